This is an optimization exercise on Yosys and OpenROAD, whose aim is small area, a short achievable clock period and few clock cycles per item, not a production implementation.
Function was checked by simulation only, so behaviour that the tests miss may differ from the original.
Runs are listed by start time; runs that overlapped did not see each other's results, and the first one shown may already differ from the original design.
The series may have gaps, and a smaller design here may also do less where the tests do not look.

`design.v`:
```
module sm4_sbox (
    input  wire [7:0] x,
    output reg  [7:0] y
);
    always @(*) begin
        case (x)
            8'h00: y = 8'hD6;
            8'h01: y = 8'h90;
            8'h02: y = 8'hE9;
            8'h03: y = 8'hFE;
            8'h04: y = 8'hCC;
            8'h05: y = 8'hE1;
            8'h06: y = 8'h3D;
            8'h07: y = 8'hB7;
            8'h08: y = 8'h16;
            8'h09: y = 8'hB6;
            8'h0A: y = 8'h14;
            8'h0B: y = 8'hC2;
            8'h0C: y = 8'h28;
            8'h0D: y = 8'hFB;
            8'h0E: y = 8'h2C;
            8'h0F: y = 8'h05;
            8'h10: y = 8'h2B;
            8'h11: y = 8'h67;
            8'h12: y = 8'h9A;
            8'h13: y = 8'h76;
            8'h14: y = 8'h2A;
            8'h15: y = 8'hBE;
            8'h16: y = 8'h04;
            8'h17: y = 8'hC3;
            8'h18: y = 8'hAA;
            8'h19: y = 8'h44;
            8'h1A: y = 8'h13;
            8'h1B: y = 8'h26;
            8'h1C: y = 8'h49;
            8'h1D: y = 8'h86;
            8'h1E: y = 8'h06;
            8'h1F: y = 8'h99;
            8'h20: y = 8'h9C;
            8'h21: y = 8'h42;
            8'h22: y = 8'h50;
            8'h23: y = 8'hF4;
            8'h24: y = 8'h91;
            8'h25: y = 8'hEF;
            8'h26: y = 8'h98;
            8'h27: y = 8'h7A;
            8'h28: y = 8'h33;
            8'h29: y = 8'h54;
            8'h2A: y = 8'h0B;
            8'h2B: y = 8'h43;
            8'h2C: y = 8'hED;
            8'h2D: y = 8'hCF;
            8'h2E: y = 8'hAC;
            8'h2F: y = 8'h62;
            8'h30: y = 8'hE4;
            8'h31: y = 8'hB3;
            8'h32: y = 8'h1C;
            8'h33: y = 8'hA9;
            8'h34: y = 8'hC9;
            8'h35: y = 8'h08;
            8'h36: y = 8'hE8;
            8'h37: y = 8'h95;
            8'h38: y = 8'h80;
            8'h39: y = 8'hDF;
            8'h3A: y = 8'h94;
            8'h3B: y = 8'hFA;
            8'h3C: y = 8'h75;
            8'h3D: y = 8'h8F;
            8'h3E: y = 8'h3F;
            8'h3F: y = 8'hA6;
            8'h40: y = 8'h47;
            8'h41: y = 8'h07;
            8'h42: y = 8'hA7;
            8'h43: y = 8'hFC;
            8'h44: y = 8'hF3;
            8'h45: y = 8'h73;
            8'h46: y = 8'h17;
            8'h47: y = 8'hBA;
            8'h48: y = 8'h83;
            8'h49: y = 8'h59;
            8'h4A: y = 8'h3C;
            8'h4B: y = 8'h19;
            8'h4C: y = 8'hE6;
            8'h4D: y = 8'h85;
            8'h4E: y = 8'h4F;
            8'h4F: y = 8'hA8;
            8'h50: y = 8'h68;
            8'h51: y = 8'h6B;
            8'h52: y = 8'h81;
            8'h53: y = 8'hB2;
            8'h54: y = 8'h71;
            8'h55: y = 8'h64;
            8'h56: y = 8'hDA;
            8'h57: y = 8'h8B;
            8'h58: y = 8'hF8;
            8'h59: y = 8'hEB;
            8'h5A: y = 8'h0F;
            8'h5B: y = 8'h4B;
            8'h5C: y = 8'h70;
            8'h5D: y = 8'h56;
            8'h5E: y = 8'h9D;
            8'h5F: y = 8'h35;
            8'h60: y = 8'h1E;
            8'h61: y = 8'h24;
            8'h62: y = 8'h0E;
            8'h63: y = 8'h5E;
            8'h64: y = 8'h63;
            8'h65: y = 8'h58;
            8'h66: y = 8'hD1;
            8'h67: y = 8'hA2;
            8'h68: y = 8'h25;
            8'h69: y = 8'h22;
            8'h6A: y = 8'h7C;
            8'h6B: y = 8'h3B;
            8'h6C: y = 8'h01;
            8'h6D: y = 8'h21;
            8'h6E: y = 8'h78;
            8'h6F: y = 8'h87;
            8'h70: y = 8'hD4;
            8'h71: y = 8'h00;
            8'h72: y = 8'h46;
            8'h73: y = 8'h57;
            8'h74: y = 8'h9F;
            8'h75: y = 8'hD3;
            8'h76: y = 8'h27;
            8'h77: y = 8'h52;
            8'h78: y = 8'h4C;
            8'h79: y = 8'h36;
            8'h7A: y = 8'h02;
            8'h7B: y = 8'hE7;
            8'h7C: y = 8'hA0;
            8'h7D: y = 8'hC4;
            8'h7E: y = 8'hC8;
            8'h7F: y = 8'h9E;
            8'h80: y = 8'hEA;
            8'h81: y = 8'hBF;
            8'h82: y = 8'h8A;
            8'h83: y = 8'hD2;
            8'h84: y = 8'h40;
            8'h85: y = 8'hC7;
            8'h86: y = 8'h38;
            8'h87: y = 8'hB5;
            8'h88: y = 8'hA3;
            8'h89: y = 8'hF7;
            8'h8A: y = 8'hF2;
            8'h8B: y = 8'hCE;
            8'h8C: y = 8'hF9;
            8'h8D: y = 8'h61;
            8'h8E: y = 8'h15;
            8'h8F: y = 8'hA1;
            8'h90: y = 8'hE0;
            8'h91: y = 8'hAE;
            8'h92: y = 8'h5D;
            8'h93: y = 8'hA4;
            8'h94: y = 8'h9B;
            8'h95: y = 8'h34;
            8'h96: y = 8'h1A;
            8'h97: y = 8'h55;
            8'h98: y = 8'hAD;
            8'h99: y = 8'h93;
            8'h9A: y = 8'h32;
            8'h9B: y = 8'h30;
            8'h9C: y = 8'hF5;
            8'h9D: y = 8'h8C;
            8'h9E: y = 8'hB1;
            8'h9F: y = 8'hE3;
            8'hA0: y = 8'h1D;
            8'hA1: y = 8'hF6;
            8'hA2: y = 8'hE2;
            8'hA3: y = 8'h2E;
            8'hA4: y = 8'h82;
            8'hA5: y = 8'h66;
            8'hA6: y = 8'hCA;
            8'hA7: y = 8'h60;
            8'hA8: y = 8'hC0;
            8'hA9: y = 8'h29;
            8'hAA: y = 8'h23;
            8'hAB: y = 8'hAB;
            8'hAC: y = 8'h0D;
            8'hAD: y = 8'h53;
            8'hAE: y = 8'h4E;
            8'hAF: y = 8'h6F;
            8'hB0: y = 8'hD5;
            8'hB1: y = 8'hDB;
            8'hB2: y = 8'h37;
            8'hB3: y = 8'h45;
            8'hB4: y = 8'hDE;
            8'hB5: y = 8'hFD;
            8'hB6: y = 8'h8E;
            8'hB7: y = 8'h2F;
            8'hB8: y = 8'h03;
            8'hB9: y = 8'hFF;
            8'hBA: y = 8'h6A;
            8'hBB: y = 8'h72;
            8'hBC: y = 8'h6D;
            8'hBD: y = 8'h6C;
            8'hBE: y = 8'h5B;
            8'hBF: y = 8'h51;
            8'hC0: y = 8'h8D;
            8'hC1: y = 8'h1B;
            8'hC2: y = 8'hAF;
            8'hC3: y = 8'h92;
            8'hC4: y = 8'hBB;
            8'hC5: y = 8'hDD;
            8'hC6: y = 8'hBC;
            8'hC7: y = 8'h7F;
            8'hC8: y = 8'h11;
            8'hC9: y = 8'hD9;
            8'hCA: y = 8'h5C;
            8'hCB: y = 8'h41;
            8'hCC: y = 8'h1F;
            8'hCD: y = 8'h10;
            8'hCE: y = 8'h5A;
            8'hCF: y = 8'hD8;
            8'hD0: y = 8'h0A;
            8'hD1: y = 8'hC1;
            8'hD2: y = 8'h31;
            8'hD3: y = 8'h88;
            8'hD4: y = 8'hA5;
            8'hD5: y = 8'hCD;
            8'hD6: y = 8'h7B;
            8'hD7: y = 8'hBD;
            8'hD8: y = 8'h2D;
            8'hD9: y = 8'h74;
            8'hDA: y = 8'hD0;
            8'hDB: y = 8'h12;
            8'hDC: y = 8'hB8;
            8'hDD: y = 8'hE5;
            8'hDE: y = 8'hB4;
            8'hDF: y = 8'hB0;
            8'hE0: y = 8'h89;
            8'hE1: y = 8'h69;
            8'hE2: y = 8'h97;
            8'hE3: y = 8'h4A;
            8'hE4: y = 8'h0C;
            8'hE5: y = 8'h96;
            8'hE6: y = 8'h77;
            8'hE7: y = 8'h7E;
            8'hE8: y = 8'h65;
            8'hE9: y = 8'hB9;
            8'hEA: y = 8'hF1;
            8'hEB: y = 8'h09;
            8'hEC: y = 8'hC5;
            8'hED: y = 8'h6E;
            8'hEE: y = 8'hC6;
            8'hEF: y = 8'h84;
            8'hF0: y = 8'h18;
            8'hF1: y = 8'hF0;
            8'hF2: y = 8'h7D;
            8'hF3: y = 8'hEC;
            8'hF4: y = 8'h3A;
            8'hF5: y = 8'hDC;
            8'hF6: y = 8'h4D;
            8'hF7: y = 8'h20;
            8'hF8: y = 8'h79;
            8'hF9: y = 8'hEE;
            8'hFA: y = 8'h5F;
            8'hFB: y = 8'h3E;
            8'hFC: y = 8'hD7;
            8'hFD: y = 8'hCB;
            8'hFE: y = 8'h39;
            8'hFF: y = 8'h48;
            default: y = 8'h00;
        endcase
    end
endmodule
module sm4_tau (
    input  wire [31:0] x,
    output wire [31:0] y
);
    sm4_sbox s0 (.x(x[31:24]), .y(y[31:24]));
    sm4_sbox s1 (.x(x[23:16]), .y(y[23:16]));
    sm4_sbox s2 (.x(x[15:8]),  .y(y[15:8]));
    sm4_sbox s3 (.x(x[7:0]),   .y(y[7:0]));
endmodule
module sm4_core (
    input  wire         clk,
    input  wire         rst,         
    input  wire         cmd_valid,   
    input  wire         cmd_key,     
    input  wire         cmd_dec,     
    input  wire [127:0] key_in,      
    input  wire [127:0] data_in,     
    output wire         ready,
    output wire         done,        
    output wire [127:0] data_out     
);
    localparam [127:0] FK = 128'hA3B1BAC6_56AA3350_677D9197_B27022DC;
    localparam [1:0] S_IDLE = 2'd0, S_PRE = 2'd1, S_ENC = 2'd2, S_DEC = 2'd3;
    function [31:0] rotl;
        input [31:0] x;
        input [4:0]  n;
        begin
            rotl = (x << n) | (x >> (6'd32 - {1'b0, n}));
        end
    endfunction
    function [31:0] ck_of;
        input [4:0] i;
        begin
            case (i)
            5'd0: ck_of = 32'h00070E15;
            5'd1: ck_of = 32'h1C232A31;
            5'd2: ck_of = 32'h383F464D;
            5'd3: ck_of = 32'h545B6269;
            5'd4: ck_of = 32'h70777E85;
            5'd5: ck_of = 32'h8C939AA1;
            5'd6: ck_of = 32'hA8AFB6BD;
            5'd7: ck_of = 32'hC4CBD2D9;
            5'd8: ck_of = 32'hE0E7EEF5;
            5'd9: ck_of = 32'hFC030A11;
            5'd10: ck_of = 32'h181F262D;
            5'd11: ck_of = 32'h343B4249;
            5'd12: ck_of = 32'h50575E65;
            5'd13: ck_of = 32'h6C737A81;
            5'd14: ck_of = 32'h888F969D;
            5'd15: ck_of = 32'hA4ABB2B9;
            5'd16: ck_of = 32'hC0C7CED5;
            5'd17: ck_of = 32'hDCE3EAF1;
            5'd18: ck_of = 32'hF8FF060D;
            5'd19: ck_of = 32'h141B2229;
            5'd20: ck_of = 32'h30373E45;
            5'd21: ck_of = 32'h4C535A61;
            5'd22: ck_of = 32'h686F767D;
            5'd23: ck_of = 32'h848B9299;
            5'd24: ck_of = 32'hA0A7AEB5;
            5'd25: ck_of = 32'hBCC3CAD1;
            5'd26: ck_of = 32'hD8DFE6ED;
            5'd27: ck_of = 32'hF4FB0209;
            5'd28: ck_of = 32'h10171E25;
            5'd29: ck_of = 32'h2C333A41;
            5'd30: ck_of = 32'h484F565D;
            5'd31: ck_of = 32'h646B7279;
            endcase
        end
    endfunction
    reg  [1:0]  st;
    reg  [5:0]  cnt;
    reg         done_r;
    reg         wend;        
    reg         svalid;      
    reg  [31:0] x0, x1, x2, x3;      
    reg  [31:0] w0, w1, w2, w3;      
    reg  [31:0] s0, s1, s2, s3;      
    wire idle    = (st == S_IDLE);
    wire dec_run = (st == S_DEC);
    wire [31:0] ck    = ck_of(dec_run ? ~cnt[4:0] : cnt[4:0]);
    wire [31:0] ks_in = w1 ^ w2 ^ (dec_run ? w0 : w3) ^ ck;
    wire [31:0] ks_tau;
    sm4_tau u_tau_ks (.x(ks_in), .y(ks_tau));
    wire [31:0] ks_new = (dec_run ? w3 : w0) ^ ks_tau ^ rotl(ks_tau, 5'd13) ^ rotl(ks_tau, 5'd23);
    wire [31:0] rf_in = x1 ^ x2 ^ x3 ^ w3;
    wire [31:0] rf_tau;
    sm4_tau u_tau_rf (.x(rf_in), .y(rf_tau));
    wire [31:0] x_new = x0 ^ rf_tau ^ rotl(rf_tau, 5'd2) ^ rotl(rf_tau, 5'd10)
                      ^ rotl(rf_tau, 5'd18) ^ rotl(rf_tau, 5'd24);
    always @(posedge clk) begin
        done_r <= 1'b0;
        if (rst) begin
            st     <= S_IDLE;
            cnt    <= 6'd0;
            wend   <= 1'b1;
            svalid <= 1'b0;
        end else begin
            case (st)
                S_IDLE: if (cmd_valid) begin
                    if (cmd_key) begin
                        done_r <= 1'b1;
                        wend   <= 1'b1;
                        svalid <= 1'b0;
                    end else if (!cmd_dec) begin
                        st  <= S_ENC;
                        cnt <= 6'd1;
                    end else if (!wend || svalid) begin
                        st  <= S_DEC;
                        cnt <= 6'd0;
                    end else begin
                        st  <= S_PRE;
                        cnt <= 6'd1;
                    end
                end
                S_PRE: begin
                    cnt <= cnt + 6'd1;
                    if (cnt == 6'd31) begin
                        st  <= S_DEC;
                        cnt <= 6'd0;
                    end
                end
                S_ENC: begin
                    cnt <= cnt + 6'd1;
                    if (cnt == 6'd32) begin
                        st     <= S_IDLE;
                        cnt    <= 6'd0;
                        done_r <= 1'b1;
                        wend   <= 1'b0;
                        svalid <= 1'b1;
                    end
                end
                default: begin  
                    cnt <= cnt + 6'd1;
                    if (cnt == 6'd31) begin
                        st     <= S_IDLE;
                        cnt    <= 6'd0;
                        done_r <= 1'b1;
                        wend   <= 1'b1;
                        svalid <= 1'b1;
                    end
                end
            endcase
        end
    end
    always @(posedge clk) begin
        if (idle) begin
            {x0, x1, x2, x3} <= data_in;
        end else if (st != S_PRE) begin
            {x0, x1, x2, x3} <= {x1, x2, x3, x_new};
        end
        if (idle) begin
            if (cmd_valid) begin
                if (cmd_key)
                    {w0, w1, w2, w3} <= key_in ^ FK;
                else if (cmd_dec ? (wend && svalid) : !wend)
                    {w0, w1, w2, w3} <= {s0, s1, s2, s3};
                else if (wend)
                    {w0, w1, w2, w3} <= {w1, w2, w3, ks_new};
            end
        end else if (dec_run) begin
            {w0, w1, w2, w3} <= {ks_new, w0, w1, w2};
        end else if (!cnt[5]) begin
            {w0, w1, w2, w3} <= {w1, w2, w3, ks_new};
        end
        if ((st == S_ENC && cnt == 6'd1) || (dec_run && cnt == 6'd0))
            {s0, s1, s2, s3} <= {w0, w1, w2, w3};
    end
    assign ready    = idle;
    assign done     = done_r;
    assign data_out = {x3, x2, x1, x0};
endmodule
```
`run.sh`:
```
#!/bin/bash
# synth_recipe.tcl (not shown) runs the flow's synth.tcl, then flattens the netlist and writes it again
# the make line also repeats each setting of config.mk as NAME=value (left out here)
make -C /OpenROAD-flow-scripts/flow DESIGN_CONFIG=/design/flow/config.mk WORK_HOME=/design/flow/orfs CLKGATE_MAP_FILE= SYNTH_SCRIPT=/design/flow/synth_recipe.tcl finish
```
`config.mk`:
```
export PLATFORM = sky130hd
export DESIGN_NAME = sm4_core
export DESIGN_NICKNAME = sm4_core
export VERILOG_FILES = /design/flow/design.v
export SDC_FILE = /design/flow/constraint.sdc
export NUM_CORES = 4
export LEC_CHECK = 0
export CAP_MARGIN = 20
export CORE_MARGIN = 2
export CORE_UTILIZATION = 40
export PLACE_DENSITY = 0.6
export SLEW_MARGIN = 20
```
`constraint.sdc`:
```
create_clock -name core_clock -period 9.0 [get_ports {clk}]
set_input_delay 1.8000 -clock core_clock [delete_from_list [all_inputs] [get_ports {clk}]]
set_output_delay 1.8000 -clock core_clock [all_outputs]
set_load 0.01 [all_outputs]
```
==> flow_results.org, run 1 <==
** CTS
- The clock drives 395 sinks.
- Insertion delay to the later sink of the worst-skew pair :: between 0.6 and 0.7 ns
- Clock tree from TritonCTS :: done
- After clock tree synthesis, the setup repair step added 0 buffers.
- Hold-fix buffers at CTS :: 0
- H-Tree Level Count :: 2
- Buffer levels on the longest clock path :: 3
- Worst-path clk slew :: ~0.060 ns
- Buffers inserted during clock tree synthesis total 50.
- The number of gates resized after CTS was 0.
- The cell sitting at the root of the clock tree is a clkbuf_16.

** Timing
- Final setup vio count :: 0
- In the finished design, the share of the clock period the worst path needs comes to 0.740.
- Hold slack :: about 0.52 ns
- For the final routed database, the setup TNS stands at 0 ns.
- Max-slew violation count :: 0
- After layout, the minimum clock period comes to roughly 6.7 ns.
- Normalized max-slew margin :: 0.156
- The final count of hold timing violations is 0.
- Least-Margin Pin Slew :: 1.26 ns
- On the final layout, the worst clock skew is roughly 0.022 ns.
- F_max :: between 150 and 200 MHz
- Setup repair after global routing left no endpoint under its margin.

** Routing
- After detailed routing, the total wire length is 286000 um.
- DR vias/cell :: roughly 7.5
- Detailed routing inserted a total of 62.2k vias.
- Residual DRC count :: 0
- Antenna-violating nets left :: 0
- Post-detailed-route wirelength per cell :: 34.4 um
- First drt pass iteration count :: 10
- For this block, the initial DRC count from the detailed router was roughly 12k.

** Worst setup path
- At the worst endpoint, the arrival time is between 7 and 8 ns.
- At the worst endpoint, the required time is 9.40 ns.
- Of all nets on the critical path, the largest fanout is 52.
- Type of element capturing the critical path :: flip-flop
- Launching element type of the critical path :: flip-flop
- The worst setup path is of the flip-flop to flip-flop kind.
- Internal reg-to-reg setup slack :: between 2 and 2.5 ns

** Yosys
- Cells after synthesis :: between 6k and 7k
- Yosys printed 2 warnings.
- Post-Syn Nets :: between 6k and 7k
- Among all flip-flop cells after synthesis, the most frequent one is edfxtp_1.
- Of the synthesized area, sequential elements account for 0.230.
- Counting distinct cell types in the post-synthesis netlist gives between 100 and 150.
- By area the synthesized netlist is led by edfxtp_1 (23%), nand2_1 (5.6%), a21oi_1 (5.6%).
- In this run the mean area of a mapped cell was between 7 and 8 um^2.
- Share of synthesized flip-flops with an asynchronous set or reset :: 0
- Of the post-synthesis cell area, the dominant cell type holds 0.226.
- Largest area contributor in the netlist :: edfxtp_1
- Number of enable-type register cells in the synthesized netlist :: between 300 and 400
- After synthesis the cells add up to between 0.05 and 0.06 mm^2.
- Synthesis inferred about 400 register bits.

** Global route
- Pin count of the biggest net entering global routing :: 78
- Wire length of the first global-routing pass :: just over 400000 um
- Vias in the first global route :: ~56k
- Gr usage total :: 0.415
- Total global routing overflow :: 0
- The initial antenna violation count is 13.

** Final layout
- The area growth from synthesis to layout is 13.4%.
- Share of final-layout standard cells stronger than drive strength 1 :: 0.0958
- In the layout the commonest cells are nand2_1 (755), a21oi_1 (568), o21ai_0 (553).
- For this run, the post-layout net count is between 6k and 7k.
- Post-route insts no fill :: between 8k and 9k
- The library cell used most frequently in the layout, excluding fill and tap cells, is nand2_1.

** Floorplan
- Initial Util :: 0.402
- The core region is around 0.13 mm^2.
- Count of pins on the block boundary :: about 400
- The floorplan has between 100 and 150 rows.
- Area of the die :: roughly 0.13 mm^2
- From left edge to right edge, the die measures between 300 and 400 um.
- From bottom edge to top edge, the die measures 361 um.

** Placement
- Port buffering added 390 buffers.
- At the end of routability-driven placement, the weighted congestion stood at 1.07.
- Once placement completed, the tool counted placed cells totaling roughly 8.2k.
- The wire-length estimate of the detail-placed layout is a little under 200000 um.

** Outcome
- Status :: timing/DRC/antenna clean

** Flow run
- Number of max-capacitance violations reported :: 0

** Worst hold path
- Tightest Hold Check Type :: flip-flop to flip-flop
## final timing paths
check                          end  cells after the start          startpoint
setup / recovery  w0[31]$_DFFE_PP_                     17  st[1]$_SDFFE_PP0P_
hold / removal    s0[31]$_DFFE_PP_                      0    w0[31]$_DFFE_PP_
setup reg to reg  w0[31]$_DFFE_PP_                     17  st[1]$_SDFFE_PP0P_
hold reg to reg   s0[31]$_DFFE_PP_                      0    w0[31]$_DFFE_PP_
## through the flow
step | setup slack [ns] | area [um^2] | util
finish | 2.34 | 58000 | 0.456
global route | 2.23 | 58000 | 0.456
CTS | 2.58 | 57900 | 0.455
detailed placement | 2.61 | 56200 | 0.442
global placement | 2.55 | 56200 | 0.442
floorplan | 3.03 | 51100 | -
## synth_stat cells (56+ instances only)
cell	count
nor3_1	173
o21ai_1	91
a22oi_1	92
or2_2	65
o221ai_1	160
xor2_1	106
o211ai_1	182
a21oi_1	568
mux2i_1	141
clkbuf_1	365
o22ai_1	127
buf_2	244
a31oi_1	128
nand3_1	187
xnor3_1	59
a211oi_1	126
a311oi_1	59
nand2_1	758
a221oi_1	100
a2111oi_0	56
o21ai_0	554
buf_1	62
edfxtp_1	384
xnor2_1	184
a221o_1	56
nor2_1	501
## cell families after synthesis
kind of cell / count (synthesis) / synth area share
simple gates: 1974 / 0.177
mux: 152 / 0.0309
xor+xnor: 374 / 0.0850
fa+ha+maj: 57 / 0.0139
buf+inv: 785 / 0.0697
flops: 395 / 0.230
compound gates: 2914 / 0.393
## worst max-delay path, stage by stage (launching register included)
cell and delay, ns:
dfxtp_4 0.74, buf_4 0.46, nand3_1 0.21, and3_1 0.27, nor2_1 0.11, buf_4 0.33
ha_1 0.22, buf_4 0.25, clkinv_1 0.44, nor3_2 0.93, o22ai_1 0.15, a221oi_1 0.31
nor3_1 0.08, o21ai_0 0.17, o2111ai_1 0.56, xnor3_1 0.58, xor2_1 0.17, a221o_1 0.30
## flip-flops by register name, indices dropped and copies added (netlist names)
register  flops
s2           32
x3           32
x0           32
svalid        1
st            2
w1           32
w0           32
done_r        1
w3           32
s1           32
w2           32
x2           32
wend          1
x1           32
cnt           6
s0           32
s3           32
## layout make-up
type / instances / area [um^2]
Fill cell: 12782 / 69200
Inverter: 46 / 178
Clock inverter: 30 / 348
Clock buffer: 63 / 1350
Multi-Input combinational cell: 5471 / 36500
Timing Repair Buffer: 634 / 5760
Antenna cell: 5 / 12.5
Tap cell: 1662 / 2080
Sequential cell: 395 / 11800
## per-layer routing
layer  GRT usage  part of all wire  vias up
li1            -                 -    25984
met1       0.551              0.38    29781
met2       0.608              0.42     5405
met3       0.117              0.14     1037
met4       0.217             0.068       12
met5           0           0.00025        -
Testbench counts, summed over its fixed seeds: cycles 11,152, items 305.
Power of run 1 is left out: the tool's default activity adds up to more than one toggle a clock period on the data nets, which glitch-free logic cannot reach.
==> run 2, diff against run 1 <==
--- a/design.v
+++ b/design.v
@@ -286,7 +286,10 @@
     output wire [127:0] data_out     
 );
     localparam [127:0] FK = 128'hA3B1BAC6_56AA3350_677D9197_B27022DC;
-    localparam [1:0] S_IDLE = 2'd0, S_PRE = 2'd1, S_ENC = 2'd2, S_DEC = 2'd3;
+    localparam [31:0] CK0  = 32'h00070E15;
+    localparam [31:0] CK1  = 32'h1C232A31;
+    localparam [31:0] CK31 = 32'h646B7279;
+    localparam [2:0] S_IDLE = 3'd0, S_PRE = 3'd1, S_REV = 3'd2, S_RUN = 3'd3;
     function [31:0] rotl;
         input [31:0] x;
         input [4:0]  n;
@@ -294,61 +297,27 @@
             rotl = (x << n) | (x >> (6'd32 - {1'b0, n}));
         end
     endfunction
-    function [31:0] ck_of;
-        input [4:0] i;
-        begin
-            case (i)
-            5'd0: ck_of = 32'h00070E15;
-            5'd1: ck_of = 32'h1C232A31;
-            5'd2: ck_of = 32'h383F464D;
-            5'd3: ck_of = 32'h545B6269;
-            5'd4: ck_of = 32'h70777E85;
-            5'd5: ck_of = 32'h8C939AA1;
-            5'd6: ck_of = 32'hA8AFB6BD;
-            5'd7: ck_of = 32'hC4CBD2D9;
-            5'd8: ck_of = 32'hE0E7EEF5;
-            5'd9: ck_of = 32'hFC030A11;
-            5'd10: ck_of = 32'h181F262D;
-            5'd11: ck_of = 32'h343B4249;
-            5'd12: ck_of = 32'h50575E65;
-            5'd13: ck_of = 32'h6C737A81;
-            5'd14: ck_of = 32'h888F969D;
-            5'd15: ck_of = 32'hA4ABB2B9;
-            5'd16: ck_of = 32'hC0C7CED5;
-            5'd17: ck_of = 32'hDCE3EAF1;
-            5'd18: ck_of = 32'hF8FF060D;
-            5'd19: ck_of = 32'h141B2229;
-            5'd20: ck_of = 32'h30373E45;
-            5'd21: ck_of = 32'h4C535A61;
-            5'd22: ck_of = 32'h686F767D;
-            5'd23: ck_of = 32'h848B9299;
-            5'd24: ck_of = 32'hA0A7AEB5;
-            5'd25: ck_of = 32'hBCC3CAD1;
-            5'd26: ck_of = 32'hD8DFE6ED;
-            5'd27: ck_of = 32'hF4FB0209;
-            5'd28: ck_of = 32'h10171E25;
-            5'd29: ck_of = 32'h2C333A41;
-            5'd30: ck_of = 32'h484F565D;
-            5'd31: ck_of = 32'h646B7279;
-            endcase
-        end
-    endfunction
-    reg  [1:0]  st;
-    reg  [5:0]  cnt;
+    reg  [2:0]  st;
+    reg  [4:0]  rnd;         
+    reg  [31:0] ck;          
+    reg         dir;         
     reg         done_r;
-    reg         wend;        
-    reg         svalid;      
+    reg         fresh;       
+    reg         last_dec;    
     reg  [31:0] x0, x1, x2, x3;      
-    reg  [31:0] w0, w1, w2, w3;      
+    reg  [31:0] r0, r1, r2, r3;      
     reg  [31:0] s0, s1, s2, s3;      
-    wire idle    = (st == S_IDLE);
-    wire dec_run = (st == S_DEC);
-    wire [31:0] ck    = ck_of(dec_run ? ~cnt[4:0] : cnt[4:0]);
-    wire [31:0] ks_in = w1 ^ w2 ^ (dec_run ? w0 : w3) ^ ck;
+    wire idle = (st == S_IDLE);
+    wire [31:0] ck_up = {ck[31:24] + 8'd28, ck[23:16] + 8'd28, ck[15:8] + 8'd28, ck[7:0] + 8'd28};
+    wire [31:0] ck_dn = {ck[31:24] - 8'd28, ck[23:16] - 8'd28, ck[15:8] - 8'd28, ck[7:0] - 8'd28};
+    wire run  = (st == S_RUN);
+    wire last = (rnd == 5'd31);
+    wire [31:0] ks_in = r1 ^ r2 ^ r3 ^ ck;
     wire [31:0] ks_tau;
     sm4_tau u_tau_ks (.x(ks_in), .y(ks_tau));
-    wire [31:0] ks_new = (dec_run ? w3 : w0) ^ ks_tau ^ rotl(ks_tau, 5'd13) ^ rotl(ks_tau, 5'd23);
-    wire [31:0] rf_in = x1 ^ x2 ^ x3 ^ w3;
+    wire [31:0] ks_new = r0 ^ ks_tau ^ rotl(ks_tau, 5'd13) ^ rotl(ks_tau, 5'd23);
+    wire [31:0] rk    = dir ? r0 : r3;
+    wire [31:0] rf_in = x1 ^ x2 ^ x3 ^ rk;
     wire [31:0] rf_tau;
     sm4_tau u_tau_rf (.x(rf_in), .y(rf_tau));
     wire [31:0] x_new = x0 ^ rf_tau ^ rotl(rf_tau, 5'd2) ^ rotl(rf_tau, 5'd10)
@@ -356,80 +325,79 @@
     always @(posedge clk) begin
         done_r <= 1'b0;
         if (rst) begin
-            st     <= S_IDLE;
-            cnt    <= 6'd0;
-            wend   <= 1'b1;
-            svalid <= 1'b0;
+            st    <= S_IDLE;
+            fresh <= 1'b1;
         end else begin
             case (st)
                 S_IDLE: if (cmd_valid) begin
                     if (cmd_key) begin
                         done_r <= 1'b1;
-                        wend   <= 1'b1;
-                        svalid <= 1'b0;
-                    end else if (!cmd_dec) begin
-                        st  <= S_ENC;
-                        cnt <= 6'd1;
-                    end else if (!wend || svalid) begin
-                        st  <= S_DEC;
-                        cnt <= 6'd0;
+                        fresh  <= 1'b1;
+                        ck     <= CK0;
                     end else begin
-                        st  <= S_PRE;
-                        cnt <= 6'd1;
+                        dir <= cmd_dec;
+                        rnd <= 5'd0;
+                        if (cmd_dec) begin
+                            if (fresh) begin
+                                st <= S_PRE;
+                                rnd <= 5'd1;
+                                ck  <= ck_up;
+                            end else begin
+                                st <= S_RUN;
+                                ck <= CK31;
+                            end
+                        end else begin
+                            st <= S_RUN;
+                            ck <= CK1;
+                        end
                     end
                 end
                 S_PRE: begin
-                    cnt <= cnt + 6'd1;
-                    if (cnt == 6'd31) begin
-                        st  <= S_DEC;
-                        cnt <= 6'd0;
-                    end
+                    rnd <= rnd + 5'd1;
+                    ck  <= ck_up;
+                    if (last) st <= S_REV;
                 end
-                S_ENC: begin
-                    cnt <= cnt + 6'd1;
-                    if (cnt == 6'd32) begin
-                        st     <= S_IDLE;
-                        cnt    <= 6'd0;
-                        done_r <= 1'b1;
-                        wend   <= 1'b0;
-                        svalid <= 1'b1;
-                    end
+                S_REV: begin
+                    st  <= S_RUN;
+                    rnd <= 5'd0;
+                    ck  <= CK31;
                 end
                 default: begin  
-                    cnt <= cnt + 6'd1;
-                    if (cnt == 6'd31) begin
-                        st     <= S_IDLE;
-                        cnt    <= 6'd0;
-                        done_r <= 1'b1;
-                        wend   <= 1'b1;
-                        svalid <= 1'b1;
+                    rnd   <= rnd + 5'd1;
+                    ck    <= dir ? ck_dn : ck_up;
+                    fresh <= 1'b0;
+                    if (last) begin
+                        st       <= S_IDLE;
+                        done_r   <= 1'b1;
+                        last_dec <= dir;
                     end
                 end
             endcase
         end
     end
     always @(posedge clk) begin
-        if (idle) begin
+        if (idle)
             {x0, x1, x2, x3} <= data_in;
-        end else if (st != S_PRE) begin
-            {x0, x1, x2, x3} <= {x1, x2, x3, x_new};
-        end
+        else
+            {x0, x1, x2, x3} <= {x1, x2, x3, run ? x_new : x0};
         if (idle) begin
             if (cmd_valid) begin
                 if (cmd_key)
-                    {w0, w1, w2, w3} <= key_in ^ FK;
-                else if (cmd_dec ? (wend && svalid) : !wend)
-                    {w0, w1, w2, w3} <= {s0, s1, s2, s3};
-                else if (wend)
-                    {w0, w1, w2, w3} <= {w1, w2, w3, ks_new};
+                    {r0, r1, r2, r3} <= key_in ^ FK;
+                else if (fresh)
+                    {r0, r1, r2, r3} <= {r1, r2, r3, ks_new};
+                else if (cmd_dec == last_dec)
+                    {r0, r1, r2, r3} <= {s0, s1, s2, s3};
+                else
+                    {r0, r1, r2, r3} <= {r3, r2, r1, r0};
             end
-        end else if (dec_run) begin
-            {w0, w1, w2, w3} <= {ks_new, w0, w1, w2};
-        end else if (!cnt[5]) begin
-            {w0, w1, w2, w3} <= {w1, w2, w3, ks_new};
+        end else if (st == S_REV) begin
+            {r0, r1, r2, r3} <= {r3, r2, r1, r0};
+        end else if (!(run && last)) begin
+            {r0, r1, r2, r3} <= {r1, r2, r3, ks_new};
         end
-        if ((st == S_ENC && cnt == 6'd1) || (dec_run && cnt == 6'd0))
-            {s0, s1, s2, s3} <= {w0, w1, w2, w3};
+        if (run && rnd == 5'd0)
+            {s0, s1, s2, s3} <= {r0, r1, r2, r3};
     end
     assign ready    = idle;
     assign done     = done_r;
--- a/config.mk
+++ b/config.mk
@@ -9,4 +9,5 @@
 export CORE_MARGIN = 2
 export CORE_UTILIZATION = 40
 export PLACE_DENSITY = 0.6
+export SETUP_SLACK_MARGIN = 4.0
 export SLEW_MARGIN = 20
==> flow_results.org, run 2 <==
** CTS
- Clock tree synthesis selected as its root buffer the cell clkbuf_16.
- Clock net sink count :: between 400 and 500
- In this run, CTS created clock tree buffers numbering 53.
- Hold-fix buffers at CTS :: 0
- Clock tree from TritonCTS :: done
- The clock passes through at most 3 buffers.
- Insertion delay to the later sink of the worst-skew pair :: roughly 0.70 ns
- The H-tree was split into 2 levels.
- Worst-path clk slew :: about 0.07 ns

** Timing
- Least-Margin Pin Slew :: approximately 1.2 ns
- The final count of pins violating max slew came to 0.
- The final count of hold timing violations was 0.
- After routing, the total negative slack on setup checks comes to 0 ns.
- Setup violations remaining at the end of the flow were counted as 0.
- Fraction of the cycle the final worst path needs :: 0.559
- Measured against its own limit, the worst slew margin works out to 0.181.
- RSZ-0062 raised after global routing :: true
- F_max :: around 200 MHz
- For the final database, setup skew stands at about 0.06 ns.
- Counting I/O delays and the setup requirement, the final critical path takes roughly 5 ns.

** Routing
- First drt pass iteration count :: 12
- The detailed router finished its first iteration with between 10k and 15k violations.
- DR vias/cell :: roughly 7.3
- In the routed design, unresolved DRC markers number 0.
- After detailed routing, the average wire length per cell comes to between 30 and 40 um.
- Once detail routing completed, the nets flagged for antenna violations numbered 0.
- The routed layout has roughly 60k vias.
- Total length of routed wires :: about 260000 um

** Flow run
- Across the run, the number of max-cap violations was 0.

** Global route
- The initial antenna violation count is 7.
- The first global-routing pass estimated about 370000 um of wire.
- The number of global-route vias before repair was 53.6k.
- Pin count of the biggest net entering global routing :: 168
- After global routing the overflow that remains totals 0.
- Gr usage total :: 0.384

** Yosys
- Most frequently used cell type in the post-synthesis netlist :: nand2_1
- Counting every net in the synthesized netlist gives 6918.
- For this run, the register share of the synthesized area comes to 0.228.
- By area the synthesized netlist is led by edfxtp_1 (17%), a21oi_1 (6.9%), o21ai_0 (6.7%).
- Counting flops and latches in the post-synthesis netlist gives 420.
- edfxtp_1 takes more of the synthesized area than any other cell.
- In the synthesized netlist, the number of instances is ~6.6k.
- Post-Synthesis Mean Instance Area :: ~7.5 um^2
- Top cells by count, synth :: nand2_1 (816), a21oi_1 (683), o21ai_0 (658)
- Synth top area share :: 0.175
- Of all flip-flops after synthesis, the portion carrying an async set or reset was 0.
- Ys flop type :: edfxtp_1
- Number of library cell types mapped by synthesis :: around 100
- Total standard cell area after synthesis :: about 0.050 mm^2
- The synthesized design contains 288 enable-type register cells.
- Warnings from Yosys :: 2

** Floorplan
- Row count :: approximately 130
- Horizontal die dimension :: about 360 um
- The die is approximately 360 um tall.
- Area of the die :: between 0.1 and 0.15 mm^2
- Pin placement for this block handled about 390 I/O pins.
- Initial Util :: 0.401
- The total area inside the core boundary comes to between 0.1 and 0.15 mm^2.

** Outcome
- Status :: timing/DRC/antenna clean

** Worst setup path
- Data arrival time of the critical path :: around 5.6 ns
- The critical path starts at x1[2]$_DFF_P_.
- Launching element type of the critical path :: flip-flop
- For the worst setup path, the data required time is between 9 and 10 ns.
- The critical path is of the flip-flop to flip-flop type.
- Type of element capturing the critical path :: flip-flop
- Reg2Reg Launch Point :: x1[2]$_DFF_P_
- Largest fanout on the critical path :: 64

** Final layout
- Share of final-layout standard cells stronger than drive strength 1 :: 0.123
- Leaving out fill and tap cells, the most frequent cell in the layout is nand2_1.
- Relative to the synthesized area, the layout overhead comes to 19.1%.
- Leaving out fill and tap cells, the most frequent cells in the layout are nand2_1 (806), a21oi_1 (680), o21ai_0 (652).
- Final-stage net count :: around 7k

** Worst hold path
- Critical hold path startpoint :: r2[24]$_DFFE_PP_
- The worst hold path belongs to the class flip-flop to flip-flop.

** Placement
- Placer congestion estimate :: just over 1
- Input and output buffers added on the ports amount to 390.
- Final HPWL from detailed placement :: ~170000 um
run 2: cell count changes in the layout (fill, tap and decap cells not counted), sizes merged, moves of 36 or more:
| cell | before | now |
|---|---|---|
| nand2 | 764 | 817 |
| dfxtp | 11 | 132 |
| edfxtp | 384 | 288 |
| o22ai | 132 | 93 |
| mux2 | 7 | 102 |
| or2 | 72 | 3 |
| o211ai | 187 | 119 |
| a21oi | 582 | 683 |
| a22oi | 94 | 49 |
| or3 | 23 | 70 |
| mux2i | 141 | 177 |
| xnor2 | 193 | 262 |
| a221o | 56 | 15 |
| o221ai | 160 | 86 |
run 2: layer usage:
layer | GRT usage | wire length [um]
met1 | 0.528 | 99000
met2 | 0.577 | 110000
met3 | 0.0899 | 36500
met4 | 0.157 | 14500
met5 | 0 | 30
run 2: what timing repair did:
| item | CTS | global route |
|---|---|---|
| setup endpoints to repair | 64 | 61 |
| pin swaps | 17 | 23 |
| gates resized for setup | 147 | 153 |
| gates cloned | 13 | 5 |
| setup buffers | 39 | 37 |
run 2: area by class of cell:
type / count / area (um^2)
Inverter: 56 / 251
Tap cell: 1637 / 2050
Clock inverter: 36 / 433
Timing Repair Buffer: 655 / 6450
Timing Repair inverter: 2 / 10.0
Antenna cell: 6 / 15.0
Clock buffer: 61 / 1370
Fill cell: 12136 / 64300
Sequential cell: 420 / 11300
Multi-Input combinational cell: 5404 / 37100
run 2: final timing paths:
kind                                    endpoint  slack [ns]  cells after the start
worst max-delay path               x3[6]$_DFF_P_        3.97                     14
worst max register to register     x3[6]$_DFF_P_        3.97                     14
worst min register to register  s2[24]$_DFFE_PP_        0.50                      0
worst min-delay path            s2[24]$_DFFE_PP_        0.50                      0
run 2: worst max-delay path: stages, from the launching register on:
cell,delay [ns]
dfxtp_1,0.48
xnor3_1,0.70
xnor2_4,0.23
clkbuf_8,0.43
nand2_1,0.40
o21ai_0,0.26
a211oi_1,0.11
a2111oi_0,0.60
nor3_1,0.22
nor3_4,0.26
buf_12,0.16
xnor3_1,0.40
xnor2_1,0.14
or3_1,0.31
a31oi_1,0.16
run 2: through the flow:
stage / std cells / area [um^2] / util / hold slack, ns / worst slack, ns
finish: 8277 / 59000 / 0.478 / 0.498 / 3.97
global route: 8274 / 59000 / 0.478 / 0.513 / 3.91
CTS: 8229 / 57900 / 0.470 / 0.498 / 3.90
detailed placement: 8080 / 54800 / 0.444 / 0.484 / 3.14
global placement: 8079 / 54800 / 0.444 / 0.478 / 3.07
floorplan: 6591 / 49600 / - / 0.451 / 3.63
run 2: cell families (layout without fill, tap and decap cells):
| family | after synthesis | count (layout) | synth area share |
|---|---|---|---|
| DFF | 420 | 420 | 0.228 |
| muxes | 307 | 307 | 0.0737 |
| AOI/OAI and AO/OA | 2670 | 2670 | 0.353 |
| other | 0 | 6 | 0 |
| buffers and inverters | 777 | 810 | 0.0671 |
| adders and majority gates | 71 | 71 | 0.0177 |
| xor gates and xnor gates | 439 | 449 | 0.0939 |
| and+or+nand+nor | 1907 | 1907 | 0.167 |
Testbench counts for the RTL of run 2, summed over its fixed seeds: cycles 11,185, items 305.
Power of run 2 is left out for the same reason.
==> run 3, diff against run 2 <==
==> flow/run.sh (new file) <==
#!/bin/bash
# The standard layout, with the input and output ports buffered by the
# smallest buffer (sky130_fd_sc_hd__buf_1) instead of the one buffer_ports
# picks by default.
set -euo pipefail
export BUFFER_PORTS_ARGS="-buffer_cell sky130_fd_sc_hd__buf_1"
bash standard.sh > standard_flow.log 2>&1
==> standard.sh (new file) <==
#!/bin/bash
# synth_recipe.tcl (not shown) runs the flow's synth.tcl, then flattens the netlist and writes it again
# the make line also repeats each setting of config.mk as NAME=value (left out here)
make -C /OpenROAD-flow-scripts/flow DESIGN_CONFIG=/design/flow/config.mk WORK_HOME=/design/flow/orfs CLKGATE_MAP_FILE= SYNTH_SCRIPT=/design/flow/synth_recipe.tcl "${@:-finish}"
removed: run.sh
==> flow_results.org, run 3 <==
** Timing
- Adding up every negative setup slack in the final design gives 0 ns.
- Final hold violation count :: 0
- For the pin with the worst max-slew slack, the measured transition is 1.22 ns.
- Final critical delay including setup and external delays :: 5.00 ns
- Worst clock skew on the final layout :: 0.0399 ns
- The final count of pins violating max slew was 0.
- Setup violations remaining at the end of the flow were counted as 0.
- F_max :: around 200 MHz
- Normalized max-slew margin :: 0.183
- RSZ-0062 raised after global routing :: true
- Of the available clock period, the critical path in the final layout requires 0.555.

** Final layout
- The area growth from synthesis to layout is 14.1%.
- Counting the fill cells in the layout gives approximately 12k.
- Of the cells placed in the final design, the portion with a size suffix greater than 1 is 0.122.
- The finished layout holds slightly above 8k standard cells, fillers aside.
- Core Util, Final :: 0.458
- Leaving out fill and tap cells, the most frequent cells in the layout are nand2_1 (802), a21oi_1 (676), o21ai_0 (655).
- Most common library cell in the layout ignoring fill and taps :: nand2_1
- Final-stage net count :: around 7k

** Routing
- Residual DRC count :: 0
- DR vias/cell :: 7.21
- Post-detailed-route wirelength per cell :: slightly above 30 um
- DR iter-0 viols :: between 10k and 15k
- Antenna-violating nets left :: 0
- First drt pass iteration count :: 9
- Via count :: between 50k and 60k
- Total length of routed wires :: around 250000 um

** Worst setup path
- Crit-path most repeated cell :: xnor2_1
- Slowest stage delay, CP :: around 0.75 ns
- Data required, critical path :: roughly 9.4 ns
- For the worst setup path, the data arrival time is 5.39 ns.
- Launching element type of the critical path :: flip-flop
- Cells on worst reg2reg path :: 15
- Critical setup path kind :: flip-flop to flip-flop
- The critical path runs through a total of 15 cells.
- Along the worst path, the maximum fanout reaches ~70.
- Worst path cell trace :: xor2_1, xnor2_2, buf_4, buf_6, xnor2_1, buf_4, a2111oi_0, a311oi_1, a41oi_1, mux4_2, xnor2_2, xnor2_1, nor2_1, xnor2_1, a22oi_1
- Crit path buf inv count :: 3
- For this design, the slowest cell found on the critical path is a2111oi_0.
- Type of element capturing the critical path :: flip-flop
- The cell family contributing the most delay on the critical path is XOR/XNOR gates.

** Floorplan
- The region available for standard cell placement spans ~0.12 mm^2.
- The initial utilization of the core area, before any placement, comes to 0.401.
- Row count :: ~130
- Count of pins on the block boundary :: about 390
- Horizontal die dimension :: about 360 um
- The floorplan step set the die height to between 300 and 400 um.
- The floorplan step defined a die boundary enclosing approximately 0.13 mm^2.

** Yosys
- Largest area contributor in the netlist :: edfxtp_1
- Ys flop type :: edfxtp_1
- The number of nets in the synthesized netlist is approximately 6.9k.
- Share of synthesized flip-flops with an asynchronous set or reset :: 0
- Post-synthesis sequential element count :: 420
- The Yosys step of the flow raised 2 warnings.
- The synthesized design contains roughly 290 enable-type register cells.
- Of the post-synthesis cell area, the dominant cell type holds 0.175.
- After technology mapping, the gate count stands at approximately 6.6k.
- Each instance of the synthesized netlist takes up on average between 7 and 8 um^2.
- Total standard cell area after synthesis :: between 0.04 and 0.05 mm^2
- The netlist uses just over 100 different library cells.
- Yosys instantiated no cell more often than nand2_1.
- Of the synthesized area, sequential elements account for 0.228.
- Top cells by count, synth :: nand2_1 (816), a21oi_1 (683), o21ai_0 (658)
- Dominant cells by area after synthesis :: edfxtp_1 (17%), a21oi_1 (6.9%), o21ai_0 (6.7%)

** CTS
- In this run the deepest clock path goes through 3 buffers.
- Worst-path clk slew :: 0.06 ns
- TritonCTS buffer count :: 52
- H-Tree Level Count :: 2
- Hold-fix buffers at CTS :: 0
- The tree is rooted in a clkbuf_16.
- Clock tree from TritonCTS :: done
- For the worst-skew pair, the clock arrives at the later sink with an insertion delay of a little under 0.7 ns.
- The tree built by TritonCTS fans out to 420 sinks.

** Worst hold path
- Tightest Hold Check Type :: flip-flop to flip-flop
- Number of cells traversed by the worst hold path :: 0

** Global route
- The number of global-route vias before repair was 53.6k.
- The initial antenna violation count came to 14.
- Across every metal layer, demand over resource in global routing totals 0.378.
- Wire length of the first global-routing pass :: approximately 370000 um
- Total global routing overflow :: 0
- Entering global routing, the biggest net connects 168 pins.

** Flow run
- Number of max-capacitance violations reported :: 0

** Placement
- Routability-driven placement finished with a final weighted congestion of 1.03.
- Port Buf Inserts :: 390
- Final HPWL from detailed placement :: about 170000 um
- Counting tap cells, the placed design contains a total of 8092 instances.

** Outcome
- Status :: timing/DRC/antenna clean
[run 3: cell types whose count changed in the layout (fill, tap and decap cells not counted), moves of 5 or more]
cell	before	now
buf_1	0	389
clkdlybuf4s50_1	389	0
clkinv_1	5	14
nor2_2	34	26
a2111oi_0	43	49
nor2_1	468	478
buf_4	194	209
mux2i_4	15	21
clkinv_2	13	8
mux2i_2	12	5
[run 3: area by class of cell]
type	count	area (um^2)	share of cell area
clock buffer	62	1400	0.0248
sequential	420	11300	0.200
inverter	56	259	0.00459
tap	1637	2050	0.0363
timing repair buffer	662	3930	0.0696
multi-input combinational	5405	37200	0.659
timing repair inverter	2	10.0	0.000177
antenna	3	7.51	0.000133
clock inverter	29	277	0.00490
[run 3: kinds of logic (layout without fill, tap and decap cells)]
family / count (synthesis) / count (layout) / share of synthesized area
simple gates: 1907 / 1907 / 0.167
flops: 420 / 420 / 0.228
buf+inv: 777 / 811 / 0.0671
compound gates: 2670 / 2670 / 0.353
fa+ha+maj: 71 / 71 / 0.0177
other cells: 0 / 3 / 0
mux: 307 / 307 / 0.0737
xor+xnor: 439 / 450 / 0.0939
[run 3: timing repair]
action                                  4_1_cts  5_1_grt
setup buffers                                34       40
gates cloned                                  9        7
endpoints found under the setup margin       63       62
pin swaps                                    16       10
gates resized for setup                     173      130
[run 3: final timing paths]
check / from / to / slack (ns)
worst max-delay path: r3[26]$_DFFE_PP_ / r3[17]$_DFFE_PP_ / 4.00
worst min register to register: r2[21]$_DFFE_PP_ / s2[21]$_DFFE_PP_ / 0.49
worst min-delay path: r2[21]$_DFFE_PP_ / s2[21]$_DFFE_PP_ / 0.49
worst max register to register: r3[26]$_DFFE_PP_ / r3[17]$_DFFE_PP_ / 4.00
[run 3: routing by layer]
metal / up-vias / part of all wire / global-route usage / routed length [um]
li1: 25285 / - / - / -
met1: 28189 / 0.37 / 0.504 / 95000
met2: 5139 / 0.43 / 0.574 / 109000
met3: 1012 / 0.13 / 0.0893 / 33800
met4: 12 / 0.064 / 0.183 / 16400
met5: - / 0.00031 / 0 / 80
[run 3: through the flow]
step                      hold WS [ns]  setup slack (ns)  cell area, um^2
after floorplan                  0.451              3.63            49600
after global placement           0.481              2.83            52400
after detailed placement         0.489              2.95            52400
after CTS                        0.492              3.95            55500
after global routing             0.510              3.95            56500
final                            0.491              4.00            56500
Power of run 3 is left out for the same reason.
==> run 4, diff against run 3 <==
==> design.v (replaced) <==
module sm4_sbox (
    input  wire [7:0] x,
    output wire [7:0] y
);
  wire new_n17, new_n18, new_n19, new_n20, new_n21, new_n22, new_n23,
    new_n24, new_n25, new_n26, new_n27, new_n28, new_n29, new_n30, new_n31,
    new_n32, new_n33, new_n34, new_n35, new_n36, new_n37, new_n38, new_n39,
    new_n40, new_n41, new_n42, new_n43, new_n44, new_n45, new_n46, new_n47,
    new_n48, new_n49, new_n50, new_n51, new_n52, new_n53, new_n54, new_n55,
    new_n56, new_n57, new_n58, new_n59, new_n60, new_n61, new_n62, new_n63,
    new_n64, new_n65, new_n66, new_n67, new_n68, new_n69, new_n70, new_n71,
    new_n72, new_n73, new_n74, new_n75, new_n76, new_n77, new_n78, new_n79,
    new_n80, new_n81, new_n82, new_n83, new_n84, new_n85, new_n86, new_n87,
    new_n88, new_n89, new_n90, new_n91, new_n92, new_n93, new_n94, new_n95,
    new_n96, new_n97, new_n98, new_n99, new_n100, new_n101, new_n102,
    new_n103, new_n104, new_n105, new_n106, new_n107, new_n108, new_n109,
    new_n110, new_n111, new_n112, new_n113, new_n114, new_n115, new_n116,
    new_n117, new_n118, new_n119, new_n120, new_n121, new_n122, new_n123,
    new_n124, new_n125, new_n126, new_n127, new_n128, new_n129, new_n130,
    new_n131, new_n132, new_n133, new_n134, new_n135, new_n136, new_n137,
    new_n138, new_n139, new_n140, new_n141, new_n142, new_n144, new_n145,
    new_n146, new_n147, new_n148, new_n149, new_n150, new_n151, new_n152,
    new_n153, new_n154, new_n155, new_n156, new_n157, new_n158, new_n159,
    new_n160, new_n161, new_n162, new_n163, new_n164, new_n165, new_n166,
    new_n167, new_n168, new_n169, new_n170, new_n171, new_n172, new_n173,
    new_n174, new_n175, new_n176, new_n177, new_n178, new_n179, new_n180,
    new_n181, new_n182, new_n183, new_n184, new_n185, new_n186, new_n187,
    new_n188, new_n189, new_n190, new_n191, new_n192, new_n193, new_n194,
    new_n195, new_n196, new_n197, new_n198, new_n199, new_n200, new_n201,
    new_n202, new_n203, new_n204, new_n205, new_n206, new_n207, new_n208,
    new_n209, new_n210, new_n211, new_n212, new_n213, new_n214, new_n215,
    new_n216, new_n217, new_n218, new_n219, new_n220, new_n221, new_n222,
    new_n223, new_n224, new_n225, new_n226, new_n227, new_n228, new_n229,
    new_n230, new_n231, new_n232, new_n233, new_n234, new_n235, new_n237,
    new_n238, new_n239, new_n240, new_n241, new_n242, new_n243, new_n244,
    new_n245, new_n246, new_n247, new_n248, new_n249, new_n250, new_n251,
    new_n252, new_n253, new_n254, new_n255, new_n256, new_n257, new_n258,
    new_n259, new_n260, new_n261, new_n262, new_n263, new_n264, new_n265,
    new_n266, new_n267, new_n268, new_n269, new_n270, new_n271, new_n272,
    new_n273, new_n274, new_n275, new_n276, new_n277, new_n278, new_n279,
    new_n280, new_n281, new_n282, new_n283, new_n284, new_n285, new_n286,
    new_n287, new_n288, new_n289, new_n290, new_n291, new_n292, new_n293,
    new_n294, new_n295, new_n296, new_n297, new_n298, new_n299, new_n300,
    new_n301, new_n302, new_n303, new_n304, new_n305, new_n306, new_n307,
    new_n308, new_n309, new_n310, new_n311, new_n312, new_n313, new_n314,
    new_n315, new_n316, new_n317, new_n318, new_n319, new_n320, new_n321,
    new_n322, new_n323, new_n324, new_n325, new_n326, new_n328, new_n329,
    new_n330, new_n331, new_n332, new_n333, new_n334, new_n335, new_n336,
    new_n337, new_n338, new_n339, new_n340, new_n341, new_n342, new_n343,
    new_n344, new_n345, new_n346, new_n347, new_n348, new_n349, new_n350,
    new_n351, new_n352, new_n353, new_n354, new_n355, new_n356, new_n357,
    new_n358, new_n359, new_n360, new_n361, new_n362, new_n363, new_n364,
    new_n365, new_n366, new_n367, new_n368, new_n369, new_n370, new_n371,
    new_n372, new_n373, new_n374, new_n375, new_n376, new_n377, new_n378,
    new_n379, new_n380, new_n381, new_n382, new_n383, new_n384, new_n385,
    new_n386, new_n387, new_n388, new_n389, new_n390, new_n391, new_n392,
    new_n393, new_n394, new_n395, new_n396, new_n397, new_n398, new_n399,
    new_n400, new_n401, new_n402, new_n403, new_n405, new_n406, new_n407,
    new_n408, new_n409, new_n410, new_n411, new_n412, new_n413, new_n414,
    new_n415, new_n416, new_n417, new_n418, new_n419, new_n420, new_n421,
    new_n422, new_n423, new_n424, new_n425, new_n426, new_n427, new_n428,
    new_n429, new_n430, new_n431, new_n432, new_n433, new_n434, new_n435,
    new_n436, new_n437, new_n438, new_n439, new_n440, new_n441, new_n442,
    new_n443, new_n444, new_n445, new_n446, new_n447, new_n448, new_n449,
    new_n450, new_n451, new_n452, new_n453, new_n454, new_n455, new_n456,
    new_n457, new_n458, new_n459, new_n460, new_n461, new_n462, new_n463,
    new_n464, new_n465, new_n466, new_n467, new_n468, new_n469, new_n470,
    new_n471, new_n472, new_n474, new_n475, new_n476, new_n477, new_n478,
    new_n479, new_n480, new_n481, new_n482, new_n483, new_n484, new_n485,
    new_n486, new_n487, new_n488, new_n489, new_n490, new_n491, new_n492,
    new_n493, new_n494, new_n495, new_n496, new_n497, new_n498, new_n499,
    new_n500, new_n501, new_n502, new_n503, new_n504, new_n505, new_n506,
    new_n507, new_n508, new_n509, new_n510, new_n511, new_n512, new_n513,
    new_n514, new_n515, new_n516, new_n517, new_n518, new_n519, new_n520,
    new_n521, new_n522, new_n523, new_n524, new_n525, new_n526, new_n527,
    new_n528, new_n529, new_n530, new_n532, new_n533, new_n534, new_n535,
    new_n536, new_n537, new_n538, new_n539, new_n540, new_n541, new_n542,
    new_n543, new_n544, new_n545, new_n546, new_n547, new_n548, new_n549,
    new_n550, new_n551, new_n552, new_n553, new_n554, new_n555, new_n556,
    new_n557, new_n558, new_n559, new_n560, new_n561, new_n562, new_n563,
    new_n564, new_n565, new_n566, new_n567, new_n568, new_n569, new_n570,
    new_n571, new_n572, new_n573, new_n574, new_n575, new_n576, new_n577,
    new_n578, new_n579, new_n580, new_n581, new_n582, new_n583, new_n584,
    new_n585, new_n586, new_n587, new_n588, new_n589, new_n590, new_n591,
    new_n592, new_n594, new_n595, new_n596, new_n597, new_n598, new_n599,
    new_n600, new_n601, new_n602, new_n603, new_n604, new_n605, new_n606,
    new_n607, new_n608, new_n609, new_n610, new_n611, new_n612, new_n613,
    new_n614, new_n615, new_n616, new_n617, new_n618, new_n619, new_n620,
    new_n621, new_n622, new_n623, new_n624, new_n625, new_n626, new_n627,
    new_n628, new_n629, new_n630, new_n631, new_n632, new_n633, new_n634,
    new_n635, new_n636, new_n637, new_n638, new_n639, new_n640, new_n641,
    new_n642, new_n643, new_n644, new_n645, new_n646, new_n647, new_n648,
    new_n649, new_n650;
  assign new_n17 = x[0] & ~x[2];
  assign new_n18 = x[3] & ~new_n17;
  assign new_n19 = ~x[1] & new_n18;
  assign new_n20 = x[4] & ~new_n19;
  assign new_n21 = x[1] & ~x[3];
  assign new_n22 = ~x[0] & x[2];
  assign new_n23 = ~new_n17 & ~new_n22;
  assign new_n24 = new_n21 & ~new_n23;
  assign new_n25 = x[0] & x[2];
  assign new_n26 = x[1] & new_n25;
  assign new_n27 = x[0] & ~x[1];
  assign new_n28 = ~x[0] & x[1];
  assign new_n29 = ~new_n27 & ~new_n28;
  assign new_n30 = ~x[2] & ~new_n29;
  assign new_n31 = ~new_n26 & ~new_n30;
  assign new_n32 = ~x[3] & ~new_n22;
  assign new_n33 = new_n31 & new_n32;
  assign new_n34 = ~new_n24 & ~new_n33;
  assign new_n35 = new_n20 & new_n34;
  assign new_n36 = ~x[1] & ~x[2];
  assign new_n37 = x[2] & ~new_n29;
  assign new_n38 = new_n18 & ~new_n37;
  assign new_n39 = ~new_n36 & new_n38;
  assign new_n40 = ~x[4] & ~new_n21;
  assign new_n41 = x[0] & x[1];
  assign new_n42 = ~x[4] & ~new_n41;
  assign new_n43 = ~new_n40 & ~new_n42;
  assign new_n44 = ~new_n39 & ~new_n43;
  assign new_n45 = x[6] & ~new_n44;
  assign new_n46 = ~new_n35 & new_n45;
  assign new_n47 = ~x[1] & x[2];
  assign new_n48 = x[1] & ~x[2];
  assign new_n49 = ~new_n47 & ~new_n48;
  assign new_n50 = new_n32 & new_n49;
  assign new_n51 = x[4] & ~new_n50;
  assign new_n52 = ~new_n39 & new_n51;
  assign new_n53 = ~x[0] & new_n21;
  assign new_n54 = ~x[4] & ~new_n53;
  assign new_n55 = ~new_n25 & new_n54;
  assign new_n56 = ~new_n52 & ~new_n55;
  assign new_n57 = ~x[6] & ~new_n56;
  assign new_n58 = ~x[5] & ~new_n57;
  assign new_n59 = ~new_n46 & new_n58;
  assign new_n60 = ~x[0] & ~x[2];
  assign new_n61 = x[2] & ~x[3];
  assign new_n62 = ~new_n21 & ~new_n61;
  assign new_n63 = ~new_n60 & ~new_n62;
  assign new_n64 = ~new_n26 & new_n63;
  assign new_n65 = x[1] & x[3];
  assign new_n66 = new_n17 & new_n65;
  assign new_n67 = ~new_n64 & ~new_n66;
  assign new_n68 = x[4] & ~new_n67;
  assign new_n69 = ~x[0] & new_n65;
  assign new_n70 = ~x[2] & x[3];
  assign new_n71 = new_n27 & new_n70;
  assign new_n72 = ~new_n69 & ~new_n71;
  assign new_n73 = ~x[4] & ~new_n32;
  assign new_n74 = new_n72 & new_n73;
  assign new_n75 = x[6] & ~new_n74;
  assign new_n76 = ~new_n68 & new_n75;
  assign new_n77 = ~x[3] & new_n47;
  assign new_n78 = ~new_n65 & ~new_n77;
  assign new_n79 = x[0] & ~new_n78;
  assign new_n80 = x[4] & ~new_n60;
  assign new_n81 = ~new_n53 & new_n80;
  assign new_n82 = ~new_n79 & new_n81;
  assign new_n83 = ~x[2] & ~x[3];
  assign new_n84 = ~x[4] & ~new_n83;
  assign new_n85 = new_n49 & ~new_n60;
  assign new_n86 = new_n84 & ~new_n85;
  assign new_n87 = ~x[6] & ~new_n86;
  assign new_n88 = ~new_n82 & new_n87;
  assign new_n89 = x[5] & ~new_n88;
  assign new_n90 = ~new_n76 & new_n89;
  assign new_n91 = ~new_n59 & ~new_n90;
  assign new_n92 = ~x[7] & ~new_n91;
  assign new_n93 = x[3] & ~new_n48;
  assign new_n94 = ~x[0] & x[3];
  assign new_n95 = ~new_n85 & ~new_n94;
  assign new_n96 = new_n93 & ~new_n95;
  assign new_n97 = x[1] & x[2];
  assign new_n98 = ~x[5] & ~new_n28;
  assign new_n99 = ~new_n97 & new_n98;
  assign new_n100 = ~new_n22 & new_n99;
  assign new_n101 = new_n22 & ~new_n99;
  assign new_n102 = ~x[3] & ~new_n101;
  assign new_n103 = ~new_n100 & new_n102;
  assign new_n104 = ~new_n96 & ~new_n103;
  assign new_n105 = ~x[6] & ~new_n104;
  assign new_n106 = ~x[2] & new_n29;
  assign new_n107 = ~x[3] & ~new_n106;
  assign new_n108 = new_n19 & ~new_n22;
  assign new_n109 = ~x[5] & ~new_n108;
  assign new_n110 = ~new_n107 & new_n109;
  assign new_n111 = x[5] & ~new_n28;
  assign new_n112 = ~new_n19 & new_n111;
  assign new_n113 = x[6] & ~new_n112;
  assign new_n114 = ~new_n110 & new_n113;
  assign new_n115 = x[4] & ~new_n114;
  assign new_n116 = ~new_n105 & new_n115;
  assign new_n117 = ~x[0] & ~x[1];
  assign new_n118 = new_n18 & ~new_n117;
  assign new_n119 = x[6] & ~new_n24;
  assign new_n120 = ~new_n118 & new_n119;
  assign new_n121 = ~x[0] & ~x[3];
  assign new_n122 = ~x[6] & ~new_n48;
  assign new_n123 = ~new_n121 & new_n122;
  assign new_n124 = ~x[5] & ~new_n123;
  assign new_n125 = ~new_n120 & new_n124;
  assign new_n126 = new_n49 & new_n94;
  assign new_n127 = ~x[1] & new_n60;
  assign new_n128 = ~x[3] & ~new_n127;
  assign new_n129 = ~x[6] & ~new_n128;
  assign new_n130 = ~new_n126 & new_n129;
  assign new_n131 = x[2] & x[3];
  assign new_n132 = new_n117 & new_n131;
  assign new_n133 = ~new_n53 & ~new_n132;
  assign new_n134 = ~new_n36 & ~new_n70;
  assign new_n135 = new_n133 & new_n134;
  assign new_n136 = x[6] & ~new_n135;
  assign new_n137 = x[5] & ~new_n136;
  assign new_n138 = ~new_n130 & new_n137;
  assign new_n139 = ~new_n125 & ~new_n138;
  assign new_n140 = ~x[4] & ~new_n139;
  assign new_n141 = x[7] & ~new_n140;
  assign new_n142 = ~new_n116 & new_n141;
  assign y[0] = new_n92 | new_n142;
  assign new_n144 = ~x[3] & new_n60;
  assign new_n145 = ~x[3] & ~new_n28;
  assign new_n146 = ~new_n18 & ~new_n145;
  assign new_n147 = ~new_n144 & ~new_n146;
  assign new_n148 = ~new_n30 & ~new_n147;
  assign new_n149 = x[4] & ~new_n148;
  assign new_n150 = x[3] & new_n22;
  assign new_n151 = ~x[4] & ~new_n150;
  assign new_n152 = ~new_n37 & new_n128;
  assign new_n153 = new_n151 & ~new_n152;
  assign new_n154 = x[6] & ~new_n153;
  assign new_n155 = ~new_n149 & new_n154;
  assign new_n156 = ~x[1] & ~x[3];
  assign new_n157 = ~new_n61 & ~new_n156;
  assign new_n158 = ~new_n23 & ~new_n157;
  assign new_n159 = x[4] & ~new_n158;
  assign new_n160 = x[3] & ~new_n31;
  assign new_n161 = new_n159 & ~new_n160;
  assign new_n162 = ~x[4] & ~new_n70;
  assign new_n163 = new_n32 & ~new_n97;
  assign new_n164 = new_n162 & ~new_n163;
  assign new_n165 = ~x[6] & ~new_n164;
  assign new_n166 = ~new_n161 & new_n165;
  assign new_n167 = x[7] & ~new_n166;
  assign new_n168 = ~new_n155 & new_n167;
  assign new_n169 = ~new_n83 & ~new_n145;
  assign new_n170 = x[4] & new_n169;
  assign new_n171 = x[2] & new_n29;
  assign new_n172 = x[0] & new_n36;
  assign new_n173 = x[3] & ~new_n172;
  assign new_n174 = ~new_n171 & new_n173;
  assign new_n175 = new_n170 & ~new_n174;
  assign new_n176 = x[3] & ~new_n97;
  assign new_n177 = x[0] & new_n176;
  assign new_n178 = ~new_n43 & ~new_n127;
  assign new_n179 = ~new_n177 & new_n178;
  assign new_n180 = ~x[6] & ~new_n179;
  assign new_n181 = ~new_n175 & new_n180;
  assign new_n182 = ~new_n117 & new_n176;
  assign new_n183 = x[4] & ~new_n182;
  assign new_n184 = ~new_n47 & ~new_n60;
  assign new_n185 = ~x[3] & new_n184;
  assign new_n186 = new_n183 & ~new_n185;
  assign new_n187 = ~x[4] & new_n157;
  assign new_n188 = ~x[0] & ~new_n70;
  assign new_n189 = ~new_n117 & ~new_n188;
  assign new_n190 = new_n187 & new_n189;
  assign new_n191 = x[6] & ~new_n190;
  assign new_n192 = ~new_n186 & new_n191;
  assign new_n193 = ~x[7] & ~new_n192;
  assign new_n194 = ~new_n181 & new_n193;
  assign new_n195 = ~x[5] & ~new_n194;
  assign new_n196 = ~new_n168 & new_n195;
  assign new_n197 = new_n70 & ~new_n117;
  assign new_n198 = ~new_n63 & ~new_n197;
  assign new_n199 = x[4] & ~new_n48;
  assign new_n200 = new_n198 & new_n199;
  assign new_n201 = ~new_n27 & ~new_n169;
  assign new_n202 = ~x[4] & ~new_n201;
  assign new_n203 = ~new_n200 & ~new_n202;
  assign new_n204 = ~new_n17 & ~new_n41;
  assign new_n205 = x[3] & ~new_n204;
  assign new_n206 = x[6] & ~new_n205;
  assign new_n207 = ~new_n203 & new_n206;
  assign new_n208 = ~new_n71 & new_n151;
  assign new_n209 = ~new_n21 & ~new_n121;
  assign new_n210 = ~new_n25 & ~new_n209;
  assign new_n211 = new_n208 & ~new_n210;
  assign new_n212 = ~new_n63 & ~new_n117;
  assign new_n213 = new_n80 & new_n212;
  assign new_n214 = ~x[6] & ~new_n213;
  assign new_n215 = ~new_n211 & new_n214;
  assign new_n216 = ~new_n207 & ~new_n215;
  assign new_n217 = ~x[7] & ~new_n216;
  assign new_n218 = x[4] & ~new_n69;
  assign new_n219 = ~new_n33 & ~new_n131;
  assign new_n220 = new_n218 & ~new_n219;
  assign new_n221 = ~new_n26 & new_n128;
  assign new_n222 = ~new_n42 & ~new_n162;
  assign new_n223 = ~new_n118 & ~new_n222;
  assign new_n224 = ~new_n221 & new_n223;
  assign new_n225 = ~x[6] & ~new_n224;
  assign new_n226 = ~new_n220 & new_n225;
  assign new_n227 = ~x[0] & new_n47;
  assign new_n228 = new_n183 & ~new_n227;
  assign new_n229 = ~new_n37 & new_n40;
  assign new_n230 = x[6] & ~new_n229;
  assign new_n231 = ~new_n228 & new_n230;
  assign new_n232 = x[7] & ~new_n231;
  assign new_n233 = ~new_n226 & new_n232;
  assign new_n234 = x[5] & ~new_n233;
  assign new_n235 = ~new_n217 & new_n234;
  assign y[1] = new_n196 | new_n235;
  assign new_n237 = new_n80 & ~new_n171;
  assign new_n238 = x[3] & new_n47;
  assign new_n239 = ~x[4] & ~new_n238;
  assign new_n240 = ~new_n77 & ~new_n212;
  assign new_n241 = new_n29 & new_n131;
  assign new_n242 = x[3] & ~new_n22;
  assign new_n243 = ~new_n41 & new_n242;
  assign new_n244 = ~new_n241 & ~new_n243;
  assign new_n245 = ~new_n22 & new_n244;
  assign new_n246 = ~new_n240 & new_n245;
  assign new_n247 = new_n239 & ~new_n246;
  assign new_n248 = ~new_n237 & ~new_n247;
  assign new_n249 = ~x[5] & ~new_n248;
  assign new_n250 = new_n151 & ~new_n238;
  assign new_n251 = x[3] & ~new_n127;
  assign new_n252 = ~x[1] & new_n251;
  assign new_n253 = new_n250 & ~new_n252;
  assign new_n254 = ~new_n33 & new_n253;
  assign new_n255 = x[3] & ~new_n106;
  assign new_n256 = new_n23 & ~new_n209;
  assign new_n257 = x[4] & ~new_n256;
  assign new_n258 = ~new_n255 & new_n257;
  assign new_n259 = x[5] & ~new_n258;
  assign new_n260 = ~new_n254 & new_n259;
  assign new_n261 = ~x[7] & ~new_n260;
  assign new_n262 = ~new_n249 & new_n261;
  assign new_n263 = ~x[0] & ~new_n48;
  assign new_n264 = ~x[3] & ~new_n263;
  assign new_n265 = new_n20 & ~new_n264;
  assign new_n266 = x[3] & new_n184;
  assign new_n267 = ~new_n23 & new_n266;
  assign new_n268 = x[0] & ~new_n157;
  assign new_n269 = ~x[4] & ~new_n268;
  assign new_n270 = ~new_n267 & new_n269;
  assign new_n271 = ~new_n265 & ~new_n270;
  assign new_n272 = ~x[5] & ~new_n271;
  assign new_n273 = ~new_n28 & new_n163;
  assign new_n274 = ~new_n65 & ~new_n94;
  assign new_n275 = ~new_n273 & new_n274;
  assign new_n276 = new_n162 & ~new_n275;
  assign new_n277 = ~new_n47 & ~new_n71;
  assign new_n278 = new_n209 & new_n277;
  assign new_n279 = x[4] & ~new_n278;
  assign new_n280 = x[5] & ~new_n279;
  assign new_n281 = ~new_n276 & new_n280;
  assign new_n282 = ~new_n272 & ~new_n281;
  assign new_n283 = x[7] & ~new_n282;
  assign new_n284 = ~x[6] & ~new_n283;
  assign new_n285 = ~new_n262 & new_n284;
  assign new_n286 = x[2] & new_n65;
  assign new_n287 = ~new_n108 & ~new_n286;
  assign new_n288 = ~new_n17 & ~new_n158;
  assign new_n289 = new_n287 & new_n288;
  assign new_n290 = new_n54 & ~new_n289;
  assign new_n291 = ~new_n41 & new_n131;
  assign new_n292 = ~x[1] & new_n70;
  assign new_n293 = ~new_n61 & ~new_n292;
  assign new_n294 = ~new_n291 & new_n293;
  assign new_n295 = new_n133 & ~new_n294;
  assign new_n296 = x[4] & ~new_n295;
  assign new_n297 = ~new_n290 & ~new_n296;
  assign new_n298 = ~x[5] & ~new_n297;
  assign new_n299 = ~new_n37 & ~new_n157;
  assign new_n300 = x[4] & ~new_n299;
  assign new_n301 = new_n287 & new_n300;
  assign new_n302 = ~x[2] & new_n145;
  assign new_n303 = ~x[4] & ~new_n197;
  assign new_n304 = ~new_n302 & new_n303;
  assign new_n305 = x[5] & ~new_n304;
  assign new_n306 = ~new_n301 & new_n305;
  assign new_n307 = ~new_n298 & ~new_n306;
  assign new_n308 = x[7] & ~new_n307;
  assign new_n309 = x[4] & ~new_n292;
  assign new_n310 = ~new_n94 & ~new_n268;
  assign new_n311 = new_n309 & ~new_n310;
  assign new_n312 = new_n23 & ~new_n274;
  assign new_n313 = new_n84 & ~new_n312;
  assign new_n314 = ~new_n311 & ~new_n313;
  assign new_n315 = x[5] & ~new_n314;
  assign new_n316 = new_n25 & new_n156;
  assign new_n317 = x[4] & ~new_n316;
  assign new_n318 = ~x[5] & ~new_n118;
  assign new_n319 = new_n317 & new_n318;
  assign new_n320 = ~new_n83 & new_n98;
  assign new_n321 = new_n239 & new_n320;
  assign new_n322 = ~new_n319 & ~new_n321;
  assign new_n323 = ~new_n315 & new_n322;
  assign new_n324 = ~x[7] & ~new_n323;
  assign new_n325 = x[6] & ~new_n324;
  assign new_n326 = ~new_n308 & new_n325;
  assign y[2] = new_n285 | new_n326;
  assign new_n328 = ~new_n21 & ~new_n292;
  assign new_n329 = new_n204 & new_n328;
  assign new_n330 = x[2] & ~new_n205;
  assign new_n331 = ~new_n329 & ~new_n330;
  assign new_n332 = new_n117 & ~new_n293;
  assign new_n333 = ~x[4] & ~new_n332;
  assign new_n334 = ~new_n331 & new_n333;
  assign new_n335 = ~new_n38 & new_n51;
  assign new_n336 = x[5] & ~new_n335;
  assign new_n337 = ~new_n334 & new_n336;
  assign new_n338 = x[2] & new_n28;
  assign new_n339 = new_n186 & ~new_n338;
  assign new_n340 = ~new_n25 & ~new_n62;
  assign new_n341 = ~new_n291 & ~new_n340;
  assign new_n342 = ~x[4] & ~new_n341;
  assign new_n343 = ~x[5] & ~new_n342;
  assign new_n344 = ~new_n339 & new_n343;
  assign new_n345 = ~new_n337 & ~new_n344;
  assign new_n346 = ~x[6] & ~new_n345;
  assign new_n347 = ~new_n69 & ~new_n222;
  assign new_n348 = x[0] & new_n49;
  assign new_n349 = new_n32 & ~new_n348;
  assign new_n350 = new_n347 & ~new_n349;
  assign new_n351 = x[4] & ~new_n286;
  assign new_n352 = ~new_n332 & new_n351;
  assign new_n353 = x[5] & ~new_n352;
  assign new_n354 = ~new_n350 & new_n353;
  assign new_n355 = ~x[3] & new_n49;
  assign new_n356 = ~new_n70 & new_n218;
  assign new_n357 = ~new_n355 & new_n356;
  assign new_n358 = new_n42 & new_n72;
  assign new_n359 = ~x[5] & ~new_n358;
  assign new_n360 = ~new_n357 & new_n359;
  assign new_n361 = x[6] & ~new_n360;
  assign new_n362 = ~new_n354 & new_n361;
  assign new_n363 = ~x[7] & ~new_n362;
  assign new_n364 = ~new_n346 & new_n363;
  assign new_n365 = new_n62 & ~new_n70;
  assign new_n366 = new_n274 & new_n365;
  assign new_n367 = ~x[4] & ~new_n366;
  assign new_n368 = ~new_n17 & ~new_n299;
  assign new_n369 = new_n367 & new_n368;
  assign new_n370 = ~new_n65 & ~new_n204;
  assign new_n371 = ~new_n132 & ~new_n370;
  assign new_n372 = new_n311 & ~new_n371;
  assign new_n373 = x[5] & ~new_n372;
  assign new_n374 = ~new_n369 & new_n373;
  assign new_n375 = ~new_n240 & new_n317;
  assign new_n376 = ~new_n22 & new_n187;
  assign new_n377 = new_n31 & new_n376;
  assign new_n378 = ~x[5] & ~new_n377;
  assign new_n379 = ~new_n375 & new_n378;
  assign new_n380 = x[6] & ~new_n379;
  assign new_n381 = ~new_n374 & new_n380;
  assign new_n382 = ~new_n27 & new_n157;
  assign new_n383 = new_n147 & ~new_n382;
  assign new_n384 = new_n60 & ~new_n156;
  assign new_n385 = x[5] & ~new_n384;
  assign new_n386 = ~new_n383 & new_n385;
  assign new_n387 = ~x[5] & ~new_n243;
  assign new_n388 = ~new_n135 & new_n387;
  assign new_n389 = ~new_n386 & ~new_n388;
  assign new_n390 = ~x[4] & ~new_n389;
  assign new_n391 = ~new_n25 & new_n107;
  assign new_n392 = new_n109 & ~new_n391;
  assign new_n393 = x[2] & new_n21;
  assign new_n394 = ~new_n172 & ~new_n393;
  assign new_n395 = x[5] & ~new_n47;
  assign new_n396 = ~new_n69 & new_n395;
  assign new_n397 = new_n394 & new_n396;
  assign new_n398 = x[4] & ~new_n397;
  assign new_n399 = ~new_n392 & new_n398;
  assign new_n400 = ~x[6] & ~new_n399;
  assign new_n401 = ~new_n390 & new_n400;
  assign new_n402 = x[7] & ~new_n401;
  assign new_n403 = ~new_n381 & new_n402;
  assign y[3] = new_n364 | new_n403;
  assign new_n405 = new_n34 & new_n347;
  assign new_n406 = ~new_n48 & new_n205;
  assign new_n407 = new_n145 & ~new_n172;
  assign new_n408 = x[4] & ~new_n407;
  assign new_n409 = ~new_n406 & new_n408;
  assign new_n410 = ~x[7] & ~new_n409;
  assign new_n411 = ~new_n405 & new_n410;
  assign new_n412 = ~x[4] & ~new_n393;
  assign new_n413 = ~new_n29 & ~new_n365;
  assign new_n414 = new_n412 & ~new_n413;
  assign new_n415 = x[4] & ~new_n156;
  assign new_n416 = ~new_n144 & new_n415;
  assign new_n417 = ~new_n25 & ~new_n274;
  assign new_n418 = new_n416 & ~new_n417;
  assign new_n419 = x[7] & ~new_n418;
  assign new_n420 = ~new_n414 & new_n419;
  assign new_n421 = x[6] & ~new_n420;
  assign new_n422 = ~new_n411 & new_n421;
  assign new_n423 = ~x[3] & new_n31;
  assign new_n424 = x[3] & ~new_n28;
  assign new_n425 = new_n23 & new_n424;
  assign new_n426 = x[4] & ~new_n425;
  assign new_n427 = ~new_n423 & new_n426;
  assign new_n428 = ~new_n121 & new_n328;
  assign new_n429 = ~x[4] & ~new_n428;
  assign new_n430 = ~new_n427 & ~new_n429;
  assign new_n431 = ~x[7] & ~new_n430;
  assign new_n432 = ~new_n266 & new_n416;
  assign new_n433 = x[7] & ~new_n432;
  assign new_n434 = ~new_n367 & new_n433;
  assign new_n435 = ~x[6] & ~new_n434;
  assign new_n436 = ~new_n431 & new_n435;
  assign new_n437 = ~new_n422 & ~new_n436;
  assign new_n438 = x[5] & ~new_n437;
  assign new_n439 = ~new_n38 & ~new_n338;
  assign new_n440 = ~new_n425 & ~new_n439;
  assign new_n441 = ~new_n370 & ~new_n426;
  assign new_n442 = ~new_n440 & new_n441;
  assign new_n443 = new_n302 & new_n426;
  assign new_n444 = x[7] & ~new_n443;
  assign new_n445 = ~new_n442 & new_n444;
  assign new_n446 = ~new_n243 & ~new_n302;
  assign new_n447 = new_n412 & new_n446;
  assign new_n448 = new_n25 & ~new_n78;
  assign new_n449 = new_n48 & ~new_n424;
  assign new_n450 = x[4] & ~new_n449;
  assign new_n451 = ~new_n448 & new_n450;
  assign new_n452 = ~x[7] & ~new_n451;
  assign new_n453 = ~new_n447 & new_n452;
  assign new_n454 = ~new_n445 & ~new_n453;
  assign new_n455 = ~x[6] & ~new_n454;
  assign new_n456 = ~x[4] & ~new_n198;
  assign new_n457 = new_n18 & new_n199;
  assign new_n458 = ~new_n23 & ~new_n62;
  assign new_n459 = ~x[7] & ~new_n458;
  assign new_n460 = ~new_n457 & new_n459;
  assign new_n461 = ~new_n456 & new_n460;
  assign new_n462 = ~new_n97 & new_n145;
  assign new_n463 = x[4] & ~new_n462;
  assign new_n464 = ~new_n108 & new_n463;
  assign new_n465 = ~x[4] & ~new_n144;
  assign new_n466 = ~new_n66 & new_n465;
  assign new_n467 = x[7] & ~new_n466;
  assign new_n468 = ~new_n464 & new_n467;
  assign new_n469 = x[6] & ~new_n468;
  assign new_n470 = ~new_n461 & new_n469;
  assign new_n471 = ~x[5] & ~new_n470;
  assign new_n472 = ~new_n455 & new_n471;
  assign y[4] = ~new_n438 & ~new_n472;
  assign new_n474 = ~x[2] & ~new_n28;
  assign new_n475 = ~new_n169 & ~new_n474;
  assign new_n476 = x[4] & ~new_n243;
  assign new_n477 = ~new_n475 & new_n476;
  assign new_n478 = ~new_n158 & ~new_n182;
  assign new_n479 = new_n466 & new_n478;
  assign new_n480 = ~new_n477 & ~new_n479;
  assign new_n481 = ~x[6] & ~new_n480;
  assign new_n482 = new_n18 & ~new_n227;
  assign new_n483 = new_n170 & ~new_n482;
  assign new_n484 = new_n54 & ~new_n241;
  assign new_n485 = ~new_n349 & new_n484;
  assign new_n486 = ~new_n483 & ~new_n485;
  assign new_n487 = x[6] & ~new_n486;
  assign new_n488 = x[5] & ~new_n487;
  assign new_n489 = ~new_n481 & new_n488;
  assign new_n490 = new_n44 & ~new_n475;
  assign new_n491 = ~new_n241 & new_n309;
  assign new_n492 = ~new_n462 & new_n491;
  assign new_n493 = x[6] & ~new_n492;
  assign new_n494 = ~new_n490 & new_n493;
  assign new_n495 = ~new_n62 & ~new_n117;
  assign new_n496 = new_n253 & ~new_n495;
  assign new_n497 = ~new_n106 & new_n463;
  assign new_n498 = ~x[6] & ~new_n497;
  assign new_n499 = ~new_n496 & new_n498;
  assign new_n500 = ~x[5] & ~new_n499;
  assign new_n501 = ~new_n494 & new_n500;
  assign new_n502 = ~x[7] & ~new_n501;
  assign new_n503 = ~new_n489 & new_n502;
  assign new_n504 = new_n32 & ~new_n474;
  assign new_n505 = ~new_n197 & ~new_n238;
  assign new_n506 = ~new_n504 & new_n505;
  assign new_n507 = x[4] & ~new_n506;
  assign new_n508 = new_n250 & ~new_n263;
  assign new_n509 = ~new_n507 & ~new_n508;
  assign new_n510 = ~x[6] & ~new_n509;
  assign new_n511 = ~new_n152 & new_n309;
  assign new_n512 = ~new_n267 & new_n511;
  assign new_n513 = ~new_n243 & ~new_n309;
  assign new_n514 = new_n394 & new_n513;
  assign new_n515 = x[6] & ~new_n514;
  assign new_n516 = ~new_n512 & new_n515;
  assign new_n517 = x[5] & ~new_n516;
  assign new_n518 = ~new_n510 & new_n517;
  assign new_n519 = x[4] & new_n275;
  assign new_n520 = ~x[4] & ~new_n355;
  assign new_n521 = new_n244 & new_n520;
  assign new_n522 = ~x[6] & ~new_n521;
  assign new_n523 = ~new_n519 & new_n522;
  assign new_n524 = x[3] & ~new_n199;
  assign new_n525 = x[6] & ~new_n524;
  assign new_n526 = ~new_n273 & new_n525;
  assign new_n527 = ~x[5] & ~new_n526;
  assign new_n528 = ~new_n523 & new_n527;
  assign new_n529 = x[7] & ~new_n528;
  assign new_n530 = ~new_n518 & new_n529;
  assign y[5] = new_n503 | new_n530;
  assign new_n532 = ~new_n172 & new_n462;
  assign new_n533 = new_n208 & ~new_n532;
  assign new_n534 = ~new_n26 & ~new_n157;
  assign new_n535 = x[4] & ~new_n534;
  assign new_n536 = ~new_n28 & new_n176;
  assign new_n537 = new_n535 & ~new_n536;
  assign new_n538 = ~new_n533 & ~new_n537;
  assign new_n539 = ~x[5] & ~new_n538;
  assign new_n540 = ~new_n64 & ~new_n69;
  assign new_n541 = ~x[4] & ~new_n540;
  assign new_n542 = ~new_n37 & new_n255;
  assign new_n543 = new_n159 & ~new_n542;
  assign new_n544 = x[5] & ~new_n543;
  assign new_n545 = ~new_n541 & new_n544;
  assign new_n546 = ~new_n539 & ~new_n545;
  assign new_n547 = ~x[7] & ~new_n546;
  assign new_n548 = ~x[0] & x[4];
  assign new_n549 = ~new_n463 & ~new_n548;
  assign new_n550 = ~new_n53 & new_n244;
  assign new_n551 = ~new_n549 & new_n550;
  assign new_n552 = ~new_n94 & ~new_n185;
  assign new_n553 = new_n250 & new_n552;
  assign new_n554 = x[5] & ~new_n553;
  assign new_n555 = ~new_n551 & new_n554;
  assign new_n556 = new_n84 & ~new_n121;
  assign new_n557 = ~new_n19 & new_n556;
  assign new_n558 = new_n157 & new_n188;
  assign new_n559 = x[4] & ~new_n29;
  assign new_n560 = ~new_n558 & new_n559;
  assign new_n561 = ~new_n557 & ~new_n560;
  assign new_n562 = ~x[5] & ~new_n561;
  assign new_n563 = x[7] & ~new_n562;
  assign new_n564 = ~new_n555 & new_n563;
  assign new_n565 = x[6] & ~new_n564;
  assign new_n566 = ~new_n547 & new_n565;
  assign new_n567 = ~x[5] & ~new_n371;
  assign new_n568 = x[5] & ~new_n264;
  assign new_n569 = ~new_n482 & new_n568;
  assign new_n570 = x[4] & ~new_n569;
  assign new_n571 = ~new_n567 & new_n570;
  assign new_n572 = ~new_n60 & new_n424;
  assign new_n573 = new_n568 & ~new_n572;
  assign new_n574 = ~x[5] & ~new_n95;
  assign new_n575 = ~new_n573 & ~new_n574;
  assign new_n576 = ~x[4] & ~new_n575;
  assign new_n577 = ~new_n571 & ~new_n576;
  assign new_n578 = ~x[7] & ~new_n577;
  assign new_n579 = new_n54 & ~new_n268;
  assign new_n580 = new_n287 & new_n579;
  assign new_n581 = ~new_n251 & new_n463;
  assign new_n582 = x[5] & ~new_n581;
  assign new_n583 = ~new_n580 & new_n582;
  assign new_n584 = ~x[4] & new_n505;
  assign new_n585 = ~new_n532 & new_n584;
  assign new_n586 = ~new_n241 & new_n257;
  assign new_n587 = ~x[5] & ~new_n586;
  assign new_n588 = ~new_n585 & new_n587;
  assign new_n589 = x[7] & ~new_n588;
  assign new_n590 = ~new_n583 & new_n589;
  assign new_n591 = ~x[6] & ~new_n590;
  assign new_n592 = ~new_n578 & new_n591;
  assign y[6] = new_n566 | new_n592;
  assign new_n594 = ~x[4] & ~new_n29;
  assign new_n595 = ~new_n162 & ~new_n594;
  assign new_n596 = ~new_n391 & ~new_n595;
  assign new_n597 = ~new_n172 & new_n535;
  assign new_n598 = ~x[6] & ~new_n597;
  assign new_n599 = ~new_n596 & new_n598;
  assign new_n600 = ~new_n252 & ~new_n549;
  assign new_n601 = ~new_n316 & ~new_n558;
  assign new_n602 = new_n465 & new_n601;
  assign new_n603 = ~new_n542 & new_n602;
  assign new_n604 = x[6] & ~new_n603;
  assign new_n605 = ~new_n600 & new_n604;
  assign new_n606 = ~new_n599 & ~new_n605;
  assign new_n607 = x[5] & ~new_n606;
  assign new_n608 = x[3] & ~new_n37;
  assign new_n609 = new_n73 & ~new_n608;
  assign new_n610 = ~new_n25 & new_n145;
  assign new_n611 = x[4] & ~new_n93;
  assign new_n612 = ~new_n610 & new_n611;
  assign new_n613 = ~new_n609 & ~new_n612;
  assign new_n614 = ~x[6] & ~new_n613;
  assign new_n615 = ~x[3] & ~new_n348;
  assign new_n616 = ~new_n406 & ~new_n615;
  assign new_n617 = ~x[4] & ~new_n616;
  assign new_n618 = new_n147 & new_n309;
  assign new_n619 = x[6] & ~new_n618;
  assign new_n620 = ~new_n617 & new_n619;
  assign new_n621 = ~x[5] & ~new_n620;
  assign new_n622 = ~new_n614 & new_n621;
  assign new_n623 = ~new_n607 & ~new_n622;
  assign new_n624 = x[7] & ~new_n623;
  assign new_n625 = ~x[4] & ~new_n439;
  assign new_n626 = new_n426 & ~new_n504;
  assign new_n627 = ~x[6] & ~new_n626;
  assign new_n628 = ~new_n625 & new_n627;
  assign new_n629 = ~new_n37 & ~new_n62;
  assign new_n630 = new_n239 & ~new_n425;
  assign new_n631 = ~new_n629 & new_n630;
  assign new_n632 = ~new_n21 & ~new_n338;
  assign new_n633 = new_n309 & new_n632;
  assign new_n634 = x[6] & ~new_n633;
  assign new_n635 = ~new_n631 & new_n634;
  assign new_n636 = ~x[5] & ~new_n635;
  assign new_n637 = ~new_n628 & new_n636;
  assign new_n638 = new_n250 & ~new_n423;
  assign new_n639 = x[4] & ~new_n601;
  assign new_n640 = ~x[6] & ~new_n639;
  assign new_n641 = ~new_n638 & new_n640;
  assign new_n642 = ~new_n30 & new_n328;
  assign new_n643 = x[4] & ~new_n642;
  assign new_n644 = ~new_n26 & new_n412;
  assign new_n645 = x[6] & ~new_n644;
  assign new_n646 = ~new_n643 & new_n645;
  assign new_n647 = x[5] & ~new_n646;
  assign new_n648 = ~new_n641 & new_n647;
  assign new_n649 = ~x[7] & ~new_n648;
  assign new_n650 = ~new_n637 & new_n649;
  assign y[7] = new_n624 | new_n650;
endmodule
module sm4_tau (
    input  wire [31:0] x,
    output wire [31:0] y
);
    sm4_sbox s0 (.x(x[31:24]), .y(y[31:24]));
    sm4_sbox s1 (.x(x[23:16]), .y(y[23:16]));
    sm4_sbox s2 (.x(x[15:8]),  .y(y[15:8]));
    sm4_sbox s3 (.x(x[7:0]),   .y(y[7:0]));
endmodule
module sm4_core (
    input  wire         clk,
    input  wire         rst,         
    input  wire         cmd_valid,   
    input  wire         cmd_key,     
    input  wire         cmd_dec,     
    input  wire [127:0] key_in,      
    input  wire [127:0] data_in,     
    output wire         ready,
    output wire         done,        
    output wire [127:0] data_out     
);
    localparam [127:0] FK = 128'hA3B1BAC6_56AA3350_677D9197_B27022DC;
    localparam [31:0] CK0  = 32'h00070E15;
    localparam [31:0] CK1  = 32'h1C232A31;
    localparam [31:0] CK31 = 32'h646B7279;
    function [31:0] rotl;
        input [31:0] x;
        input [4:0]  n;
        begin
            rotl = (x << n) | (x >> (6'd32 - {1'b0, n}));
        end
    endfunction
    reg         idle, pre, rev, run;     
    reg  [4:0]  rnd;         
    reg  [31:0] ck;          
    reg         dir;         
    reg         done_r;
    reg         fresh;       
    reg         last_dec;    
    reg  [31:0] x0, x1, x2, x3;      
    reg  [31:0] r0, r1, r2, r3;      
    reg  [31:0] s0, s1, s2, s3;      
    wire [31:0] ck_up = {ck[31:24] + 8'd28, ck[23:16] + 8'd28, ck[15:8] + 8'd28, ck[7:0] + 8'd28};
    wire [31:0] ck_dn = {ck[31:24] - 8'd28, ck[23:16] - 8'd28, ck[15:8] - 8'd28, ck[7:0] - 8'd28};
    wire last = (rnd == 5'd31);
    wire [31:0] ks_in = r1 ^ r2 ^ r3 ^ ck;
    wire [31:0] ks_tau;
    sm4_tau u_tau_ks (.x(ks_in), .y(ks_tau));
    wire [31:0] ks_new = r0 ^ ks_tau ^ rotl(ks_tau, 5'd13) ^ rotl(ks_tau, 5'd23);
    wire [31:0] rk    = dir ? r0 : r3;
    wire [31:0] rf_in = x1 ^ x2 ^ x3 ^ rk;
    wire [31:0] rf_tau;
    sm4_tau u_tau_rf (.x(rf_in), .y(rf_tau));
    wire [31:0] x_new = x0 ^ rf_tau ^ rotl(rf_tau, 5'd2) ^ rotl(rf_tau, 5'd10)
                      ^ rotl(rf_tau, 5'd18) ^ rotl(rf_tau, 5'd24);
    always @(posedge clk) begin
        done_r <= 1'b0;
        if (rst) begin
            idle  <= 1'b1;
            pre   <= 1'b0;
            rev   <= 1'b0;
            run   <= 1'b0;
            fresh <= 1'b1;
        end else begin
            if (idle) begin
                if (cmd_valid) begin
                    if (cmd_key) begin
                        done_r <= 1'b1;
                        fresh  <= 1'b1;
                        ck     <= CK0;
                    end else begin
                        idle <= 1'b0;
                        dir  <= cmd_dec;
                        rnd  <= 5'd0;
                        if (cmd_dec) begin
                            if (fresh) begin
                                pre <= 1'b1;
                                rnd <= 5'd1;
                                ck  <= ck_up;
                            end else begin
                                run <= 1'b1;
                                ck  <= CK31;
                            end
                        end else begin
                            run <= 1'b1;
                            ck  <= CK1;
                        end
                    end
                end
            end
            if (pre) begin
                rnd <= rnd + 5'd1;
                ck  <= ck_up;
                if (last) begin
                    pre <= 1'b0;
                    rev <= 1'b1;
                end
            end
            if (rev) begin
                rev <= 1'b0;
                run <= 1'b1;
                rnd <= 5'd0;
                ck  <= CK31;
            end
            if (run) begin
                rnd   <= rnd + 5'd1;
                ck    <= dir ? ck_dn : ck_up;
                fresh <= 1'b0;
                if (last) begin
                    run      <= 1'b0;
                    idle     <= 1'b1;
                    done_r   <= 1'b1;
                    last_dec <= dir;
                end
            end
        end
    end
    always @(posedge clk) begin
        if (idle)
            {x0, x1, x2, x3} <= data_in;
        else
            {x0, x1, x2, x3} <= {x1, x2, x3, run ? x_new : x0};
        if (idle) begin
            if (cmd_valid) begin
                if (cmd_key)
                    {r0, r1, r2, r3} <= key_in ^ FK;
                else if (fresh)
                    {r0, r1, r2, r3} <= {r1, r2, r3, ks_new};
                else if (cmd_dec == last_dec)
                    {r0, r1, r2, r3} <= {s0, s1, s2, s3};
                else
                    {r0, r1, r2, r3} <= {r3, r2, r1, r0};
            end
        end else if (rev) begin
            {r0, r1, r2, r3} <= {r3, r2, r1, r0};
        end else if (!(run && last)) begin
            {r0, r1, r2, r3} <= {r1, r2, r3, ks_new};
        end
        if (run && rnd == 5'd0)
            {s0, s1, s2, s3} <= {r0, r1, r2, r3};
    end
    assign ready    = idle;
    assign done     = done_r;
    assign data_out = {x3, x2, x1, x0};
endmodule
==> flow_results.org, run 4 <==
** Outcome
- The run finished with no timing, DRC or antenna violations.

** Timing
- The final count of hold timing violations came to 0.
- Least-Margin Pin Slew :: about 1.2 ns
- Final setup vio count :: 0
- F_max :: between 150 and 200 MHz
- After layout, the minimum clock period comes to around 5 ns.
- Fraction of the cycle the final worst path needs :: 0.558
- In this run the tightest slew margin relative to its limit is 0.190.
- RSZ-0062 raised after global routing :: true
- The final count of pins violating max slew is 0.
- Final sum of negative setup slack :: 0 ns
- Worst clock skew on the final layout :: 0.0945 ns

** Final layout
- The area growth from synthesis to layout is 16.1%.
- Final-stage net count :: around 6.6k
- In the final layout, the share of cells above drive strength 1 is 0.142.
- FF+latch area :: between 0.01 and 0.015 mm^2
- The filler cells instantiated in the layout total between 10k and 15k.
- Footprint of the multi-input gates :: between 0.03 and 0.04 mm^2
- Leaving out fill and tap cells, the most frequent cell in the layout is nor2_1.
- In the layout the commonest cells are nor2_1 (555), nand2_1 (547), o21ai_0 (545).

** Yosys
- Number of library cell types mapped by synthesis :: about 110
- By area the synthesized netlist is led by edfxtp_1 (18%), o21ai_0 (5.8%), a21oi_1 (5.5%).
- Post-synthesis sequential element count :: about 420
- Post-Syn Nets :: ~6.5k
- Most frequently used cell type in the post-synthesis netlist :: nor2_1
- Total standard cell area after synthesis :: 0.0486 mm^2
- Top cells by count, synth :: nor2_1 (582), o21ai_0 (565), nand2_1 (550)
- The synthesized design contains 288 enable-type register cells.
- Warnings from Yosys :: 1
- Portion of the post-synthesis area used by sequential elements :: 0.233
- For this run, asynchronously set or reset flops after synthesis account for 0.
- Largest area contributor in the netlist :: edfxtp_1
- Synth top area share :: 0.178
- In the synthesized netlist, the number of instances is 6182.
- A synthesized cell averages ~7.9 um^2.
- For this run, the leading register cell type out of synthesis is edfxtp_1.

** Floorplan
- Measured along the x axis, the die boundary spans roughly 350 um.
- After floorplanning, the core was sized to cover ~0.12 mm^2.
- roughly 390 I/O pins were placed.
- The floorplan step set the die height to around 350 um.
- Row count :: 127
- Area of the die :: around 0.12 mm^2
- Initial Util :: 0.404

** Flow run
- Across the run, the number of max-cap violations was 0.

** Global route
- The initial antenna violation count is 9.
- Total global routing overflow :: 0
- Entering global routing, the biggest net connects approximately 130 pins.
- The number of global-route vias before repair came to just over 50k.
- Across every metal layer, demand over resource in global routing totals 0.370.
- The first global-routing pass estimated 357000 um of wire.

** Routing
- Once detail routing completed, the nets flagged for antenna violations numbered 0.
- DR vias/cell :: around 7.2
- After detailed routing, the average wire length per cell comes to 31.2 um.
- Total length of routed wires :: around 250000 um
- The detailed router placed 56.9k vias in this run.
- Residual DRC count :: 0
- The first detailed-routing pass ran for 10 iterations.
- DR iter-0 viols :: ~11k

** Worst setup path
- Type of element capturing the critical path :: flip-flop
- Among all stages on the critical path, the largest delay is contributed by edfxtp_1.
- Counting cells, the worst reg-to-reg path comes to 16.
- On the worst path, the slowest cell contributes a delay of about 0.57 ns.
- Largest fanout on the critical path :: 37
- The critical path is of the flip-flop to flip-flop type.
- Worst path cell trace :: xnor2_2, xor2_2, buf_12, inv_1, buf_4, ha_1, and2_1, a21oi_1, a221oi_1, nor3_1, a21oi_1, mux2i_1, or3_1, a311oi_1, a31oi_1, o311a_1
- STA classifies the critical path startpoint as a flip-flop.
- Crit-path most repeated cell :: a21oi_1
- Across all register-to-register paths, the minimum setup slack is around 4.0 ns.
- Data arrives at the worst endpoint at roughly 5.5 ns.
- Reg2Reg Launch Point :: ck[2]$_DFFE_PP_
- The number of buffers and inverters on the critical path is 3.
- At the worst endpoint, the required time is around 9.5 ns.
- Terminus of the critical flop-to-flop path :: r3[14]$_DFFE_PP_
- Crit path max-delay family :: compound AO/OA/AOI/OAI gates

** CTS
- H-Tree Level Count :: 2
- Clock Tree Root :: clkbuf_16
- TritonCTS buffer count :: 55
- Insertion delay to the later sink of the worst-skew pair :: 0.72 ns
- Buffer levels on the longest clock path :: 3
- Clock tree from TritonCTS :: done
- Clock net sink count :: ~420
- Clock-pin slew was measured on the worst setup and hold paths at 0.06 ns.

** Worst hold path
- Along the worst hold path, the cell count comes to 1.
- Tightest Hold Check Type :: flip-flop to flip-flop
- For hold timing, the worst endpoint is x1[14]$_DFF_P_.
- In this run the most critical hold path is launched from x2[14]$_DFF_P_.

** Placement
- Port Buf Inserts :: roughly 400
- Final HPWL from detailed placement :: 164000 um
- Placer congestion estimate :: 1.06
==> run 4: metrics by stage <==
step                utilization  setup slack, ns  instances  cell area, um^2  hold WS (ns)
floorplan                     -             3.70       6182            48600         0.424
finish                    0.469             3.98       7917            56400         0.454
CTS                       0.456             3.93       7846            54800         0.449
global placement          0.427             2.70       7690            51400         0.485
detailed placement        0.427             2.84       7691            51400         0.485
global route              0.469             3.81       7913            56400         0.488
==> run 4: cell families (layout without fill, tap and decap cells) <==
group,count (synthesis),after routing,synth area share
adders and majority gates,101,101,0.0260
buffers and inverters,737,848,0.0635
xor gates and xnor gates,387,395,0.0938
and+or+nand+nor,1718,1718,0.156
other,0,4,0
AOI/OAI and AO/OA,2412,2412,0.337
DFF,422,422,0.233
muxes,405,405,0.0902
==> run 4: final cells by class <==
class                           count  area share
Tap cell                         1612      0.0357
Inverter                           81     0.00670
Sequential cell                   422       0.201
Multi-Input combinational cell   5031       0.650
Timing Repair inverter              3    0.000266
Clock buffer                       74      0.0267
Timing Repair Buffer              660      0.0715
Antenna cell                        4    0.000177
Clock inverter                     30     0.00789
==> run 4: how the worst max path moves through the flow <==
stage	startpoint	end	slack [ns]	cells after the start
after floorplan	rnd[0]$_DFFE_PP_	s0[0]$_DFFE_PP_	3.70	4
after global placement	dir$_DFFE_PP_	x3[20]$_DFF_P_	2.70	15
after detailed placement	dir$_DFFE_PP_	x3[20]$_DFF_P_	2.84	15
after CTS	dir$_DFFE_PP_	x3[15]$_DFF_P_	3.93	19
after global routing	r3[19]$_DFFE_PP_	r3[14]$_DFFE_PP_	3.81	14
final	ck[2]$_DFFE_PP_	r3[14]$_DFFE_PP_	3.98	16
==> run 4: repair_timing <==
item / CTS / global route
pin swaps: 15 / 36
gates resized for setup: 213 / 223
setup buffers: 41 / 59
cloned: 10 / 8
setup endpoints to repair: 64 / 60
hold buffers: 0 / 0
==> run 4: routing by layer <==
layer | vias up | global-route usage | share of wire
met5 | - | 0 | 0.00019
met4 | 8 | 0.165 | 0.060
met3 | 1034 | 0.116 | 0.14
met2 | 4901 | 0.544 | 0.41
met1 | 27045 | 0.495 | 0.38
li1 | 23918 | - | -
==> run 4: worst reg2reg max path, stage by stage, from the launching register on <==
cell and delay (ns):
edfxtp_1 0.57, xnor2_2 0.23, xor2_2 0.17, buf_12 0.19, inv_1 0.11, buf_4 0.44, ha_1 0.48, and2_1 0.30
a21oi_1 0.10, a221oi_1 0.38, nor3_1 0.13, a21oi_1 0.29, mux2i_1 0.31, or3_1 0.53, a311oi_1 0.30, a31oi_1 0.07
o311a_1 0.17
Testbench counts for the RTL of run 4, summed over its fixed seeds: cycles 11,185, items 305.
Power of run 4 is left out for the same reason.
==> run 5, diff against run 4 <==
--- a/config.mk
+++ b/config.mk
@@ -7,7 +7,7 @@
 export LEC_CHECK = 0
 export CAP_MARGIN = 20
 export CORE_MARGIN = 2
-export CORE_UTILIZATION = 40
-export PLACE_DENSITY = 0.6
+export CORE_UTILIZATION = 55
+export PLACE_DENSITY = 0.7
 export SETUP_SLACK_MARGIN = 4.0
 export SLEW_MARGIN = 20
==> flow_results.org, run 5 <==
** CTS
- Hold-fix buffers at CTS :: 0
- Clock tree synthesis found a total of 422 sinks.
- After clock tree synthesis, the clock-pin slew on the worst setup and hold paths is approximately 0.070 ns.
- H-Tree Level Count :: 2
- Clock tree from TritonCTS :: done
- The cell sitting at the root of the clock tree is a clkbuf_16.
- In this run the deepest clock path goes through 3 buffers.
- Clock tree synthesis inserted a total of 50 buffers.
- Insertion delay to the later sink of the worst-skew pair :: ~0.65 ns

** Yosys
- Of all cell types, the one taking the most synthesized area is edfxtp_1.
- Number of library cell types mapped by synthesis :: 108
- Total standard cell area after synthesis :: slightly below 0.05 mm^2
- Number of enable-type register cells in the synthesized netlist :: ~290
- Synthesis inferred between 400 and 500 register bits.
- Each instance of the synthesized netlist takes up on average ~8 um^2.
- For this run, the number of Yosys warnings is 1.
- Among all flip-flop cells after synthesis, the most frequent one is edfxtp_1.
- Among all cell types in the netlist, the one instantiated most often is nor2_1.
- The number of nets handed over by synthesis was ~6.5k.
- Top cells by count, synth :: nor2_1 (582), o21ai_0 (565), nand2_1 (550)
- Cells after synthesis :: between 6k and 7k
- Synth top area share :: 0.178
- Dominant cells by area after synthesis :: edfxtp_1 (18%), o21ai_0 (5.8%), a21oi_1 (5.5%)
- Portion of the post-synthesis area used by sequential elements :: 0.233
- For this run, asynchronously set or reset flops after synthesis account for 0.

** Global route
- Total global routing overflow :: 0
- Gr usage total :: 0.481
- Pin count of the biggest net entering global routing :: approximately 90
- Wire length of the first global-routing pass :: 338000 um
- Antenna violations before repair :: 8
- Vias in the first global route :: approximately 51k

** Timing
- Max-slew violation count :: 0
- RSZ-0062 raised after global routing :: true
- Final hold violation count :: 0
- The clock period could shrink to around 5 ns.
- Final setup vio count :: 0
- Normalized max-slew margin :: 0.222
- On the final layout, the worst clock skew is 0.0306 ns.
- Static timing analysis puts the maximum clock frequency at between 150 and 200 MHz.
- Final sum of negative setup slack :: 0 ns
- At the pin with the least slew margin, the transition time is 1.16 ns.
- Fraction of the cycle the final worst path needs :: 0.560
- Setup slack of the critical path after layout :: slightly below 4 ns

** Routing
- The first detailed-routing pass took 12 iterations.
- After detailed routing, the number of vias per cell comes to 7.75.
- Via count :: 57.6k
- After detailed routing, the average wire length per cell comes to between 30 and 40 um.
- DR iter-0 viols :: about 13k
- After detailed routing, the total wire length is approximately 230000 um.
- Residual DRC count :: 0
- The count of nets left with antenna violations once routing finished came out at 0.

** Placement
- The congestion estimate from routability-driven global placement came to ~1.1.
- Input and output buffers added on the ports amount to 390.
- Setup slack at placement :: between 2 and 2.5 ns
- Summed over all nets, the half-perimeter wirelength after detailed placement is roughly 150000 um.
- After detailed placement, the design holds a cell count of 7245.

** Floorplan
- The floorplan step defined a core boundary enclosing around 0.088 mm^2.
- The floorplan has 109 rows.
- The initial utilization of the core area, before any placement, comes to 0.553.
- From left edge to right edge, the die measures ~300 um.
- Count of pins on the block boundary :: slightly below 400
- Area of the die :: roughly 0.09 mm^2
- Die Ht :: approximately 300 um

** Worst setup path
- For the worst setup path, the data arrival time is ~5.4 ns.
- Launching element type of the critical path :: flip-flop
- Data required, critical path :: between 9 and 10 ns
- The critical path in this run is classified as flip-flop to flip-flop.
- Across all register-to-register paths, the minimum setup slack is between 3 and 4 ns.
- Of all nets on the critical path, the largest fanout is 26.
- Type of element capturing the critical path :: flip-flop

** Final layout
- The finished layout holds approximately 7.4k standard cells, fillers aside.
- From synthesis to final layout, the design area changed by 13.6%.
- Of the cells placed in the final design, the portion with a size suffix greater than 1 is 0.132.
- Leaving out fill and tap cells, the most frequent cells in the layout are nor2_1 (568), nand2_1 (547), o21ai_0 (546).
- After the last flow step, the layout net total stands at around 6.6k.
- Leaving out fill and tap cells, the most frequent cell in the layout is nor2_1.

** Flow run
- Number of max-capacitance violations reported :: 0

** Outcome
- The flow ran to the end and the layout has no timing, DRC or antenna violations.

** Worst hold path
- The worst hold path belongs to the class flip-flop to flip-flop.
[run 5: logic make-up after synthesis]
group / after synthesis / share of synthesized area
mux: 405 / 0.0902
xor+xnor: 387 / 0.0938
fa+ha+maj: 101 / 0.0260
compound gates: 2412 / 0.337
flops: 422 / 0.233
buf+inv: 737 / 0.0635
simple gates: 1718 / 0.156
[run 5: through the flow]
stage / hold slack (ns) / utilization / instance area, um^2
4_1_cts: 0.497 / 0.612 / 53900
3_3_place_gp: 0.482 / 0.577 / 50800
6_report: 0.496 / 0.628 / 55200
3_5_place_dp: 0.485 / 0.577 / 50800
5_1_grt: 0.513 / 0.628 / 55200
2_1_floorplan: 0.424 / - / 48600
[run 5: cell type report]
type | count | area (um^2)
diodes | 7 | 17.5
clock buffers | 57 | 1330
clock inverters | 35 | 420
fillers | 7791 | 32800
inverters | 81 | 373
multi-input cells | 5027 | 36400
flip-flops and latches | 422 | 11300
well taps | 1165 | 1460
repair buffers | 629 | 3820
[run 5: per-layer routing]
metal  wire (um)  up-vias  part of all wire  GRT usage
li1            -    23807                 -          -
met1       82300    26638              0.35      0.632
met2       93700     5689              0.40      0.688
met3       38400     1413              0.17      0.173
met4       17600        8             0.076      0.254
met5          80        -           0.00034    0.00370
[run 5: final timing paths]
kind                                       from               end  cells after the start
worst max-delay path            r3[8]$_DFFE_PP_  r3[24]$_DFFE_PP_                     15
worst min-delay path            r2[4]$_DFFE_PP_   s2[4]$_DFFE_PP_                      0
worst max register to register  r3[8]$_DFFE_PP_  r3[24]$_DFFE_PP_                     15
worst min register to register  r2[4]$_DFFE_PP_   s2[4]$_DFFE_PP_                      0
[run 5: critical path: stages (launching register included)]
cell and delay, ns:
edfxtp_1 0.73, xor3_1 0.35, buf_6 0.22, ha_2 0.66, clkinvlp_4 0.38, a211oi_1 0.36
nor3_1 0.11, a21oi_1 0.14, o211ai_1 0.11, buf_4 0.22, a21oi_2 0.48, nor4_1 0.16
o21ai_0 0.27, nand4_1 0.13, a221o_1 0.34, o211a_1 0.12
[run 5: timing repair]
action	in CTS	in global routing
gates resized for setup	195	204
cloned	4	5
pin swaps	19	28
setup buffers	32	38
endpoints found under the setup margin	64	60
Power of run 5 is left out for the same reason.

==> separate check: timing with driven ports <==
How much do the figures lean on ideal ports? The routed layouts below were timed once more, with nothing changed but the port constraints.
Step 1, drivers: a clkbuf_16 drives clk and a buf_2 each remaining input, both assumed.
Step 2 moves the port delays by t, midway between the first and last clock arrival at a register: inputs arrive t later, outputs are due t later. That takes back most of the time a late clock gives input paths.
Three values: ideal ports, drivers, drivers and shift; two values: the first two.
run	t, ns	setup WS [ns]	worst setup path after step 2	slew at the worst register clock pin (ns)	pins driven straight from the clock port
run 1	0.724	2.343 / 2.343 / 2.343	register to register	0.07 / 0.07	1
run 2	0.748	3.965 / 3.965 / 3.452	input to register	0.09 / 0.09	1
run 3	0.730	4.002 / 4.002 / 3.732	input to register	0.07 / 0.07	1
run 4	0.751	3.981 / 3.981 / 3.981	register to register	0.07 / 0.07	1
run 5	0.711	3.964 / 3.964 / 3.964	register to register	0.08 / 0.08	1
After both steps every run listed still meets setup and hold. The setup slack of run 2, which loses most, moves by 0.000 ns with the drivers and by -0.513 ns with both steps.
